Source: an optimization exercise on an open RTL-to-GDS flow (aim: a short achievable clock period and few clock cycles). Production flows keep margins and buffers that such runs may drop. RTL that was checked went through simulation tests only; none was proved equivalent to the original. Order is by start time. A run may have started before the one above it ended, and the first run may already hold edits. Not every run is shown, and edits may drop behaviour that the tests do not exercise. The RTL of runs 2 and 4 was laid out without a check of its function. Power figures rest on the tool's default switching activity, not on a simulated workload.

$ cat flow/run.sh
#!/bin/bash
# synth_recipe.tcl (not shown) runs the flow's synth.tcl, then flattens the netlist and writes it again
# the make line also repeats each setting of config.mk as NAME=value (left out here)
make -C /OpenROAD-flow-scripts/flow DESIGN_CONFIG=/design/flow/config.mk WORK_HOME=/design/flow/orfs CLKGATE_MAP_FILE= SYNTH_SCRIPT=/design/flow/synth_recipe.tcl finish
$ cat flow/config.mk
export PLATFORM = sky130hd
export DESIGN_NAME = pru_raster
export DESIGN_NICKNAME = pru_raster
export VERILOG_FILES = /design/flow/design.v
export SDC_FILE = /design/flow/constraint.sdc
export NUM_CORES = 4
export LEC_CHECK = 0
export CAP_MARGIN = 20
export CORE_MARGIN = 2
export CORE_UTILIZATION = 40
export PLACE_DENSITY = 0.6
export SLEW_MARGIN = 20
$ cat flow/constraint.sdc
create_clock -name core_clock -period 13.5 [get_ports {clk}]
set_input_delay 2.7000 -clock core_clock [delete_from_list [all_inputs] [get_ports {clk}]]
set_output_delay 2.7000 -clock core_clock [all_outputs]
set_load 0.01 [all_outputs]
$ cat flow/design.v
module pru_raster (
    input  wire        clk,
    input  wire        rst,
    input  wire        cmd_valid,
    output wire        cmd_ready,
    input  wire [1:0]  cmd_op,         
    input  wire        cmd_raw,        
    input  wire [15:0] cmd_x0,
    input  wire [15:0] cmd_y0,
    input  wire [15:0] cmd_x1,
    input  wire [15:0] cmd_y1,
    input  wire [31:0] cmd_color,
    input  wire [31:0] surf_base,
    input  wire [15:0] surf_stride,
    input  wire [15:0] surf_w,
    input  wire [15:0] surf_h,
    input  wire [15:0] surf_xmin,
    input  wire [15:0] surf_xmax,
    input  wire [15:0] surf_ymin,
    input  wire [15:0] surf_ymax,
    input  wire [4:0]  surf_ptype,
    input  wire        surf_endian,
    input  wire [2:0]  surf_bitoff,
    input  wire        surf_axes_swap,
    input  wire        surf_x_swap,
    input  wire        surf_y_swap,
    output wire        busy,
    output reg         mem_valid,
    input  wire        mem_ready,
    output reg  [29:0] mem_addr,
    output reg  [31:0] mem_wdata,
    output reg  [31:0] mem_wmask
);
    localparam OP_LINE   = 2'd0;
    localparam OP_HLINE  = 2'd1;
    localparam OP_VLINE  = 2'd2;
    localparam OP_PUTPIX = 2'd3;
    localparam S_IDLE  = 3'd0;
    localparam S_MAP   = 3'd1;
    localparam S_SETUP = 3'd2;
    localparam S_PIX   = 3'd3;
    localparam S_WR0   = 3'd4;
    localparam S_WR1   = 3'd5;
    localparam S_STEP  = 3'd6;
    reg [2:0] state;
    reg [1:0]  op;
    reg        raw;
    reg [15:0] x0, y0, x1, y1;
    reg [31:0] color;
    reg [31:0] base;
    reg [15:0] stride, sw, sh;
    reg [15:0] xmin, xmax, ymin, ymax;
    reg [4:0]  ptype;
    reg        endian;
    reg [2:0]  bitoff;
    reg        axs, xsw, ysw;
    assign cmd_ready = (state == S_IDLE);
    assign busy      = (state != S_IDLE);
    reg [5:0] bpp;
    always @(*) begin
        case (ptype)
            5'd0:  bpp = 6'd4;
            5'd1:  bpp = 6'd8;
            5'd2:  bpp = 6'd1;
            5'd3:  bpp = 6'd2;
            5'd4:  bpp = 6'd4;
            5'd5:  bpp = 6'd8;
            5'd6:  bpp = 6'd16;
            5'd7:  bpp = 6'd16;
            5'd8:  bpp = 6'd24;
            5'd9:  bpp = 6'd24;
            default: bpp = 6'd32;
        endcase
    end
    wire signed [19:0] ex0 = {{4{x0[15]}}, x0};
    wire signed [19:0] ey0 = {{4{y0[15]}}, y0};
    wire signed [19:0] ex1 = {{4{x1[15]}}, x1};
    wire signed [19:0] ey1 = {{4{y1[15]}}, y1};
    wire signed [19:0] sw_s = {4'd0, sw};
    wire signed [19:0] sh_s = {4'd0, sh};
    reg  signed [19:0] lxa, lya, lxb, lyb;
    reg                empty;
    always @(*) begin
        lxa = ex0; lya = ey0; lxb = ex1; lyb = ey1; empty = 1'b0;
        case (op)
            OP_HLINE:  begin lyb = ey0; empty = (ex1 < ex0); end
            OP_VLINE:  begin lxb = ex0; empty = (ey1 < ey0); end
            OP_PUTPIX: begin lxb = ex0; lyb = ey0; end
            default: ;
        endcase
    end
    function signed [39:0] xform;    
        input signed [19:0] x, y;
        reg   signed [19:0] u, v;
        begin
            if (raw) begin
                u = x; v = y;
            end else begin
                if (axs) begin u = y; v = x; end
                else     begin u = x; v = y; end
                if (xsw) u = sw_s - 20'sd1 - u;
                if (ysw) v = sh_s - 20'sd1 - v;
            end
            xform = {u, v};
        end
    endfunction
    wire signed [39:0] ma = xform(lxa, lya);
    wire signed [39:0] mb = xform(lxb, lyb);
    reg signed [19:0] pxa, pya, pxb, pyb;
    wire signed [19:0] adx = (pxb >= pxa) ? (pxb - pxa) : (pxa - pxb);
    wire signed [19:0] ady = (pyb >= pya) ? (pyb - pya) : (pya - pyb);
    wire               steep_n = (ady > adx);
    wire signed [19:0] sa0 = steep_n ? pya : pxa;
    wire signed [19:0] sb0 = steep_n ? pxa : pya;
    wire signed [19:0] sa1 = steep_n ? pyb : pxb;
    wire signed [19:0] sb1 = steep_n ? pxb : pyb;
    wire               swp = (sa0 > sa1);
    wire signed [19:0] ta0 = swp ? sa1 : sa0;
    wire signed [19:0] tb0 = swp ? sb1 : sb0;
    wire signed [19:0] ta1 = swp ? sa0 : sa1;
    wire signed [19:0] tb1 = swp ? sb0 : sb1;
    wire signed [19:0] da_n = ta1 - ta0;
    wire signed [19:0] db_n = (tb1 >= tb0) ? (tb1 - tb0) : (tb0 - tb1);
    reg               steep;
    reg signed [19:0] a, b, a_end, da, db, err;
    reg               bdown;
    wire signed [19:0] px = steep ? b : a;
    wire signed [19:0] py = steep ? a : b;
    wire clipped = (px < $signed({4'd0, xmin})) || (px > $signed({4'd0, xmax})) ||
                   (py < $signed({4'd0, ymin})) || (py > $signed({4'd0, ymax}));
    wire [21:0] bitpos   = px[15:0] * bpp + {19'd0, bitoff};
    wire [31:0] byteaddr = base + py[15:0] * stride + {13'd0, bitpos[21:3]};
    wire [2:0]  spos     = bitpos[2:0];
    wire [31:0] pmask_lo = (bpp == 6'd32) ? 32'hFFFF_FFFF : ((32'd1 << bpp) - 32'd1);
    wire [2:0]  pshift   = (bpp >= 6'd8) ? 3'd0 :
                           (endian ? (3'd0 - bpp[2:0] - spos) : spos);
    wire [31:0] pmask    = pmask_lo << pshift;
    wire [31:0] pdata    = (color & pmask_lo) << pshift;
    wire [63:0] wmask64  = {32'd0, pmask} << {byteaddr[1:0], 3'b000};
    wire [63:0] wdata64  = {32'd0, pdata} << {byteaddr[1:0], 3'b000};
    reg  [29:0] addr1;
    reg  [31:0] data1, mask1;
    reg         need1;
    always @(posedge clk) begin
        if (rst) begin
            state     <= S_IDLE;
            mem_valid <= 1'b0;
        end else begin
            case (state)
                S_IDLE: begin
                    if (cmd_valid) begin
                        op     <= cmd_op;
                        raw    <= cmd_raw;
                        x0     <= cmd_x0;
                        y0     <= cmd_y0;
                        x1     <= cmd_x1;
                        y1     <= cmd_y1;
                        color  <= cmd_color;
                        base   <= surf_base;
                        stride <= surf_stride;
                        sw     <= surf_w;
                        sh     <= surf_h;
                        xmin   <= surf_xmin;
                        xmax   <= surf_xmax;
                        ymin   <= surf_ymin;
                        ymax   <= surf_ymax;
                        ptype  <= surf_ptype;
                        endian <= surf_endian;
                        bitoff <= surf_bitoff;
                        axs    <= surf_axes_swap;
                        xsw    <= surf_x_swap;
                        ysw    <= surf_y_swap;
                        state  <= S_MAP;
                    end
                end
                S_MAP: begin
                    pxa <= ma[39:20];
                    pya <= ma[19:0];
                    pxb <= mb[39:20];
                    pyb <= mb[19:0];
                    state <= empty ? S_IDLE : S_SETUP;
                end
                S_SETUP: begin
                    steep <= steep_n;
                    a     <= ta0;
                    b     <= tb0;
                    a_end <= ta1;
                    da    <= da_n;
                    db    <= db_n;
                    err   <= da_n >>> 1;
                    bdown <= (tb0 >= tb1);
                    state <= S_PIX;
                end
                S_PIX: begin
                    if (clipped) begin
                        state <= S_STEP;
                    end else begin
                        mem_valid <= 1'b1;
                        mem_addr  <= byteaddr[31:2];
                        mem_wdata <= wdata64[31:0];
                        mem_wmask <= wmask64[31:0];
                        addr1     <= byteaddr[31:2] + 30'd1;
                        data1     <= wdata64[63:32];
                        mask1     <= wmask64[63:32];
                        need1     <= |wmask64[63:32];
                        state     <= S_WR0;
                    end
                end
                S_WR0: begin
                    if (mem_ready) begin
                        if (need1) begin
                            mem_addr  <= addr1;
                            mem_wdata <= data1;
                            mem_wmask <= mask1;
                            state     <= S_WR1;
                        end else begin
                            mem_valid <= 1'b0;
                            state     <= S_STEP;
                        end
                    end
                end
                S_WR1: begin
                    if (mem_ready) begin
                        mem_valid <= 1'b0;
                        state     <= S_STEP;
                    end
                end
                S_STEP: begin
                    if (a == a_end) begin
                        state <= S_IDLE;
                    end else begin
                        a <= a + 20'sd1;
                        if (err - db < 0) begin
                            b   <= bdown ? b - 20'sd1 : b + 20'sd1;
                            err <= err - db + da;
                        end else begin
                            err <= err - db;
                        end
                        state <= S_PIX;
                    end
                end
                default: state <= S_IDLE;
            endcase
        end
    end
endmodule
==> out/metrics.yaml, run 1 <==
fin_nets: 7868
synth_most_common_cell: "inv_1"
area_growth_pct: 16.6
core_um2: 146000
arrival_ns: 13.34
hp-start: "mem_valid"
grt-busiest-layer: "met2"
avgSynthCellArea_um2: 9.25
antenna_found_initial: 8
first_iter_violations: 4140
grt_usage_pct: 25.1
firstDrtPassIters: 8
dr_total_vias: 47899
worstRegToRegCells: 57
clk_pin_slew_ns: 0.06
fmax_ghz: 0.0775
die_w_um: 387
ys_ff_latch: 640
clock_skew_ns: 0.0511
grt_pass1_vias: 47880
fin_crit_sh_pct: 95.6
min_path_type: "reg2reg"
slowest_delay_ns: 0.70
crit_required_ns: 13.94
drt-total-wl_mm: 190
use_met2_pct: 40.5
grt_overflow: 0
ys_seq_area_share_pct: 32.6
slew_headroom_pct: 13.7
crit_path_top_delay_cell: "mux4_4"
antenna_cells: 0
holdPathEnd: "mem_valid"
grt_pass1_wl_mm: 290
slew_violations: 0
synth-edff-count: 630
synth_top_cell_by_area: "edfxtp_1"
path_max_fanout: 7
yosys.area_share.simple_pct: 14.0
finalHoldViolCount: 0
setup_ws_ns: 0.598
ys_async_sr_fraction_pct: 0
worstSetupPathType: "reg2reg"
fin_crit_ns: 12.90
use_met1_pct: 34.5
start_util_pct: 40.2
timing.rr.end: "db[18]"
grt_max_degree: 78
htree_levels: 3
die-area_um2: 149000
hpwlAfterDp_mm: 151
start_kind: "flip-flop"
cts_tree: "built"
io_pins: 356
cts.path.max_buffers: 3
syn_nets: 7439
cts_buffers: 77
maxCapViolations: 0
clkLatencyLatePin_ns: 0.71
cts-root-buf: "clkbuf_16"
ys_warn_count: 1
pre_cts_slack_ns: -0.0345
synth_area_leaders: "edfxtp_1 (32%), ha_1 (11%), fa_1 (11%), inv_1 (5.0%), nand2_1 (4.7%)"
synth_comb_area_leader: "adder cells"
cp-end-kind: "flip-flop"
netlist_top_cells_count: "inv_1 (775), nand2_1 (730), edfxtp_1 (630)"
clkSinkCount: 640
drt-vias-per-instance: 5.48
whs_path_depth: 1
placementRows: 140
status: "timing/DRC/antenna clean"
final-setup-viol-count: 0
fp.dieH_um: 387
synthAdderAreaFrac_pct: 22.3
synth_cells: 6331
synth_compound_area_share_pct: 14.9
synthMuxAreaShare_pct: 5.27
ff2ff_setup_slack_ns: 0.60
reg2reg_from: "pya[1]"
portBuffers: 355
gp_congestion: 0.953
synth_top_area_share_pct: 32.3
drive_gt1_share_pct: 7.83
use_met3_pct: 3.37
synth_cell_type_count: 99
antenna_left: 0
routedWlPerCell_um: 21.7
tightest_slew_ns: 1.28
drc: 0
synthesis.area_um2: 58600
synth-main-ff-cell: "edfxtp_1"
synth_xor_area_share_pct: 4.16
critical path: cells and delay by family, from the launching register on:
kind | cells | cell delay, ns
AO/OA/AOI/OAI | 29 | 5.91
AND/OR/NAND/NOR | 12 | 1.75
adder cells (fa/ha/maj) | 4 | 1.62
multiplexers | 3 | 1.38
buffers and inverters | 7 | 1.15
flip-flops | 1 | 0.47
XOR/XNOR | 2 | 0.32
cell usage in the layout, fill, tap and decap left out, drive strengths merged, types with 63 or more instances in the layout:
cell,count
mux2,72
nand3,102
a211oi,100
xnor2,171
o21ai,325
a21o,124
and2,104
nor2b,65
ha,535
mux2i,223
a31oi,63
a21oi,431
fa,314
nor2,501
clkdlybuf4s50,355
edfxtp,630
xor2,107
nand2,731
inv,782
nor3,87
buf,253
clkbuf,84
sequential cells by signal, indices dropped and copies added, names as in the netlist, 24 cells and up, named ones only:
| name | cells |
|---|---|
| mem_wmask | 32 |
| color | 32 |
| addr1 | 30 |
| base | 32 |
| mem_wdata | 32 |
| data1 | 24 |
| mask1 | 24 |
| mem_addr | 30 |
per-stage QoR:
stage / setup TNS [ns] / std cells / instance area (µm²) / hold slack, ns / utilization (%)
finish: 0 / 8735 / 68300 / 0.488 / 46.9
global route: -0.0147 / 8735 / 68300 / 0.526 / 46.9
CTS: 0 / 8719 / 68000 / 0.495 / 46.7
detailed placement: -0.0345 / 8581 / 65400 / 0.468 / 44.9
global placement: 0 / 8581 / 65400 / 0.457 / 44.9
floorplan: 0 / 6331 / 58600 / 0.484 / -
final cells by class:
class / instances / area (µm²)
inverters: 779 / 2930
well taps: 1917 / 2400
multi-input cells: 4654 / 35800
flip-flops and latches: 640 / 19100
fillers: 13805 / 77300
clock inverters: 53 / 623
repair buffers: 608 / 5500
clock buffers: 84 / 1950
timing repair:
action	CTS	global route
resized for setup	3	40
hold buffers	0	0
setup buffers	1	15
pin swaps	0	20
endpoints found under the setup margin	1	10
cloned	0	1
how the worst max path moves through the flow:
stage	from	to
2_1_floorplan	pyb[0]	db[18]
3_3_place_gp	pxb[0]	db[18]
3_5_place_dp	pya[1]	db[18]
4_1_cts	pya[1]	db[18]
5_1_grt	pyb[0]	db[18]
6_report	pya[1]	db[18]
cells by family (layout without fill, tap and decap cells):
kind of cell	count (synthesis)	count (layout)
AOI/OAI and AO/OA	1396	1396
xor gates and xnor gates	278	278
adders and majority gates	856	856
buffers and inverters	1038	1524
DFF	640	640
muxes	297	298
and+or+nand+nor	1826	1826
metal layers:
metal	vias to the layer above	part of all wire (%)
met3	288	5.8
met5	-	0.035
li1	22782	-
met4	10	3.8
met2	1606	45
met1	23213	45
Testbench counts, summed over its fixed seeds: cycles 84,453.
Power of run 1 is not shown: default switching activity piles up to over one toggle a cycle in this logic, so the estimate is an artifact.
==> run 2, diff against run 1 <==
==> flow/design.v (replaced) <==
module pru_raster (
    input  wire        clk,
    input  wire        rst,
    input  wire        cmd_valid,
    output wire        cmd_ready,
    input  wire [1:0]  cmd_op,         
    input  wire        cmd_raw,        
    input  wire [15:0] cmd_x0,
    input  wire [15:0] cmd_y0,
    input  wire [15:0] cmd_x1,
    input  wire [15:0] cmd_y1,
    input  wire [31:0] cmd_color,
    input  wire [31:0] surf_base,
    input  wire [15:0] surf_stride,
    input  wire [15:0] surf_w,
    input  wire [15:0] surf_h,
    input  wire [15:0] surf_xmin,
    input  wire [15:0] surf_xmax,
    input  wire [15:0] surf_ymin,
    input  wire [15:0] surf_ymax,
    input  wire [4:0]  surf_ptype,
    input  wire        surf_endian,
    input  wire [2:0]  surf_bitoff,
    input  wire        surf_axes_swap,
    input  wire        surf_x_swap,
    input  wire        surf_y_swap,
    output wire        busy,
    output reg         mem_valid,
    input  wire        mem_ready,
    output reg  [29:0] mem_addr,
    output reg  [31:0] mem_wdata,
    output reg  [31:0] mem_wmask
);
    localparam OP_LINE   = 2'd0;
    localparam OP_HLINE  = 2'd1;
    localparam OP_VLINE  = 2'd2;
    localparam OP_PUTPIX = 2'd3;
    function [34:0] add35;
        input [34:0] a, b;
        input        ci;
        reg   [34:0] g, p, p0;
        integer i, k;
        begin
            p0 = a ^ b;
            g  = a & b;
            p  = p0;
            g[0] = g[0] | (p[0] & ci);
            for (k = 1; k < 35; k = k * 2)
                for (i = 34; i >= k; i = i - 1) begin
                    g[i] = g[i] | (p[i] & g[i - k]);
                    p[i] = p[i] & p[i - k];
                end
            add35 = p0 ^ {g[33:0], ci};
        end
    endfunction
    function [18:0] add18c;
        input [17:0] a, b;
        input        ci;
        reg   [17:0] g, p, p0;
        integer i, k;
        begin
            p0 = a ^ b;
            g  = a & b;
            p  = p0;
            g[0] = g[0] | (p[0] & ci);
            for (k = 1; k < 18; k = k * 2)
                for (i = 17; i >= k; i = i - 1) begin
                    g[i] = g[i] | (p[i] & g[i - k]);
                    p[i] = p[i] & p[i - k];
                end
            add18c = {g[17], p0 ^ {g[16:0], ci}};
        end
    endfunction
    function slt18;
        input [17:0] a, b;
        reg   [18:0] r;
        begin
            r = add18c({~a[17], a[16:0]}, ~{~b[17], b[16:0]}, 1'b1);
            slt18 = ~r[18];
        end
    endfunction
    function [69:0] csa35;       
        input [34:0] a, b, c;
        begin
            csa35 = {(((a & b) | (a & c) | (b & c)) << 1), a ^ b ^ c};
        end
    endfunction
    reg        cmd_ready_r;
    reg        busy_r;
    assign cmd_ready = cmd_ready_r;
    assign busy      = busy_r;
    reg        i_v;
    reg [1:0]  i_op;
    reg        i_raw;
    reg [15:0] i_x0, i_y0, i_x1, i_y1;
    reg [31:0] i_color, i_base;
    reg [15:0] i_stride, i_w, i_h, i_xmin, i_xmax, i_ymin, i_ymax;
    reg [4:0]  i_ptype;
    reg        i_endian;
    reg [2:0]  i_bitoff;
    reg        i_axs, i_xsw, i_ysw;
    wire acc = cmd_valid & cmd_ready_r;
    always @(posedge clk) begin
        i_op     <= cmd_op;
        i_raw    <= cmd_raw;
        i_x0     <= cmd_x0;
        i_y0     <= cmd_y0;
        i_x1     <= cmd_x1;
        i_y1     <= cmd_y1;
        i_color  <= cmd_color;
        i_base   <= surf_base;
        i_stride <= surf_stride;
        i_w      <= surf_w;
        i_h      <= surf_h;
        i_xmin   <= surf_xmin;
        i_xmax   <= surf_xmax;
        i_ymin   <= surf_ymin;
        i_ymax   <= surf_ymax;
        i_ptype  <= surf_ptype;
        i_endian <= surf_endian;
        i_bitoff <= surf_bitoff;
        i_axs    <= surf_axes_swap;
        i_xsw    <= surf_x_swap;
        i_ysw    <= surf_y_swap;
    end
    wire [17:0] ex0 = {{2{i_x0[15]}}, i_x0};
    wire [17:0] ey0 = {{2{i_y0[15]}}, i_y0};
    wire [17:0] ex1 = {{2{i_x1[15]}}, i_x1};
    wire [17:0] ey1 = {{2{i_y1[15]}}, i_y1};
    wire [18:0] r_dxc  = add18c(ex1, ~ex0, 1'b1);
    wire [18:0] r_dxrc = add18c(ex0, ~ex1, 1'b1);
    wire [18:0] r_dyc  = add18c(ey1, ~ey0, 1'b1);
    wire [18:0] r_dyrc = add18c(ey0, ~ey1, 1'b1);
    wire [17:0] r_dx = r_dxc[17:0], r_dxr = r_dxrc[17:0];
    wire [17:0] r_dy = r_dyc[17:0], r_dyr = r_dyrc[17:0];
    wire [16:0] r_adx = r_dx[17] ? r_dxr[16:0] : r_dx[16:0];
    wire [16:0] r_ady = r_dy[17] ? r_dyr[16:0] : r_dy[16:0];
    reg  [17:0] lxb, lyb;
    reg         m_empty;
    always @(*) begin
        lxb = ex1; lyb = ey1; m_empty = 1'b0;
        case (i_op)
            OP_HLINE:  begin lyb = ey0; m_empty = r_dx[17]; end
            OP_VLINE:  begin lxb = ex0; m_empty = r_dy[17]; end
            OP_PUTPIX: begin lxb = ex0; lyb = ey0; end
            default: ;
        endcase
    end
    wire [17:0] wm1 = {2'b00, i_w} - 18'd1;
    wire [17:0] hm1 = {2'b00, i_h} - 18'd1;
    wire [17:0] m_ua = i_axs ? ey0 : ex0;
    wire [17:0] m_va = i_axs ? ex0 : ey0;
    wire [17:0] m_ub = i_axs ? lyb : lxb;
    wire [17:0] m_vb = i_axs ? lxb : lyb;
    wire [17:0] m_uam = add18c(wm1, ~m_ua, 1'b1);
    wire [17:0] m_vam = add18c(hm1, ~m_va, 1'b1);
    wire [17:0] m_ubm = add18c(wm1, ~m_ub, 1'b1);
    wire [17:0] m_vbm = add18c(hm1, ~m_vb, 1'b1);
    wire [17:0] m_xa = i_raw ? ex0 : (i_xsw ? m_uam : m_ua);
    wire [17:0] m_ya = i_raw ? ey0 : (i_ysw ? m_vam : m_va);
    wire [17:0] m_xb = i_raw ? lxb : (i_xsw ? m_ubm : m_ub);
    wire [17:0] m_yb = i_raw ? lyb : (i_ysw ? m_vbm : m_vb);
    wire [17:0] c_xmin = {2'b00, i_xmin}, c_xmax = {2'b00, i_xmax};
    wire [17:0] c_ymin = {2'b00, i_ymin}, c_ymax = {2'b00, i_ymax};
    wire m_rej = (slt18(m_xa, c_xmin) & slt18(m_xb, c_xmin)) |
                 (slt18(c_xmax, m_xa) & slt18(c_xmax, m_xb)) |
                 (slt18(m_ya, c_ymin) & slt18(m_yb, c_ymin)) |
                 (slt18(c_ymax, m_ya) & slt18(c_ymax, m_yb));
    reg [2:0]  m_wc;
    always @(*) begin
        case (i_ptype)
            5'd0:  m_wc = 3'd2;
            5'd1:  m_wc = 3'd3;
            5'd2:  m_wc = 3'd0;
            5'd3:  m_wc = 3'd1;
            5'd4:  m_wc = 3'd2;
            5'd5:  m_wc = 3'd3;
            5'd6:  m_wc = 3'd4;
            5'd7:  m_wc = 3'd4;
            5'd8:  m_wc = 3'd5;
            5'd9:  m_wc = 3'd5;
            default: m_wc = 3'd6;
        endcase
    end
    function [31:0] wmask;
        input [2:0] wc;
        begin
            case (wc)
                3'd0: wmask = 32'h0000_0001;
                3'd1: wmask = 32'h0000_0003;
                3'd2: wmask = 32'h0000_000F;
                3'd3: wmask = 32'h0000_00FF;
                3'd4: wmask = 32'h0000_FFFF;
                3'd5: wmask = 32'h00FF_FFFF;
                default: wmask = 32'hFFFF_FFFF;
            endcase
        end
    endfunction
    wire m_f2 = (m_wc >= 3'd4);
    reg  [16:0] r_nm1;
    always @(*) begin
        case (i_op)
            OP_LINE:  r_nm1 = (r_adx > r_ady) ? r_adx : r_ady;
            OP_HLINE: r_nm1 = r_adx;
            OP_VLINE: r_nm1 = r_ady;
            default:  r_nm1 = 17'd0;
        endcase
    end
    wire [17:0] r_n  = {1'b0, r_nm1} + 18'd1;
    wire [18:0] r_wn = m_f2 ? {r_n, 1'b0} : {1'b0, r_n};    
    wire r_pend = i_v & ~m_empty;           
    wire r_go   = r_pend & ~m_rej;          
    reg         s1_v;
    reg  [17:0] s1_pxa, s1_pya, s1_pxb, s1_pyb;
    reg  [31:0] s1_base;
    reg  [15:0] s1_stride, s1_xmin, s1_xmax, s1_ymin, s1_ymax;
    reg  [2:0]  s1_wc;
    reg         s1_f2;
    reg         s1_end;
    reg  [2:0]  s1_bo;
    reg  [31:0] s1_cd;
    always @(posedge clk) begin
        if (rst) s1_v <= 1'b0;
        else     s1_v <= r_go;
        s1_pxa <= m_xa; s1_pya <= m_ya; s1_pxb <= m_xb; s1_pyb <= m_yb;
        s1_base <= i_base; s1_stride <= i_stride;
        s1_xmin <= i_xmin; s1_xmax <= i_xmax; s1_ymin <= i_ymin; s1_ymax <= i_ymax;
        s1_wc <= m_wc; s1_f2 <= m_f2; s1_end <= i_endian; s1_bo <= i_bitoff;
        s1_cd <= i_color & wmask(m_wc);
    end
    wire [17:0] u_xmin = {2'b00, s1_xmin}, u_xmax = {2'b00, s1_xmax};
    wire [17:0] u_ymin = {2'b00, s1_ymin}, u_ymax = {2'b00, s1_ymax};
    wire [18:0] u_dxc  = add18c(s1_pxb, ~s1_pxa, 1'b1);
    wire [18:0] u_dxrc = add18c(s1_pxa, ~s1_pxb, 1'b1);
    wire [18:0] u_dyc  = add18c(s1_pyb, ~s1_pya, 1'b1);
    wire [18:0] u_dyrc = add18c(s1_pya, ~s1_pyb, 1'b1);
    wire [16:0] u_adx = u_dxc[17] ? u_dxrc[16:0] : u_dxc[16:0];
    wire [16:0] u_ady = u_dyc[17] ? u_dyrc[16:0] : u_dyc[16:0];
    wire u_visa = ~(slt18(s1_pxa, u_xmin) | slt18(u_xmax, s1_pxa) |
                    slt18(s1_pya, u_ymin) | slt18(u_ymax, s1_pya));
    wire u_visb = ~(slt18(s1_pxb, u_xmin) | slt18(u_xmax, s1_pxb) |
                    slt18(s1_pyb, u_ymin) | slt18(u_ymax, s1_pyb));
    function [69:0] rowcs;
        input [17:0] y;
        input [15:0] st;
        reg   [34:0] pp [0:15];
        reg   [34:0] ye;
        reg   [69:0] r;
        reg   [34:0] l1 [0:10];
        reg   [34:0] l2 [0:7];
        reg   [34:0] l3 [0:5];
        reg   [34:0] l4 [0:3];
        reg   [34:0] l5 [0:2];
        integer i;
        begin
            ye = {{17{y[17]}}, y};
            for (i = 0; i < 16; i = i + 1)
                pp[i] = st[i] ? (ye << (i + 3)) : 35'd0;
            for (i = 0; i < 5; i = i + 1) begin
                r = csa35(pp[3*i], pp[3*i+1], pp[3*i+2]);
                l1[2*i] = r[34:0]; l1[2*i+1] = r[69:35];
            end
            l1[10] = pp[15];
            for (i = 0; i < 3; i = i + 1) begin
                r = csa35(l1[3*i], l1[3*i+1], l1[3*i+2]);
                l2[2*i] = r[34:0]; l2[2*i+1] = r[69:35];
            end
            l2[6] = l1[9]; l2[7] = l1[10];
            for (i = 0; i < 2; i = i + 1) begin
                r = csa35(l2[3*i], l2[3*i+1], l2[3*i+2]);
                l3[2*i] = r[34:0]; l3[2*i+1] = r[69:35];
            end
            l3[4] = l2[6]; l3[5] = l2[7];
            for (i = 0; i < 2; i = i + 1) begin
                r = csa35(l3[3*i], l3[3*i+1], l3[3*i+2]);
                l4[2*i] = r[34:0]; l4[2*i+1] = r[69:35];
            end
            r = csa35(l4[0], l4[1], l4[2]);
            l5[0] = r[34:0]; l5[1] = r[69:35]; l5[2] = l4[3];
            rowcs = csa35(l5[0], l5[1], l5[2]);
        end
    endfunction
    function [34:0] xoff;     
        input [17:0] x;
        input [2:0]  wc;
        reg   [34:0] xe;
        begin
            xe = {{17{x[17]}}, x};
            case (wc)
                3'd0: xoff = xe;
                3'd1: xoff = xe << 1;
                3'd2: xoff = xe << 2;
                3'd3: xoff = xe << 3;
                3'd4: xoff = xe << 4;
                3'd5: xoff = add35(xe << 4, xe << 3, 1'b0);
                default: xoff = xe << 5;
            endcase
        end
    endfunction
    reg [5:0] u_w;
    always @(*) begin
        case (s1_wc)
            3'd0: u_w = 6'd1;
            3'd1: u_w = 6'd2;
            3'd2: u_w = 6'd4;
            3'd3: u_w = 6'd8;
            3'd4: u_w = 6'd16;
            3'd5: u_w = 6'd24;
            default: u_w = 6'd32;
        endcase
    end
    wire [34:0] u_s8  = {16'd0, s1_stride, 3'd0};
    wire [34:0] u_w35 = {29'd0, u_w};
    wire [69:0] u_mm  = csa35(~u_s8, ~u_w35, 35'd2);
    reg         s2_v;
    reg  [17:0] s2_pxa, s2_pya, s2_pxb, s2_pyb;
    reg  [16:0] s2_adx, s2_ady;
    reg         s2_dxn, s2_dyn, s2_dxz, s2_dyz, s2_visa, s2_visb;
    reg  [69:0] s2_ra, s2_rb;
    reg  [34:0] s2_xoa, s2_xob, s2_b8;
    reg  [34:0] s2_wp, s2_wm, s2_sp, s2_sm, s2_pp, s2_pm, s2_mp, s2_mm;
    reg  [15:0] s2_xmin, s2_xmax, s2_ymin, s2_ymax;
    reg  [2:0]  s2_wc;
    reg         s2_f2, s2_end;
    reg  [31:0] s2_cd;
    always @(posedge clk) begin
        if (rst) s2_v <= 1'b0;
        else     s2_v <= s1_v;
        s2_pxa <= s1_pxa; s2_pya <= s1_pya; s2_pxb <= s1_pxb; s2_pyb <= s1_pyb;
        s2_adx <= u_adx; s2_ady <= u_ady;
        s2_dxn <= u_dxc[17]; s2_dyn <= u_dyc[17];
        s2_dxz <= (s1_pxa == s1_pxb); s2_dyz <= (s1_pya == s1_pyb);
        s2_visa <= u_visa; s2_visb <= u_visb;
        s2_ra <= rowcs(s1_pya, s1_stride);
        s2_rb <= rowcs(s1_pyb, s1_stride);
        s2_xoa <= xoff(s1_pxa, s1_wc);
        s2_xob <= xoff(s1_pxb, s1_wc);
        s2_b8  <= {s1_base, s1_bo};
        s2_wp  <= u_w35;
        s2_wm  <= add35(~u_w35, 35'd0, 1'b1);
        s2_sp  <= u_s8;
        s2_sm  <= add35(~u_s8, 35'd0, 1'b1);
        s2_pp  <= add35(u_s8, u_w35, 1'b0);          
        s2_pm  <= add35(u_w35, ~u_s8, 1'b1);         
        s2_mp  <= add35(u_s8, ~u_w35, 1'b1);         
        s2_mm  <= add35(u_mm[34:0], u_mm[69:35], 1'b0);  
        s2_xmin <= s1_xmin; s2_xmax <= s1_xmax; s2_ymin <= s1_ymin; s2_ymax <= s1_ymax;
        s2_wc <= s1_wc; s2_f2 <= s1_f2; s2_end <= s1_end; s2_cd <= s1_cd;
    end
    wire [18:0] t_cmp   = add18c({1'b0, s2_adx}, ~{1'b0, s2_ady}, 1'b1);
    wire        t_steep = t_cmp[17];                           
    wire [18:0] t_dxyc  = add18c({1'b0, s2_adx}, ~{1'b0, s2_ady}, 1'b1);
    wire [18:0] t_dyxc  = add18c({1'b0, s2_ady}, ~{1'b0, s2_adx}, 1'b1);
    wire [16:0] t_da    = t_steep ? s2_ady : s2_adx;
    wire [16:0] t_db    = t_steep ? s2_adx : s2_ady;
    wire [16:0] t_dmd   = t_steep ? t_dyxc[16:0] : t_dxyc[16:0];    
    wire        t_swp   = t_steep ? s2_dyn : s2_dxn;           
    wire        t_mz    = t_steep ? s2_dxz : s2_dyz;           
    wire        t_mn    = t_steep ? s2_dxn : s2_dyn;           
    wire        t_binc  = ~t_mz & (t_swp ? t_mn : ~t_mn);      
    wire        t_visf  = t_swp ? s2_visb : s2_visa;
    wire        t_visl  = t_swp ? s2_visa : s2_visb;
    wire        t_fwd   = t_visf | ~t_visl;                    
    wire        t_sa    = t_fwd ^ t_swp;                       
    wire        t_majp  = t_fwd;
    wire        t_minp  = t_fwd ? t_binc : ~t_binc;
    wire        t_xp    = t_steep ? t_minp : t_majp;
    wire        t_yp    = t_steep ? t_majp : t_minp;
    wire        t_xmv   = ~t_steep | ~t_mz;
    wire        t_ymv   = t_steep | ~t_mz;
    wire [69:0] t_ca1 = csa35(s2_b8, s2_xoa, s2_ra[34:0]);
    wire [69:0] t_ca2 = csa35(t_ca1[34:0], t_ca1[69:35], s2_ra[69:35]);
    wire [34:0] t_bita = add35(t_ca2[34:0], t_ca2[69:35], 1'b0);
    wire [69:0] t_cb1 = csa35(s2_b8, s2_xob, s2_rb[34:0]);
    wire [69:0] t_cb2 = csa35(t_cb1[34:0], t_cb1[69:35], s2_rb[69:35]);
    wire [34:0] t_bitb = add35(t_cb2[34:0], t_cb2[69:35], 1'b0);
    wire [34:0] t_dx    = t_xp ? s2_wp : s2_wm;
    wire [34:0] t_dy    = t_yp ? s2_sp : s2_sm;
    wire [34:0] t_dboth = t_xp ? (t_yp ? s2_pp : s2_pm) : (t_yp ? s2_mp : s2_mm);
    localparam GW = 18 + 18 + 17*4 + 1 + 5 + 35*3 + 16*4 + 3 + 1 + 1 + 32;
    wire [GW-1:0] s2_word = {
        t_sa ? s2_pxa : s2_pxb,                                
        t_sa ? s2_pya : s2_pyb,                                
        t_db, t_dmd,
        t_fwd ? {1'b0, t_da[16:1]} : ({1'b0, t_da[16:1]} - {16'd0, ~t_da[0]}),    
        t_da,                                                  
        (t_da == 17'd0),                                       
        t_steep, t_xp, t_yp, t_xmv, t_ymv,
        t_sa ? t_bita : t_bitb,                                
        t_steep ? t_dy : t_dx,                                 
        t_dboth,                                               
        s2_xmin, s2_xmax, s2_ymin, s2_ymax,
        s2_wc, s2_f2, s2_end, s2_cd};
    reg           s3_v;
    reg  [GW-1:0] s3_word;
    always @(posedge clk) begin
        if (rst) s3_v <= 1'b0;
        else if (s3_en) s3_v <= s2_v;
        if (s3_en) s3_word <= s2_word;
    end
    reg  [GW-1:0] gq_mem [0:1];
    reg           gq_wp, gq_rp;
    reg  [1:0]    gq_cnt;
    wire          gq_ne = (gq_cnt != 2'd0);
    reg         g_v;
    reg  [17:0] g_px, g_py;
    reg  [16:0] g_db, g_dmd, g_e, g_cnt;
    reg         g_cz;
    reg         g_steep, g_xp, g_yp, g_xmv, g_ymv;
    reg  [34:0] g_bit, g_dmaj, g_dboth;
    reg  [15:0] g_xmin, g_xmax, g_ymin, g_ymax;
    reg  [2:0]  g_wc;
    reg         g_f2, g_end;
    reg  [31:0] g_cd;
    reg         adv;        
    wire g_xlo = slt18(g_px, {2'b00, g_xmin});
    wire g_xhi = slt18({2'b00, g_xmax}, g_px);
    wire g_ylo = slt18(g_py, {2'b00, g_ymin});
    wire g_yhi = slt18({2'b00, g_ymax}, g_py);
    wire g_vis = ~(g_xlo | g_xhi | g_ylo | g_yhi);
    wire g_past = (g_xhi & ~(g_xmv & ~g_xp)) | (g_xlo & ~(g_xmv & g_xp)) |
                  (g_yhi & ~(g_ymv & ~g_yp)) | (g_ylo & ~(g_ymv & g_yp));
    wire g_last = g_cz | g_past;
    wire g_take = adv & (~g_v | g_last);
    wire [18:0] g_tc = add18c({1'b0, g_e}, ~{1'b0, g_db}, 1'b1);
    wire        g_s  = ~g_tc[18];                         
    wire [18:0] g_uc = add18c({1'b0, g_e}, {1'b0, g_dmd}, 1'b0);
    wire        g_xs = ~g_steep | g_s;
    wire        g_ys = g_steep | g_s;
    wire [34:0] g_bit_a = add35(g_bit, g_dmaj, 1'b0);
    wire [34:0] g_bit_b = add35(g_bit, g_dboth, 1'b0);
    wire [18:0] g_pxi = add18c(g_px, g_xp ? 18'd1 : 18'h3FFFF, 1'b0);
    wire [18:0] g_pyi = add18c(g_py, g_yp ? 18'd1 : 18'h3FFFF, 1'b0);
    wire [GW-1:0] g_src   = gq_ne ? gq_mem[gq_rp] : s3_word;
    wire          g_src_v = gq_ne | s3_v;
    wire          gq_pop  = g_take & gq_ne;
    wire          gq_full = gq_cnt[1];
    wire          s3_en   = ~s3_v | ~gq_full | g_take;
    wire          gq_push = s3_v & s3_en & ~(g_take & ~gq_ne);
    always @(posedge clk) begin
        if (gq_push) gq_mem[gq_wp] <= s3_word;
    end
    always @(posedge clk) begin
        if (rst) begin
            g_v <= 1'b0;
            gq_wp <= 1'b0;
            gq_rp <= 1'b0;
            gq_cnt <= 2'd0;
        end else begin
            if (g_take) g_v <= g_src_v;
            if (gq_push) gq_wp <= ~gq_wp;
            if (gq_pop)  gq_rp <= ~gq_rp;
            gq_cnt <= gq_cnt + {1'b0, gq_push} - {1'b0, gq_pop};
        end
        if (g_take) begin
            {g_px, g_py, g_db, g_dmd, g_e, g_cnt, g_cz, g_steep, g_xp, g_yp, g_xmv, g_ymv,
             g_bit, g_dmaj, g_dboth, g_xmin, g_xmax, g_ymin, g_ymax,
             g_wc, g_f2, g_end, g_cd} <= g_src;
        end else if (adv) begin
            g_e   <= g_s ? g_uc[16:0] : g_tc[16:0];
            if (g_xs) g_px <= g_pxi[17:0];
            if (g_ys) g_py <= g_pyi[17:0];
            g_bit <= g_s ? g_bit_b : g_bit_a;
            g_cnt <= g_cnt - 17'd1;
            g_cz  <= (g_cnt == 17'd1);
        end
    end
    reg [2:0] p_wlo;    
    always @(*) begin
        case (g_wc)
            3'd0: p_wlo = 3'd1;
            3'd1: p_wlo = 3'd2;
            3'd2: p_wlo = 3'd4;
            default: p_wlo = 3'd0;
        endcase
    end
    wire [2:0]  p_s   = g_bit[2:0];
    wire [2:0]  p_sh  = (g_end && g_wc < 3'd3) ? (3'd0 - p_wlo - p_s) : p_s;
    wire [4:0]  p_pos = {g_bit[4:3], p_sh};
    wire [63:0] p_m64 = {32'd0, wmask(g_wc)} << p_pos;
    wire [63:0] p_d64 = {32'd0, g_cd} << p_pos;
    wire [29:0] p_wa  = g_bit[34:5];
    reg         q_v;
    reg  [29:0] q_a, q_ap, q_am;
    reg  [31:0] q_mlo, q_mhi, q_dlo, q_dhi;
    reg         q_hnz;
    always @(posedge clk) begin
        if (rst) begin
            q_v <= 1'b0;
        end else if (adv) begin
            q_v <= g_v & g_vis;
        end
        if (adv) begin
            q_a  <= p_wa;
            q_ap <= p_wa + 30'd1;
            q_am <= p_wa - 30'd1;
            q_mlo <= p_m64[31:0];
            q_mhi <= p_m64[63:32];
            q_dlo <= p_d64[31:0];
            q_dhi <= p_d64[63:32];
            q_hnz <= |p_m64[63:32];
        end
    end
    reg         w_v;
    reg  [29:0] w_a, w_ap, w_am;
    reg  [31:0] w_mlo, w_mhi, w_dlo, w_dhi;
    reg         w_hnz;
    wire eq0 = (q_a == w_a);
    wire eqp = (q_a == w_ap);
    wire eqm = (q_a == w_am);
    wire [31:0] mg_lo_lo_d = (w_dlo & ~q_mlo) | q_dlo;    
    wire [31:0] mg_hi_hi_d = (w_dhi & ~q_mhi) | q_dhi;    
    wire [31:0] mg_hi_lo_d = (w_dhi & ~q_mlo) | q_dlo;    
    wire [31:0] mg_lo_hi_d = (w_dlo & ~q_mhi) | q_dhi;    
    reg         e0_v, e1_v;
    reg  [93:0] e0, e1;            
    reg         wn_v;
    reg  [29:0] wn_a, wn_ap, wn_am;
    reg  [31:0] wn_mlo, wn_mhi, wn_dlo, wn_dhi;
    reg         wn_hnz;
    always @(*) begin
        e0_v = 1'b0; e1_v = 1'b0;
        e0 = {w_a, w_dlo, w_mlo};
        e1 = {w_ap, w_dhi, w_mhi};
        wn_v = w_v; wn_a = w_a; wn_ap = w_ap; wn_am = w_am;
        wn_mlo = w_mlo; wn_mhi = w_mhi; wn_dlo = w_dlo; wn_dhi = w_dhi; wn_hnz = w_hnz;
        if (q_v) begin
            wn_v = 1'b1;
            if (w_v && eq0) begin
                wn_mlo = w_mlo | q_mlo; wn_dlo = mg_lo_lo_d;
                wn_mhi = w_mhi | q_mhi; wn_dhi = mg_hi_hi_d;
                wn_hnz = w_hnz | q_hnz;
            end else if (w_v && eqp) begin
                e0_v = 1'b1;
                wn_a = q_a; wn_ap = q_ap; wn_am = q_am;
                wn_mlo = w_mhi | q_mlo; wn_dlo = mg_hi_lo_d;
                wn_mhi = q_mhi; wn_dhi = q_dhi;
                wn_hnz = q_hnz;
            end else if (w_v && eqm) begin
                e0_v = w_hnz;
                e0 = {w_ap, w_dhi, w_mhi};
                wn_a = q_a; wn_ap = q_ap; wn_am = q_am;
                wn_mlo = q_mlo; wn_dlo = q_dlo;
                wn_mhi = w_mlo | q_mhi; wn_dhi = mg_lo_hi_d;
                wn_hnz = 1'b1;
            end else begin
                e0_v = w_v;
                e1_v = w_v & w_hnz;
                wn_a = q_a; wn_ap = q_ap; wn_am = q_am;
                wn_mlo = q_mlo; wn_dlo = q_dlo;
                wn_mhi = q_mhi; wn_dhi = q_dhi;
                wn_hnz = q_hnz;
            end
        end else begin
            e0_v = w_v;
            e1_v = w_v & w_hnz;
            wn_v = 1'b0;
        end
    end
    always @(posedge clk) begin
        if (rst) begin
            w_v <= 1'b0;
        end else if (adv) begin
            w_v <= wn_v;
        end
        if (adv) begin
            w_a <= wn_a; w_ap <= wn_ap; w_am <= wn_am;
            w_mlo <= wn_mlo; w_mhi <= wn_mhi; w_dlo <= wn_dlo; w_dhi <= wn_dhi;
            w_hnz <= wn_hnz;
        end
    end
    localparam WQD = 4;
    reg  [93:0] wq_mem [0:WQD-1];
    reg  [1:0]  wq_wp, wq_rp;
    reg  [2:0]  wq_cnt;
    wire        wq_ne  = (wq_cnt != 3'd0);
    wire        o_free = ~mem_valid | mem_ready;
    wire        push0  = adv & e0_v;
    wire        push1  = adv & e1_v;
    wire        byp    = o_free & ~wq_ne;         
    wire        wq_pop = o_free & wq_ne;
    wire [1:0]  nin    = {1'b0, push0} + {1'b0, push1};
    always @(posedge clk) begin
        if (push0) wq_mem[wq_wp] <= e0;
        if (push1) wq_mem[wq_wp + 2'd1] <= e1;
    end
    wire [93:0] wq_head = wq_mem[wq_rp];
    always @(posedge clk) begin
        if (rst) begin
            wq_wp  <= 2'd0;
            wq_rp  <= 2'd0;
            wq_cnt <= 3'd0;
            adv    <= 1'b1;
            mem_valid <= 1'b0;
        end else begin
            wq_wp  <= wq_wp + nin;
            if (o_free & (wq_ne | push0)) wq_rp <= wq_rp + 2'd1;
            wq_cnt <= wq_cnt + {1'b0, nin} - {2'd0, o_free & (wq_ne | push0)};
            adv    <= (wq_cnt + {1'b0, nin}) <= 3'd2;
            if (o_free) mem_valid <= wq_ne | push0;
        end
        if (o_free) {mem_addr, mem_wdata, mem_wmask} <= wq_ne ? wq_head : e0;
    end
    localparam [5:0] THETA = 6'd10;
    reg  [19:0] t_cnt;       
    reg  [18:0] n_lag;       
    reg  [18:0] dec_r;       
    wire g_early = g_take & g_v & g_past & ~g_cz;
    wire [17:0] g_cnt1 = {1'b0, g_cnt} + 18'd1;
    wire [18:0] dec_n = g_early ? (g_f2 ? {g_cnt1, 1'b0} : {1'b0, g_cnt1}) :
                        ((adv & g_v) ? (g_f2 ? 19'd2 : 19'd1) : 19'd0);
    wire [2:0]  t_pipe = {2'd0, q_v} + {2'd0, q_v & q_hnz} + {2'd0, w_v} + {2'd0, w_v & w_hnz} +
                         {2'd0, mem_valid};
    wire        t_big  = (t_cnt[19:5] != 15'd0) | (n_lag[18:5] != 14'd0);
    wire [6:0]  t_sum  = {2'd0, t_cnt[4:0]} + {2'd0, n_lag[4:0]} + {4'd0, wq_cnt} + {4'd0, t_pipe};
    wire [7:0]  lim0   = {2'd0, THETA} - {1'b0, t_sum};             
    wire [7:0]  lim1   = lim0 - 8'd2;                                
    function fits;
        input [7:0]  lim;
        input        f2;
        input [1:0]  op;
        input [16:0] adx, ady;
        reg   [6:0]  lf;
        reg          fx, fy;
        begin
            lf = f2 ? {1'b0, lim[6:1]} : lim[6:0];
            fx = (adx[16:7] == 10'd0) & (adx[6:0] < lf);
            fy = (ady[16:7] == 10'd0) & (ady[6:0] < lf);
            case (op)
                OP_LINE:  fits = fx & fy;
                OP_HLINE: fits = fx;
                OP_VLINE: fits = fy;
                default:  fits = (lf != 7'd0);
            endcase
            fits = fits & ~lim[7];
        end
    endfunction
    wire ok0 = ~t_big & ~lim0[7] & (~r_pend | fits(lim0, m_f2, i_op, r_adx, r_ady));
    wire ok1 = ~t_big & ~lim1[7] & (~r_pend | fits(lim1, m_f2, i_op, r_adx, r_ady));
    wire [2:0] occ = {1'b0, gq_cnt} + {2'd0, i_v} + {2'd0, s1_v} + {2'd0, s2_v} + {2'd0, s3_v};
    wire room0 = (occ <= 3'd2);
    wire room1 = (occ <= 3'd1);
    wire rdy0  = ok0 & room0;
    wire rdy1  = ok1 & room1 & (cmd_op == OP_PUTPIX);
    always @(posedge clk) begin
        if (rst) begin
            i_v         <= 1'b0;
            cmd_ready_r <= 1'b1;
            busy_r      <= 1'b0;
            t_cnt       <= 20'd0;
            n_lag       <= 19'd0;
            dec_r       <= 19'd0;
        end else begin
            i_v    <= acc;
            cmd_ready_r <= acc ? rdy1 : rdy0;
            t_cnt  <= t_cnt + {1'b0, n_lag} - {1'b0, dec_r};
            n_lag  <= r_go ? r_wn : 19'd0;
            dec_r  <= dec_n;
            busy_r <= acc | i_v | s1_v | s2_v | s3_v | gq_ne | g_v | q_v | w_v |
                      wq_ne | (mem_valid & ~mem_ready);
        end
    end
endmodule
--- a/flow/config.mk
+++ b/flow/config.mk
@@ -11,2 +11,3 @@
 export PLACE_DENSITY = 0.6
+export SETUP_SLACK_MARGIN = 5
 export SLEW_MARGIN = 20
==> run 2 against run 1 <==
Compared with the run above:
- still clean on timing, DRC and antenna
- sequential share of layout area is 16 points higher
- count of clock-buffer cells in the layout up 400
- fmax increased by 66%
- critical path type unchanged
- highest routed layer unchanged
==> out/metrics.yaml, run 2 <==
status: "timing/DRC/antenna clean"
pre_cts_slack_ns: 5.48
rsz0062_at_grt: "no"
p_switching_mw: 20.1
regArea_um2: 87700
multi_input_area_um2: 80900
syn_nets: 17276
layout_common_cells: "edfxtp_1 (2,160), nand2_1 (1,341), nor2_1 (1,321)"
setup_ws_ns: 5.71
netlist_top_cells_count: "edfxtp_1 (2,160), nand2_1 (1,344), nor2_1 (1,330)"
p_leak_nw: 78.1
fin_crit_ns: 7.79
ys_ff_latch: 3301
portBuffers: 355
core_um2: 437000
path_max_fanout: 26
grt_usage_pct: 22.9
ys_async_sr_fraction_pct: 0
cts_hold_buf: 0
clk_pin_slew_ns: 0.07
synthesis.area_um2: 175000
cts-root-buf: "clkbuf_16"
clock_skew_ns: 0.139
htree_levels: 5
drc: 0
clkPwrFrac_pct: 20.1
top_regs: "gq_mem (628), wq_mem (376), s3_word (314)"
use_met1_pct: 31.0
drt-vias-per-instance: 5.46
synth-edff-count: 2160
drive_gt1_share_pct: 8.82
worstSetupPathType: "reg2reg"
die_w_um: 666
synth_most_common_cell: "edfxtp_1"
crit_path_top_delay_cell: "o32ai_1"
min_path_type: "reg2reg"
cts_buffers: 354
die-area_um2: 443000
gp_congestion: 0.965
fmax_ghz: 0.128
start_kind: "flip-flop"
crit_top_cell: "a21oi_1"
synth_area_leaders: "edfxtp_1 (37%), dfxtp_1 (13%), fa_1 (8.0%), ha_1 (7.3%), mux2i_1 (3.3%)"
use_met3_pct: 2.99
synth-main-ff-cell: "edfxtp_1"
start_util_pct: 40.1
drt-total-wl_mm: 521
ir_drop_mv: 0.262
clkSinkCount: 3301
grt_pass1_wl_mm: 765
tightest_slew_ns: 1.33
synth_top_cell_by_area: "edfxtp_1"
antenna_left: 0
io_pins: 356
grt-busiest-layer: "met2"
firstDrtPassIters: 8
routedWlPerCell_um: 24.0
layout_commonest_cell: "edfxtp_1"
avgSynthCellArea_um2: 11.5
fin_nets: 17534
finalHoldViolCount: 0
synth_cell_type_count: 106
grt_overflow: 0
ys_seq_area_share_pct: 50.1
dr_total_vias: 118130
fin_tns_setup_ns: 0
maxCapViolations: 0
arrival_ns: 8.61
grt_pass1_vias: 116178
slew_headroom_pct: 11.4
cts.path.max_buffers: 4
clkLatencyLatePin_ns: 1.01
area_growth_pct: 12.6
use_met2_pct: 37.4
ys_warn_count: 13
final-setup-viol-count: 0
crit_required_ns: 14.32
nFillCells: 40079
synth_top_area_share_pct: 37.0
cts_tree: "built"
grt_max_degree: 169
netSwitchingFraction_pct: 41.4
seqPwrFrac_pct: 31.8
antenna_found_initial: 44
cp-end-kind: "flip-flop"
placementRows: 243
slowest_delay_ns: 0.71
hpwlAfterDp_mm: 374
slew_violations: 0
power.density_nw_per_um2: 247
largest_reg_flops: 628
fin_crit_sh_pct: 57.7
p_int_mw: 28.5
fp.dieH_um: 666
pwr-share-comb_pct: 48.1
top_register: "gq_mem"
synth_cells: 15292
first_iter_violations: 10385
## run 2: changes by cell type after synthesis, sizes merged, moves of 387 or more
cell    delta
nand2    +613
dfxtp   +1131
fa       +387
edfxtp  +1530
ha       +489
o21ai    +414
nor2     +829
## run 2: metrics by stage
step | hold WS (ns) | total power [mW] | cell area (µm²) | util, % | std cells
2_1_floorplan | 0.310 | 31.0 | 175000 | - | 15292
3_3_place_gp | 0.311 | 38.6 | 185000 | 42.4 | 20950
3_5_place_dp | 0.312 | 38.9 | 185000 | 42.4 | 20950
4_1_cts | 0.274 | 48.8 | 197000 | 45.1 | 21607
5_1_grt | 0.279 | 52.0 | 197000 | 45.1 | 21640
6_report | 0.284 | 48.6 | 197000 | 45.1 | 21653
## run 2: layout make-up
type | instances | area share [%]
Antenna cell | 45 | 0.0571
Clock buffer | 484 | 4.99
Clock inverter | 173 | 0.942
Inverter | 1139 | 2.18
Multi-Input combinational cell | 10183 | 41.0
Sequential cell | 3301 | 44.5
Tap cell | 5757 | 3.65
Timing Repair Buffer | 571 | 2.68
## run 2: worst max-delay path, delay by kind of cell (launching register included)
family,cells,cell delay [ns]
buf+inv,5,0.87
simple gates,8,1.31
xor+xnor,1,0.14
fa+ha+maj,4,1.36
flops,1,0.33
compound gates,12,3.63
## run 2: worst paths after layout
check / startpoint / to / slack [ns] / cells after the start
max: i_op[0] / n_lag[9] / 5.71 / 30
min: i_base[18] / s1_base[18] / 0.28 / 0
max reg2reg: i_op[0] / n_lag[9] / 5.71 / 30
min reg2reg: i_base[18] / s1_base[18] / 0.28 / 0
## run 2: cells by family (layout without fill, tap and decap cells)
family                     count (synthesis)  after routing  share of synthesized area, %
DFF                                     3301           3301                          50.1
buffers and inverters                   1808           2367                          3.92
xor gates and xnor gates                 651            651                          3.26
adders and majority gates               1725           1725                          15.3
AOI/OAI and AO/OA                       2948           2948                          10.7
muxes                                   1083           1083                          7.19
other                                      0             45                             0
and+or+nand+nor                         3776           3776                          9.56
## run 2: power groups by stage
stage               Combinational (mW)  Sequential [mW]  Clock, mW
global placement                  23.0             15.6          0
finish                            23.4             15.5       9.78
detailed placement                23.2             15.7          0
floorplan                         16.0             15.0          0
global route                      26.0             15.7       10.3
CTS                               23.4             15.5       9.96
## run 2: routing by layer
| metal | wire (µm) | share of wire [%] |
|---|---|---|
| met2 | 243000 | 47 |
| met5 | 41 | 0.0079 |
| met1 | 224000 | 43 |
| met4 | 22300 | 4.3 |
| met3 | 31900 | 6.1 |
## run 2: what timing repair did
item / in CTS / in global routing
setup buffers: 0 / 0
setup endpoints to repair: 0 / 19
resized for setup: 0 / 1
==> run 3, diff against run 2 <==
--- a/flow/design.v
+++ b/flow/design.v
@@ -162,8 +162,2 @@
     wire [17:0] m_yb = i_raw ? lyb : (i_ysw ? m_vbm : m_vb);
-    wire [17:0] c_xmin = {2'b00, i_xmin}, c_xmax = {2'b00, i_xmax};
-    wire [17:0] c_ymin = {2'b00, i_ymin}, c_ymax = {2'b00, i_ymax};
-    wire m_rej = (slt18(m_xa, c_xmin) & slt18(m_xb, c_xmin)) |
-                 (slt18(c_xmax, m_xa) & slt18(c_xmax, m_xb)) |
-                 (slt18(m_ya, c_ymin) & slt18(m_yb, c_ymin)) |
-                 (slt18(c_ymax, m_ya) & slt18(c_ymax, m_yb));
     reg [2:0]  m_wc;
@@ -211,3 +205,2 @@
     wire r_pend = i_v & ~m_empty;           
-    wire r_go   = r_pend & ~m_rej;          
     reg         s1_v;
@@ -221,5 +214,6 @@
     reg  [31:0] s1_cd;
+    reg  [18:0] s1_wn;
     always @(posedge clk) begin
         if (rst) s1_v <= 1'b0;
-        else     s1_v <= r_go;
+        else     s1_v <= r_pend;
         s1_pxa <= m_xa; s1_pya <= m_ya; s1_pxb <= m_xb; s1_pyb <= m_yb;
@@ -229,2 +223,3 @@
         s1_cd <= i_color & wmask(m_wc);
+        s1_wn <= r_wn;
     end
@@ -238,2 +233,7 @@
     wire [16:0] u_ady = u_dyc[17] ? u_dyrc[16:0] : u_dyc[16:0];
+    wire u_xalo = slt18(s1_pxa, u_xmin), u_xahi = slt18(u_xmax, s1_pxa);
+    wire u_xblo = slt18(s1_pxb, u_xmin), u_xbhi = slt18(u_xmax, s1_pxb);
+    wire u_yalo = slt18(s1_pya, u_ymin), u_yahi = slt18(u_ymax, s1_pya);
+    wire u_yblo = slt18(s1_pyb, u_ymin), u_ybhi = slt18(u_ymax, s1_pyb);
+    wire u_rej  = (u_xalo & u_xblo) | (u_xahi & u_xbhi) | (u_yalo & u_yblo) | (u_yahi & u_ybhi);
     wire u_visa = ~(slt18(s1_pxa, u_xmin) | slt18(u_xmax, s1_pxa) |
@@ -327,3 +327,3 @@
         if (rst) s2_v <= 1'b0;
-        else     s2_v <= s1_v;
+        else     s2_v <= s1_v & ~u_rej;
         s2_pxa <= s1_pxa; s2_pya <= s1_pya; s2_pxb <= s1_pxb; s2_pyb <= s1_pyb;
@@ -603,3 +603,3 @@
     end
-    localparam [5:0] THETA = 6'd10;
+    localparam [5:0] THETA = 6'd12;
     reg  [19:0] t_cnt;       
@@ -607,2 +607,3 @@
     reg  [18:0] dec_r;       
+    reg  [18:0] drop_r;      
     wire g_early = g_take & g_v & g_past & ~g_cz;
@@ -652,2 +653,3 @@
             dec_r       <= 19'd0;
+            drop_r      <= 19'd0;
         end else begin
@@ -655,5 +657,6 @@
             cmd_ready_r <= acc ? rdy1 : rdy0;
-            t_cnt  <= t_cnt + {1'b0, n_lag} - {1'b0, dec_r};
-            n_lag  <= r_go ? r_wn : 19'd0;
+            t_cnt  <= t_cnt + {1'b0, n_lag} - {1'b0, dec_r} - {1'b0, drop_r};
+            n_lag  <= r_pend ? r_wn : 19'd0;
             dec_r  <= dec_n;
+            drop_r <= (s1_v & u_rej) ? s1_wn : 19'd0;
             busy_r <= acc | i_v | s1_v | s2_v | s3_v | gq_ne | g_v | q_v | w_v |
==> flow/flow/run.sh (new file) <==
#!/bin/bash
cp standard.sh standard_copy.sh.txt
echo "export SETUP_SLACK_MARGIN = 8" >> config.mk
bash standard.sh > standard.log 2>&1
==> flow/standard.sh (new file) <==
#!/bin/bash
# synth_recipe.tcl (not shown) runs the flow's synth.tcl, then flattens the netlist and writes it again
# the make line also repeats each setting of config.mk as NAME=value (left out here)
make -C /OpenROAD-flow-scripts/flow DESIGN_CONFIG=/design/flow/config.mk WORK_HOME=/design/flow/orfs CLKGATE_MAP_FILE= SYNTH_SCRIPT=/design/flow/synth_recipe.tcl "${@:-finish}"
--- a/flow/config.mk
+++ b/flow/config.mk
@@ -11,3 +11,3 @@
 export PLACE_DENSITY = 0.6
-export SETUP_SLACK_MARGIN = 5
 export SLEW_MARGIN = 20
+export SETUP_SLACK_MARGIN = 8
removed: flow/run.sh
==> run 3 against run 2 <==
Compared with the run above:
- worst setup slack gained 2.1 ns
- count of clock-buffer cells in the layout fell by 1
- worst hold slack improved by 0.0050 ns
- via count fell by 2.0%
- largest cell class unchanged
- highest routed layer unchanged
==> out/metrics.yaml, run 3 <==
crit_required_ns: 14.37
synth_most_common_cell: "edfxtp_1"
synth-edff-count: 2160
layout_common_cells: "edfxtp_1 (2,160), nand2_1 (1,219), nor2_1 (1,193)"
cts.path.max_buffers: 4
min_path_type: "reg2reg"
synth-main-ff-cell: "edfxtp_1"
slowest_delay_ns: 0.46
firstDrtPassIters: 7
fin_crit_ns: 5.71
fmax_ghz: 0.175
fin_tns_setup_ns: 0
ys_async_sr_fraction_pct: 0
cts_buffers: 364
netlist_top_cells_count: "edfxtp_1 (2,160), nand2_1 (1,231), nor2_1 (1,214)"
ys_seq_area_share_pct: 51.0
finalHoldViolCount: 0
ys_ff_latch: 3339
antenna_left: 0
largest_reg_flops: 628
nFillCells: 39038
critPathBufInv: 5
arrival_ns: 6.58
fin_crit_sh_pct: 42.3
clock_skew_ns: 0.0801
top_register: "gq_mem"
p_leak_nw: 77.9
grt_pass1_wl_mm: 756
cp-end-kind: "flip-flop"
drc: 0
cts-root-buf: "clkbuf_16"
start_util_pct: 40.2
htree_levels: 5
die_w_um: 663
ys_warn_count: 13
synthesis.area_um2: 174000
placementRows: 241
ir_drop_mv: 0.261
slew_headroom_pct: 5.09
avgSynthCellArea_um2: 11.8
power.total_mw: 50.0
top_regs: "gq_mem (628), wq_mem (376), s3_word (314)"
grt_pass1_vias: 113153
clkLatencyLatePin_ns: 0.99
worstSetupPathType: "reg2reg"
grt_overflow: 0
drive_gt1_share_pct: 12.2
core_um2: 432000
layout_commonest_cell: "edfxtp_1"
slew_violations: 0
path_max_fanout: 7
grt_max_degree: 171
clk_pin_slew_ns: 0.06
status: "timing/DRC/antenna clean"
area_growth_pct: 14.8
synth_top_area_share_pct: 37.4
gp_congestion: 0.927
tightest_slew_ns: 1.42
antenna_found_initial: 56
cp_top_family: "simple AND/OR/NAND/NOR gates"
clkSinkCount: 3339
portBuffers: 355
syn_nets: 16645
first_iter_violations: 10566
hpwlAfterDp_mm: 373
io_pins: 356
routedWlPerCell_um: 24.3
power.density_nw_per_um2: 251
synth_cells: 14762
dr_total_vias: 115735
synth_top_cell_by_area: "edfxtp_1"
maxCapViolations: 0
fin_nets: 17069
synth_area_leaders: "edfxtp_1 (37%), dfxtp_1 (14%), fa_1 (8.3%), ha_1 (6.5%), mux2i_1 (3.7%)"
drt-total-wl_mm: 517
final-setup-viol-count: 0
grt_usage_pct: 22.9
fp.dieH_um: 663
rsz0062_at_grt: "yes"
crit_path_top_delay_cell: "or3b_4"
cts_tree: "built"
drt-vias-per-instance: 5.43
die-area_um2: 439000
synth_cell_type_count: 113
start_kind: "flip-flop"
[run 3: cell types whose count changed in the layout (fill, tap and decap cells not counted), sizes merged, moves of 47 or more]
cell / change
nor2: -113
nand2: -112
inv: -71
a21oi: -53
a211oi: -48
buf: +144
ha: -120
diode: +47
mux2i: +64
mux2: +48
o21ai: -55
[run 3: where the power goes]
| part | switching (mW) | internal [mW] |
|---|---|---|
| sequential | 1.74 | 14.0 |
| clock | 4.28 | 5.87 |
| combinational | 14.6 | 9.52 |
[run 3: routing by layer]
layer	routed length [µm]	part of all wire, %	track usage, %
met1	224000	43	31.4
met2	236000	46	36.2
met3	34700	6.7	3.46
met4	22500	4.4	9.51
met5	84	0.016	0
[run 3: per-stage QoR]
| step | instance area, µm² | instances | hold WS (ns) | utilization [%] | worst slack (ns) |
|---|---|---|---|---|---|
| after floorplan | 174000 | 14762 | 0.310 | - | 5.84 |
| after global placement | 184000 | 20387 | 0.310 | 42.6 | 6.30 |
| after CTS | 198000 | 21166 | 0.293 | 45.9 | 7.88 |
| after detailed placement | 184000 | 20387 | 0.312 | 42.6 | 6.26 |
| after global routing | 199000 | 21291 | 0.297 | 46.2 | 7.63 |
| final | 199000 | 21300 | 0.289 | 46.2 | 7.79 |
[run 3: cell families after synthesis]
kind of cell / Yosys count / synth area share (%)
buffers and inverters: 1725 / 3.81
adder cells (fa/ha/maj): 1628 / 14.8
multiplexers: 1205 / 8.06
flip-flops: 3339 / 51.0
AO/OA/AOI/OAI: 2729 / 10.1
AND/OR/NAND/NOR: 3474 / 8.89
XOR/XNOR: 662 / 3.35
[run 3: cell type report]
| type | instances | area, µm² | area share (%) |
|---|---|---|---|
| multi-input combinational | 9700 | 80400 | 40.4 |
| clock buffer | 483 | 10100 | 5.06 |
| tap | 5710 | 7140 | 3.59 |
| clock inverter | 195 | 2130 | 1.07 |
| antenna | 92 | 230 | 0.116 |
| inverter | 1066 | 4020 | 2.02 |
| timing repair buffer | 715 | 6630 | 3.33 |
| sequential | 3339 | 88600 | 44.5 |
[run 3: timing repair]
item                                    in CTS  in global routing
endpoints found under the setup margin     830                826
gates resized for setup                    285                139
setup buffers                               97                 41
pin swaps                                   89                 75
hold buffers                                 0                  0
cloned                                       4                  1
[run 3: final timing paths]
kind	start	end	slack, ns	depth (start not counted)
worst max-delay path	i_y0[3]	n_lag[17]	7.79	25
worst min-delay path	s1_cd[5]	s2_cd[5]	0.29	0
worst max register to register	i_y0[3]	n_lag[17]	7.79	25
worst min register to register	s1_cd[5]	s2_cd[5]	0.29	0
Testbench counts for the RTL of run 3, summed over its fixed seeds: cycles 25,644.
==> run 4, diff against run 3 <==
--- a/flow/design.v
+++ b/flow/design.v
@@ -148,12 +148,20 @@
     end
-    wire [17:0] wm1 = {2'b00, i_w} - 18'd1;
-    wire [17:0] hm1 = {2'b00, i_h} - 18'd1;
-    wire [17:0] m_ua = i_axs ? ey0 : ex0;
-    wire [17:0] m_va = i_axs ? ex0 : ey0;
-    wire [17:0] m_ub = i_axs ? lyb : lxb;
-    wire [17:0] m_vb = i_axs ? lxb : lyb;
-    wire [17:0] m_uam = add18c(wm1, ~m_ua, 1'b1);
-    wire [17:0] m_vam = add18c(hm1, ~m_va, 1'b1);
-    wire [17:0] m_ubm = add18c(wm1, ~m_ub, 1'b1);
-    wire [17:0] m_vbm = add18c(hm1, ~m_vb, 1'b1);
+    wire [17:0] mw_x0 = add18c({2'b00, i_w}, ~ex0, 1'b0);
+    wire [17:0] mw_x1 = add18c({2'b00, i_w}, ~ex1, 1'b0);
+    wire [17:0] mw_y0 = add18c({2'b00, i_w}, ~ey0, 1'b0);
+    wire [17:0] mw_y1 = add18c({2'b00, i_w}, ~ey1, 1'b0);
+    wire [17:0] mh_x0 = add18c({2'b00, i_h}, ~ex0, 1'b0);
+    wire [17:0] mh_x1 = add18c({2'b00, i_h}, ~ex1, 1'b0);
+    wire [17:0] mh_y0 = add18c({2'b00, i_h}, ~ey0, 1'b0);
+    wire [17:0] mh_y1 = add18c({2'b00, i_h}, ~ey1, 1'b0);
+    wire b_x1 = (i_op == OP_LINE) | (i_op == OP_HLINE);
+    wire b_y1 = (i_op == OP_LINE) | (i_op == OP_VLINE);
+    wire [17:0] m_ua  = i_axs ? ey0 : ex0;
+    wire [17:0] m_va  = i_axs ? ex0 : ey0;
+    wire [17:0] m_ub  = i_axs ? lyb : lxb;
+    wire [17:0] m_vb  = i_axs ? lxb : lyb;
+    wire [17:0] m_uam = i_axs ? mw_y0 : mw_x0;
+    wire [17:0] m_vam = i_axs ? mh_x0 : mh_y0;
+    wire [17:0] m_ubm = i_axs ? (b_y1 ? mw_y1 : mw_y0) : (b_x1 ? mw_x1 : mw_x0);
+    wire [17:0] m_vbm = i_axs ? (b_x1 ? mh_x1 : mh_x0) : (b_y1 ? mh_y1 : mh_y0);
     wire [17:0] m_xa = i_raw ? ex0 : (i_xsw ? m_uam : m_ua);
@@ -193,13 +201,2 @@
     wire m_f2 = (m_wc >= 3'd4);
-    reg  [16:0] r_nm1;
-    always @(*) begin
-        case (i_op)
-            OP_LINE:  r_nm1 = (r_adx > r_ady) ? r_adx : r_ady;
-            OP_HLINE: r_nm1 = r_adx;
-            OP_VLINE: r_nm1 = r_ady;
-            default:  r_nm1 = 17'd0;
-        endcase
-    end
-    wire [17:0] r_n  = {1'b0, r_nm1} + 18'd1;
-    wire [18:0] r_wn = m_f2 ? {r_n, 1'b0} : {1'b0, r_n};    
     wire r_pend = i_v & ~m_empty;           
@@ -214,3 +211,5 @@
     reg  [31:0] s1_cd;
-    reg  [18:0] s1_wn;
+    reg  [16:0] s1_ladx, s1_lady;    
+    reg  [1:0]  s1_op;
+    reg         s1_swp;
     always @(posedge clk) begin
@@ -223,3 +222,4 @@
         s1_cd <= i_color & wmask(m_wc);
-        s1_wn <= r_wn;
+        s1_ladx <= r_adx; s1_lady <= r_ady; s1_op <= i_op;
+        s1_swp <= i_axs & ~i_raw;
     end
@@ -238,6 +238,15 @@
     wire u_rej  = (u_xalo & u_xblo) | (u_xahi & u_xbhi) | (u_yalo & u_yblo) | (u_yahi & u_ybhi);
-    wire u_visa = ~(slt18(s1_pxa, u_xmin) | slt18(u_xmax, s1_pxa) |
-                    slt18(s1_pya, u_ymin) | slt18(u_ymax, s1_pya));
-    wire u_visb = ~(slt18(s1_pxb, u_xmin) | slt18(u_xmax, s1_pxb) |
-                    slt18(s1_pyb, u_ymin) | slt18(u_ymax, s1_pyb));
+    wire [16:0] u_ex  = (s1_op == OP_LINE || s1_op == OP_HLINE) ? s1_ladx : 17'd0;
+    wire [16:0] u_ey  = (s1_op == OP_LINE || s1_op == OP_VLINE) ? s1_lady : 17'd0;
+    wire        u_xgt = (u_ex > u_ey);
+    wire        u_ygt = (u_ey > u_ex);
+    wire [16:0] u_nm1 = u_xgt ? u_ex : u_ey;
+    wire [16:0] u_dbl = u_xgt ? u_ey : u_ex;
+    wire        u_stp = s1_swp ? u_xgt : u_ygt;             
+    wire [17:0] u_n  = {1'b0, u_nm1} + 18'd1;
+    wire [18:0] u_wn = ~s1_f2 ? {1'b0, u_n} :
+                       u_stp  ? {u_n, 1'b0} :
+                                ({1'b0, u_n} + {2'b0, u_dbl} + 19'd1);
+    wire u_visa = ~(u_xalo | u_xahi | u_yalo | u_yahi);
+    wire u_visb = ~(u_xblo | u_xbhi | u_yblo | u_ybhi);
     function [69:0] rowcs;
@@ -322,2 +331,3 @@
     reg  [15:0] s2_xmin, s2_xmax, s2_ymin, s2_ymax;
+    reg  [3:0]  s2_fla, s2_flb;      
     reg  [2:0]  s2_wc;
@@ -333,2 +343,4 @@
         s2_visa <= u_visa; s2_visb <= u_visb;
+        s2_fla <= {u_xalo, u_xahi, u_yalo, u_yahi};
+        s2_flb <= {u_xblo, u_xbhi, u_yblo, u_ybhi};
         s2_ra <= rowcs(s1_pya, s1_stride);
@@ -379,3 +391,7 @@
     wire [34:0] t_dboth = t_xp ? (t_yp ? s2_pp : s2_pm) : (t_yp ? s2_mp : s2_mm);
-    localparam GW = 18 + 18 + 17*4 + 1 + 5 + 35*3 + 16*4 + 3 + 1 + 1 + 32;
+    wire [18:0] t_xminm = add18c({2'b00, s2_xmin}, 18'h3FFFF, 1'b0);
+    wire [18:0] t_xmaxp = add18c({2'b00, s2_xmax}, 18'd1, 1'b0);
+    wire [18:0] t_yminm = add18c({2'b00, s2_ymin}, 18'h3FFFF, 1'b0);
+    wire [18:0] t_ymaxp = add18c({2'b00, s2_ymax}, 18'd1, 1'b0);
+    localparam GW = 18 + 18 + 17*4 + 1 + 5 + 35*3 + 4 + 18*4 + 3 + 1 + 1 + 32 + 18;
     wire [GW-1:0] s2_word = {
@@ -391,4 +407,9 @@
         t_dboth,                                               
-        s2_xmin, s2_xmax, s2_ymin, s2_ymax,
-        s2_wc, s2_f2, s2_end, s2_cd};
+        t_sa ? s2_fla : s2_flb,                                
+        t_xp ? t_xminm[17:0] : {2'b00, s2_xmin},
+        t_xp ? {2'b00, s2_xmax} : t_xmaxp[17:0],
+        t_yp ? t_yminm[17:0] : {2'b00, s2_ymin},
+        t_yp ? {2'b00, s2_ymax} : t_ymaxp[17:0],
+        s2_wc, s2_f2 & t_steep, s2_end, s2_cd,
+        (s2_f2 & ~t_steep) ? ({1'b0, t_db} + 18'd1) : 18'd0};
     reg           s3_v;
@@ -410,11 +431,11 @@
     reg  [34:0] g_bit, g_dmaj, g_dboth;
-    reg  [15:0] g_xmin, g_xmax, g_ymin, g_ymax;
+    reg         g_xlo, g_xhi, g_ylo, g_yhi;
+    reg  [17:0] g_kxl, g_kxh, g_kyl, g_kyh;
     reg  [2:0]  g_wc;
-    reg         g_f2, g_end;
+    reg         g_f2, g_end;      
+    reg  [17:0] g_extra;
     reg  [31:0] g_cd;
     reg         adv;        
-    wire g_xlo = slt18(g_px, {2'b00, g_xmin});
-    wire g_xhi = slt18({2'b00, g_xmax}, g_px);
-    wire g_ylo = slt18(g_py, {2'b00, g_ymin});
-    wire g_yhi = slt18({2'b00, g_ymax}, g_py);
+    wire g_exl = (g_px == g_kxl), g_exh = (g_px == g_kxh);
+    wire g_eyl = (g_py == g_kyl), g_eyh = (g_py == g_kyh);
     wire g_vis = ~(g_xlo | g_xhi | g_ylo | g_yhi);
@@ -437,3 +458,3 @@
     wire          gq_full = gq_cnt[1];
-    wire          s3_en   = ~s3_v | ~gq_full | g_take;
+    wire          s3_en   = ~s3_v | ~gq_full;
     wire          gq_push = s3_v & s3_en & ~(g_take & ~gq_ne);
@@ -456,8 +477,17 @@
             {g_px, g_py, g_db, g_dmd, g_e, g_cnt, g_cz, g_steep, g_xp, g_yp, g_xmv, g_ymv,
-             g_bit, g_dmaj, g_dboth, g_xmin, g_xmax, g_ymin, g_ymax,
-             g_wc, g_f2, g_end, g_cd} <= g_src;
+             g_bit, g_dmaj, g_dboth, g_xlo, g_xhi, g_ylo, g_yhi,
+             g_kxl, g_kxh, g_kyl, g_kyh,
+             g_wc, g_f2, g_end, g_cd, g_extra} <= g_src;
         end else if (adv) begin
             g_e   <= g_s ? g_uc[16:0] : g_tc[16:0];
-            if (g_xs) g_px <= g_pxi[17:0];
-            if (g_ys) g_py <= g_pyi[17:0];
+            if (g_xs) begin
+                g_px  <= g_pxi[17:0];
+                g_xlo <= g_xp ? (g_xlo & ~g_exl) : (g_xlo | g_exl);
+                g_xhi <= g_xp ? (g_xhi | g_exh) : (g_xhi & ~g_exh);
+            end
+            if (g_ys) begin
+                g_py  <= g_pyi[17:0];
+                g_ylo <= g_yp ? (g_ylo & ~g_eyl) : (g_ylo | g_eyl);
+                g_yhi <= g_yp ? (g_yhi | g_eyh) : (g_yhi & ~g_eyh);
+            end
             g_bit <= g_s ? g_bit_b : g_bit_a;
@@ -607,7 +637,7 @@
     reg  [18:0] dec_r;       
-    reg  [18:0] drop_r;      
     wire g_early = g_take & g_v & g_past & ~g_cz;
     wire [17:0] g_cnt1 = {1'b0, g_cnt} + 18'd1;
-    wire [18:0] dec_n = g_early ? (g_f2 ? {g_cnt1, 1'b0} : {1'b0, g_cnt1}) :
+    wire [18:0] dec_s = g_early ? (g_f2 ? {g_cnt1, 1'b0} : {1'b0, g_cnt1}) :
                         ((adv & g_v) ? (g_f2 ? 19'd2 : 19'd1) : 19'd0);
+    wire [18:0] dec_n = dec_s + ((g_take & g_v) ? {1'b0, g_extra} : 19'd0);
     wire [2:0]  t_pipe = {2'd0, q_v} + {2'd0, q_v & q_hnz} + {2'd0, w_v} + {2'd0, w_v & w_hnz} +
@@ -616,31 +646,5 @@
     wire [6:0]  t_sum  = {2'd0, t_cnt[4:0]} + {2'd0, n_lag[4:0]} + {4'd0, wq_cnt} + {4'd0, t_pipe};
-    wire [7:0]  lim0   = {2'd0, THETA} - {1'b0, t_sum};             
-    wire [7:0]  lim1   = lim0 - 8'd2;                                
-    function fits;
-        input [7:0]  lim;
-        input        f2;
-        input [1:0]  op;
-        input [16:0] adx, ady;
-        reg   [6:0]  lf;
-        reg          fx, fy;
-        begin
-            lf = f2 ? {1'b0, lim[6:1]} : lim[6:0];
-            fx = (adx[16:7] == 10'd0) & (adx[6:0] < lf);
-            fy = (ady[16:7] == 10'd0) & (ady[6:0] < lf);
-            case (op)
-                OP_LINE:  fits = fx & fy;
-                OP_HLINE: fits = fx;
-                OP_VLINE: fits = fy;
-                default:  fits = (lf != 7'd0);
-            endcase
-            fits = fits & ~lim[7];
-        end
-    endfunction
-    wire ok0 = ~t_big & ~lim0[7] & (~r_pend | fits(lim0, m_f2, i_op, r_adx, r_ady));
-    wire ok1 = ~t_big & ~lim1[7] & (~r_pend | fits(lim1, m_f2, i_op, r_adx, r_ady));
-    wire [2:0] occ = {1'b0, gq_cnt} + {2'd0, i_v} + {2'd0, s1_v} + {2'd0, s2_v} + {2'd0, s3_v};
-    wire room0 = (occ <= 3'd2);
-    wire room1 = (occ <= 3'd1);
-    wire rdy0  = ok0 & room0;
-    wire rdy1  = ok1 & room1 & (cmd_op == OP_PUTPIX);
+    reg         ts_ok;
+    wire [2:0]  occ = {1'b0, gq_cnt} + {2'd0, s2_v} + {2'd0, s3_v};
+    wire        rdy0 = ts_ok & ~r_pend & ~(s1_v & ~u_rej) & (n_lag == 19'd0) & (occ <= 3'd1);
     always @(posedge clk) begin
@@ -653,10 +657,10 @@
             dec_r       <= 19'd0;
-            drop_r      <= 19'd0;
+            ts_ok       <= 1'b1;
         end else begin
             i_v    <= acc;
-            cmd_ready_r <= acc ? rdy1 : rdy0;
-            t_cnt  <= t_cnt + {1'b0, n_lag} - {1'b0, dec_r} - {1'b0, drop_r};
-            n_lag  <= r_pend ? r_wn : 19'd0;
+            cmd_ready_r <= ~acc & rdy0;
+            ts_ok  <= ~t_big & (t_sum <= {1'b0, THETA});
+            t_cnt  <= t_cnt + {1'b0, n_lag} - {1'b0, dec_r};
+            n_lag  <= (s1_v & ~u_rej) ? u_wn : 19'd0;
             dec_r  <= dec_n;
-            drop_r <= (s1_v & u_rej) ? s1_wn : 19'd0;
             busy_r <= acc | i_v | s1_v | s2_v | s3_v | gq_ne | g_v | q_v | w_v |
==> flow/flow/run.sh (replaced) <==
#!/bin/bash
cp standard.sh standard_copy.sh.txt
echo "export SETUP_SLACK_MARGIN = 9" >> config.mk
bash standard.sh > standard.log 2>&1
--- a/flow/config.mk
+++ b/flow/config.mk
@@ -12,2 +12,2 @@
 export SLEW_MARGIN = 20
-export SETUP_SLACK_MARGIN = 8
+export SETUP_SLACK_MARGIN = 9
==> run 4 against run 3 <==
Compared with the run above:
- the layout now fails its checks (capacitance limit, slew limit)
- clock power about the same
- fmax increased by 15%
- sequential cell count increased by 126
- wire length increased by 6.3%
- clock skew increased by 0.025 ns
- worst setup slack improved by 0.74 ns
- critical path type unchanged
- largest power group unchanged
==> out/metrics.yaml, run 4 <==
status: "complete, but fails checks"
so_faults: "capacitance limit, slew limit"
drt-total-wl_mm: 550
avgSynthCellArea_um2: 11.5
synthesis.area_um2: 182000
yosys.area_share.simple_pct: 9.41
finalHoldWorstSlack_ns: 0.276
holdPathEnd: "s2_b8[23]"
fin_crit_ns: 4.97
ff2ff_setup_slack_ns: 8.53
finalHoldViolCount: 0
start_kind: "flip-flop"
fp.dieH_um: 678
use_met2_pct: 36.5
clock_skew_ns: 0.105
rsz0062_at_grt: "yes"
fin_crit_sh_pct: 36.8
reg2reg_from: "s1_op[0]"
synth_top_cell_by_area: "edfxtp_1"
worstSetupPathType: "reg2reg"
cts_hold_buf: 0
top_register: "gq_mem"
grt_pass1_vias: 121052
syn_nets: 17663
synth_xor_area_share_pct: 4.22
layout.cells.non_filler: 22517
worstRegToRegCells: 27
ys_async_sr_fraction_pct: 0
use_met3_pct: 3.54
power.density_nw_per_um2: 251
placementRows: 247
dpl.cell_count: 21585
slew_headroom_pct: -5.34
arrival_ns: 5.84
antenna_found_initial: 43
synth_top_area_share_pct: 37.6
synth-main-ff-cell: "edfxtp_1"
die_w_um: 678
fin_nets: 18076
final-setup-viol-count: 0
clkLatencyLatePin_ns: 1.01
utilization_pct: 46.1
start_util_pct: 40.2
dr_total_vias: 123891
drc: 0
antenna_left: 0
maxCapViolations: 1
hpwlAfterDp_mm: 389
grt-busiest-layer: "met2"
synth_cells: 15773
portBuffers: 355
synthMuxAreaShare_pct: 7.36
use_met1_pct: 31.8
ys_seq_area_share_pct: 50.7
grt_pass1_wl_mm: 803
gp_congestion: 0.950
drive_gt1_share_pct: 11.5
synthAdderAreaFrac_pct: 14.2
synth_compound_area_share_pct: 10.5
synth_cell_type_count: 94
clk_pin_slew_ns: 0.06
p_leak_nw: 81.3
drt-vias-per-instance: 5.50
tightest_slew_ns: 1.58
core_um2: 453000
whs_path_depth: 0
firstDrtPassIters: 8
timing.rr.end: "n_lag[16]"
fin_tns_setup_ns: 0
clkSinkCount: 3465
grt_usage_pct: 23.1
io_pins: 356
layout_common_cells: "edfxtp_1 (2,276), nand2_1 (1,474), nor2_1 (1,228)"
area_growth_pct: 14.6
top_regs: "gq_mem (686), wq_mem (376), s3_word (343)"
die-area_um2: 460000
synth_area_leaders: "edfxtp_1 (38%), dfxtp_1 (13%), fa_1 (7.7%), ha_1 (6.4%), mux2i_1 (3.3%)"
cts-root-buf: "clkbuf_16"
slew_violations: 6
min_path_type: "reg2reg"
ir_drop_mv: 0.201
grt_max_degree: 159
cp-end-kind: "flip-flop"
ys_warn_count: 13
cts.path.max_buffers: 4
hp-start: "s1_base[20]"
cts_tree: "built"
synth_most_common_cell: "edfxtp_1"
fmax_ghz: 0.201
pre_cts_slack_ns: 6.98
netlist_top_cells_count: "edfxtp_1 (2,276), nand2_1 (1,488), nor2_1 (1,254)"
htree_levels: 5
setup_ws_ns: 8.53
routedWlPerCell_um: 24.4
grt_overflow: 0
layout_commonest_cell: "edfxtp_1"
synth-edff-count: 2276
first_iter_violations: 12056
cts_buffers: 375
crit_required_ns: 14.37
path_max_fanout: 8
largest_reg_flops: 686
synth_comb_area_leader: "adder cells"
ys_ff_latch: 3465
[run 4: through the flow]
stage | area (µm²) | power [mW]
after CTS | 207000 | 51.8
final | 209000 | 52.3
after floorplan | 182000 | 32.0
after detailed placement | 192000 | 40.7
after global placement | 192000 | 40.5
after global routing | 208000 | 55.7
[run 4: cells by family (layout without fill, tap and decap cells)]
kind of cell | after synthesis | after routing
simple gates | 3870 | 3875
buf+inv | 1756 | 2473
flops | 3465 | 3465
other cells | 0 | 42
mux | 1126 | 1126
xor+xnor | 875 | 875
compound gates | 3041 | 3045
fa+ha+maj | 1640 | 1640
[run 4: final cells by class]
type | instances | area [µm²]
Fill cell | 41208 | 244000
Sequential cell | 3465 | 92300
Multi-Input combinational cell | 10561 | 85000
Clock buffer | 513 | 10600
Tap cell | 5976 | 7480
Timing Repair Buffer | 741 | 7350
Inverter | 1040 | 4100
Clock inverter | 177 | 1660
Antenna cell | 42 | 105
Timing Repair inverter | 2 | 17.5
[run 4: critical path, cell delays in order, from the launching register on]
cell and delay [ns]:
dfxtp_4 0.43, buf_12 0.19, nor2b_4 0.07, ha_4 0.27
and4_4 0.23, a21oi_2 0.06, o211ai_1 0.30, a21o_4 0.26
buf_12 0.15, mux2i_4 0.24, and3_4 0.25, nand2_2 0.06
xor2_1 0.15, mux2i_2 0.20, ha_1 0.29, a21oi_2 0.16
o21bai_1 0.10, a21o_1 0.20, a21oi_2 0.16, buf_4 0.14
o21ai_4 0.05, a21oi_2 0.20, o21ai_2 0.10, a21oi_2 0.16
buf_4 0.14, xnor2_2 0.11, a21oi_2 0.08, nor3_2 0.15
[run 4: repair_timing]
| item | 4_1_cts | 5_1_grt |
|---|---|---|
| setup buffers | 95 | 80 |
| gates resized for setup | 449 | 192 |
| cloned | 16 | 8 |
| pin swaps | 44 | 52 |
| setup endpoints to repair | 1470 | 703 |
[run 4: power by group]
part | switching [mW] | internal, mW | leakage (nW) | total, mW
sequential | 1.90 | 14.7 | 32.3 | 16.6
clock | 4.37 | 5.88 | 6.00 | 10.2
combinational | 15.8 | 9.68 | 43.1 | 25.5
[run 4: how the worst max path moves through the flow]
stage                   from            to
detailed placement  s1_op[0]     n_lag[17]
CTS                 s1_op[1]     n_lag[17]
global route        s1_op[0]     n_lag[18]
global placement    s1_op[0]     n_lag[17]
finish              s1_op[0]     n_lag[16]
floorplan               g_xp  gq_mem[0][0]
[run 4: per-layer routing]
metal | up-vias | part of all wire [%]
li1 | 57060 | -
met1 | 61350 | 43
met2 | 4528 | 45
met3 | 931 | 7.0
met4 | 22 | 4.7
met5 | - | 0.026
==> run 5, diff against run 4 <==
--- a/flow/design.v
+++ b/flow/design.v
@@ -201,2 +201,4 @@
     wire m_f2 = (m_wc >= 3'd4);
+    wire [16:0] r_ex = (i_op == OP_LINE || i_op == OP_HLINE) ? r_adx : 17'd0;
+    wire [16:0] r_ey = (i_op == OP_LINE || i_op == OP_VLINE) ? r_ady : 17'd0;
     wire r_pend = i_v & ~m_empty;           
@@ -212,2 +214,4 @@
     reg  [16:0] s1_ladx, s1_lady;    
+    reg         s1_xgt, s1_ygt;
+    reg  [18:0] s1_sum2;             
     reg  [1:0]  s1_op;
@@ -222,3 +226,5 @@
         s1_cd <= i_color & wmask(m_wc);
-        s1_ladx <= r_adx; s1_lady <= r_ady; s1_op <= i_op;
+        s1_ladx <= r_ex; s1_lady <= r_ey; s1_op <= i_op;
+        s1_xgt <= (r_ex > r_ey); s1_ygt <= (r_ey > r_ex);
+        s1_sum2 <= {2'b00, r_ex} + {2'b00, r_ey} + 19'd2;
         s1_swp <= i_axs & ~i_raw;
@@ -238,13 +244,10 @@
     wire u_rej  = (u_xalo & u_xblo) | (u_xahi & u_xbhi) | (u_yalo & u_yblo) | (u_yahi & u_ybhi);
-    wire [16:0] u_ex  = (s1_op == OP_LINE || s1_op == OP_HLINE) ? s1_ladx : 17'd0;
-    wire [16:0] u_ey  = (s1_op == OP_LINE || s1_op == OP_VLINE) ? s1_lady : 17'd0;
-    wire        u_xgt = (u_ex > u_ey);
-    wire        u_ygt = (u_ey > u_ex);
-    wire [16:0] u_nm1 = u_xgt ? u_ex : u_ey;
-    wire [16:0] u_dbl = u_xgt ? u_ey : u_ex;
-    wire        u_stp = s1_swp ? u_xgt : u_ygt;             
-    wire [17:0] u_n  = {1'b0, u_nm1} + 18'd1;
+    wire [16:0] u_nm1 = s1_xgt ? s1_ladx : s1_lady;
+    wire [16:0] u_dbl = s1_xgt ? s1_lady : s1_ladx;
+    wire        u_stp = s1_swp ? s1_xgt : s1_ygt;           
+    wire [18:0] u_n1  = add18c({1'b0, u_nm1}, 18'd0, 1'b1);
+    wire [17:0] u_n   = u_n1[17:0];
     wire [18:0] u_wn = ~s1_f2 ? {1'b0, u_n} :
                        u_stp  ? {u_n, 1'b0} :
-                                ({1'b0, u_n} + {2'b0, u_dbl} + 19'd1);
+                                s1_sum2;
     wire u_visa = ~(u_xalo | u_xahi | u_yalo | u_yahi);
--- a/flow/config.mk
+++ b/flow/config.mk
@@ -7,3 +7,3 @@
 export LEC_CHECK = 0
-export CAP_MARGIN = 20
+export CAP_MARGIN = 40
 export CORE_MARGIN = 2
@@ -11,3 +11,3 @@
 export PLACE_DENSITY = 0.6
-export SLEW_MARGIN = 20
+export SLEW_MARGIN = 40
 export SETUP_SLACK_MARGIN = 9
==> run 5 against run 4 <==
Compared with the run above:
- now clean on timing, DRC and antenna
- clock skew fell by 0.027 ns
- utilization shrank 0.096 points
- worst hold slack better by 0.037 ns
- register-to-register slack got worse by 0.31 ns
- fmax shrank 5.9%
- wire length rose by 0.38%
- global-route usage about the same
- synthesized area increased by 0.33%
- critical path type unchanged
- largest power group unchanged
==> out/metrics.yaml, run 5 <==
finalHoldViolCount: 0
netSwitchingFraction_pct: 41.6
die-area_um2: 462000
ys_warn_count: 13
grt_overflow: 0
ys_ff_latch: 3484
ys_async_sr_fraction_pct: 0
clkPwrFrac_pct: 20.0
first_iter_violations: 11838
arrival_ns: 6.17
syn_nets: 17767
ir_drop_mv: 0.250
clkSinkCount: 3484
grt_max_degree: 156
largest_reg_flops: 686
worstRegToRegCells: 26
synth_top_cell_by_area: "edfxtp_1"
top_register: "gq_mem"
rsz0062_at_grt: "yes"
tightest_slew_ns: 0.956
status: "timing/DRC/antenna clean"
power.density_nw_per_um2: 247
wl_met1_mm: 238
holdPathEnd: "s1_base[22]"
drt-vias-per-instance: 5.49
top_regs: "gq_mem (686), wq_mem (376), s3_word (343)"
fin_crit_sh_pct: 39.1
portBuffers: 355
start_util_pct: 40.1
gp_congestion: 0.940
synth_top_area_share_pct: 37.4
fin_nets: 18149
worstSetupPathType: "reg2reg"
antenna_left: 0
synth-edff-count: 2276
synth_cell_type_count: 100
final-setup-viol-count: 0
layout_commonest_cell: "edfxtp_1"
pwr-share-comb_pct: 47.8
layout_common_cells: "edfxtp_1 (2,276), nand2_1 (1,507), nor2_1 (1,291)"
clk_pin_slew_ns: 0.06
reg2reg_from: "i_x0[6]"
core_um2: 455000
seqPwrFrac_pct: 32.1
avgSynthCellArea_um2: 11.5
slew_headroom_pct: 35.6
fin_tns_setup_ns: 0
drc: 0
routedWlPerCell_um: 24.4
drt-total-wl_mm: 552
slew_violations: 0
fin_crit_ns: 5.28
synthesis.area_um2: 183000
synth_cells: 15861
grt_pass1_vias: 120937
clock_skew_ns: 0.0780
synth_area_leaders: "edfxtp_1 (37%), dfxtp_1 (13%), fa_1 (7.7%), ha_1 (6.5%), nand2_1 (3.1%)"
hp-start: "i_base[22]"
start_kind: "flip-flop"
nFillCells: 41324
p_leak_nw: 81.9
wl_met3_mm: 39.8
grt_usage_pct: 23.1
grt_pass1_wl_mm: 804
drive_gt1_share_pct: 11.8
synth_most_common_cell: "edfxtp_1"
cp-end-kind: "flip-flop"
io_pins: 356
ys_seq_area_share_pct: 50.7
cts_buffers: 377
p_switching_mw: 21.5
placementRows: 248
dr_wl_met2_mm: 250
area_growth_pct: 14.6
firstDrtPassIters: 7
timing.rr.end: "s1_sum2[16]"
min_path_type: "reg2reg"
ff2ff_setup_slack_ns: 8.22
synth-main-ff-cell: "edfxtp_1"
cts.path.max_buffers: 4
htree_levels: 5
whs_path_depth: 0
hpwlAfterDp_mm: 391
dr_total_vias: 124164
crit_required_ns: 14.39
power.total_mw: 51.7
path_max_fanout: 4
cts_tree: "built"
p_int_mw: 30.2
maxCapViolations: 0
fp.dieH_um: 679
netlist_top_cells_count: "edfxtp_1 (2,276), nand2_1 (1,517), nor2_1 (1,319)"
top_layer: "met5"
antenna_found_initial: 57
fmax_ghz: 0.189
cts-root-buf: "clkbuf_16"
die_w_um: 679
clkLatencyLatePin_ns: 1.01
cts_hold_buf: 0
run 5: cell types whose count changed in the layout (fill, tap and decap cells not counted), sizes merged, moves of 27 or more:
| cell | delta |
|---|---|
| xnor2 | -31 |
| xor2 | +47 |
| inv | -28 |
| mux2i | -37 |
| a21oi | +40 |
| o21ai | -108 |
| nor2 | +64 |
| nand2 | +27 |
| a21o | +33 |
run 5: worst max-delay path by stage:
stage / start / end / slack [ns] / depth (start not counted)
2_1_floorplan: adv / gq_mem[1][0] / 6.07 / 5
5_1_grt: i_x1[1] / s1_sum2[16] / 8.01 / 25
6_report: i_x0[6] / s1_sum2[16] / 8.22 / 26
3_5_place_dp: i_x0[11] / s1_sum2[16] / 7.05 / 24
4_1_cts: i_x0[6] / s1_sum2[17] / 8.04 / 26
3_3_place_gp: i_x0[11] / s1_sum2[18] / 7.00 / 24
run 5: worst max-delay path, cell delays in order (launching register included):
cell	delay [ns]
dfxtp_2	0.35
inv_4	0.04
ha_4	0.21
a21o_1	0.15
a21o_1	0.15
a21o_1	0.21
a311o_1	0.37
o41ai_4	0.33
a21oi_4	0.14
buf_12	0.16
buf_16	0.12
a221o_1	0.40
buf_6	0.15
a21oi_4	0.19
xnor2_4	0.16
nand2_2	0.10
ha_4	0.31
inv_2	0.04
ha_4	0.21
and3_4	0.16
a21oi_2	0.12
o21ai_2	0.08
or4_4	0.43
o311ai_4	0.10
o2111ai_2	0.17
a21oi_2	0.21
xnor2_1	0.14
run 5: repair_timing:
item / in CTS / in global routing
setup buffers: 69 / 62
gates resized for setup: 419 / 221
gates cloned: 8 / 8
endpoints found under the hold margin: 0 / 0
endpoints found under the setup margin: 1652 / 692
pin swaps: 71 / 65
run 5: metrics by stage:
stage | cell area (µm²) | setup WS [ns] | hold slack (ns) | utilization, % | cells
after floorplan | 183000 | 6.07 | 0.310 | - | 15861
after CTS | 208000 | 8.04 | 0.318 | 45.6 | 22490
after global routing | 209000 | 8.01 | 0.321 | 46.0 | 22608
final | 209000 | 8.22 | 0.313 | 46.0 | 22614
after detailed placement | 193000 | 7.05 | 0.312 | 42.4 | 21713
after global placement | 193000 | 7.00 | 0.310 | 42.4 | 21705
run 5: cell type report:
type / instances / area, µm² / area share, %
clock buffers: 510 / 10400 / 4.98
multi-input cells: 10648 / 85400 / 40.8
repair buffers: 723 / 7270 / 3.47
inverters: 1009 / 3960 / 1.89
well taps: 6000 / 7510 / 3.59
diodes: 50 / 125 / 0.0598
clock inverters: 190 / 1890 / 0.905
flip-flops and latches: 3484 / 92600 / 44.3
run 5: cell families after synthesis:
logic type	synth area share, %
compound gates	10.6
xor+xnor	4.28
fa+ha+maj	14.2
buf+inv	3.61
flops	50.7
mux	6.97
simple gates	9.63
run 5: layer usage:
layer  vias up  GRT usage (%)
met5         -              0
met1     61464           32.1
li1      57225              -
met3       927           3.49
met2      4522           36.4
met4        26           9.05
run 5: power by group through the flow:
stage | Combinational [mW] | Sequential, mW | Clock [mW]
after floorplan | 16.3 | 15.9 | 0
after global placement | 23.5 | 16.8 | 0
after detailed placement | 23.8 | 16.8 | 0
after CTS | 24.3 | 16.6 | 10.6
after global routing | 27.3 | 16.8 | 11.0
final | 24.7 | 16.6 | 10.4
Testbench counts for the RTL of run 5, summed over its fixed seeds: cycles 26,499.
==> run 6, diff against run 5 <==
--- a/flow/design.v
+++ b/flow/design.v
@@ -215,3 +215,2 @@
     reg         s1_xgt, s1_ygt;
-    reg  [18:0] s1_sum2;             
     reg  [1:0]  s1_op;
@@ -228,3 +227,2 @@
         s1_xgt <= (r_ex > r_ey); s1_ygt <= (r_ey > r_ex);
-        s1_sum2 <= {2'b00, r_ex} + {2'b00, r_ey} + 19'd2;
         s1_swp <= i_axs & ~i_raw;
@@ -244,2 +242,4 @@
     wire u_rej  = (u_xalo & u_xblo) | (u_xahi & u_xbhi) | (u_yalo & u_yblo) | (u_yahi & u_ybhi);
+    wire [69:0] u_scs = csa35({18'd0, s1_ladx}, {18'd0, s1_lady}, 35'd2);
+    wire [34:0] u_sum2 = add35(u_scs[34:0], u_scs[69:35], 1'b0);    
     wire [16:0] u_nm1 = s1_xgt ? s1_ladx : s1_lady;
@@ -251,3 +251,3 @@
                        u_stp  ? {u_n, 1'b0} :
-                                s1_sum2;
+                                u_sum2[18:0];
     wire u_visa = ~(u_xalo | u_xahi | u_yalo | u_yahi);
@@ -604,7 +604,7 @@
     end
-    localparam WQD = 4;
+    localparam WQD = 8;
     reg  [93:0] wq_mem [0:WQD-1];
-    reg  [1:0]  wq_wp, wq_rp;
-    reg  [2:0]  wq_cnt;
-    wire        wq_ne  = (wq_cnt != 3'd0);
+    reg  [2:0]  wq_wp, wq_rp;
+    reg  [3:0]  wq_cnt;
+    wire        wq_ne  = (wq_cnt != 4'd0);
     wire        o_free = ~mem_valid | mem_ready;
@@ -617,3 +617,3 @@
         if (push0) wq_mem[wq_wp] <= e0;
-        if (push1) wq_mem[wq_wp + 2'd1] <= e1;
+        if (push1) wq_mem[wq_wp + 3'd1] <= e1;
     end
@@ -622,5 +622,5 @@
         if (rst) begin
-            wq_wp  <= 2'd0;
-            wq_rp  <= 2'd0;
-            wq_cnt <= 3'd0;
+            wq_wp  <= 3'd0;
+            wq_rp  <= 3'd0;
+            wq_cnt <= 4'd0;
             adv    <= 1'b1;
@@ -628,6 +628,6 @@
         end else begin
-            wq_wp  <= wq_wp + nin;
-            if (o_free & (wq_ne | push0)) wq_rp <= wq_rp + 2'd1;
-            wq_cnt <= wq_cnt + {1'b0, nin} - {2'd0, o_free & (wq_ne | push0)};
-            adv    <= (wq_cnt + {1'b0, nin}) <= 3'd2;
+            wq_wp  <= wq_wp + {1'b0, nin};
+            if (o_free & (wq_ne | push0)) wq_rp <= wq_rp + 3'd1;
+            wq_cnt <= wq_cnt + {2'b0, nin} - {3'd0, o_free & (wq_ne | push0)};
+            adv    <= (wq_cnt + {2'b0, nin}) <= 4'd6;
             if (o_free) mem_valid <= wq_ne | push0;
@@ -636,3 +636,3 @@
     end
-    localparam [5:0] THETA = 6'd12;
+    localparam [5:0] THETA = 6'd11;
     reg  [19:0] t_cnt;       
@@ -648,3 +648,3 @@
     wire        t_big  = (t_cnt[19:5] != 15'd0) | (n_lag[18:5] != 14'd0);
-    wire [6:0]  t_sum  = {2'd0, t_cnt[4:0]} + {2'd0, n_lag[4:0]} + {4'd0, wq_cnt} + {4'd0, t_pipe};
+    wire [6:0]  t_sum  = {2'd0, t_cnt[4:0]} + {2'd0, n_lag[4:0]} + {3'd0, wq_cnt} + {4'd0, t_pipe};
     reg         ts_ok;
==> run 6 against run 5 <==
Compared with the run above:
- via count up 8.5%
- fmax up 18%
- register-to-register slack better by 0.85 ns
- global-route usage fell by 0.28 points
- utilization down 0.33 points
- worst setup slack better by 0.82 ns
- wire length rose by 9.0%
- highest routed layer unchanged
==> out/metrics.yaml, run 6 <==
synth-edff-count: 2652
grt_pass1_wl_mm: 879
cts_buffers: 406
setup_ws_ns: 9.04
cp_top_family: "flip-flops"
layout.cells.non_filler: 24372
slowest_delay_ns: 0.51
crit_required_ns: 10.80
first_iter_violations: 13260
cts-root-buf: "clkbuf_16"
nFillCells: 45730
grt_usage_pct: 22.8
routedWlPerCell_um: 24.7
ir_drop_mv: 0.205
cts.path.max_buffers: 4
synthesis.area_um2: 202000
clkLatencyLatePin_ns: 1.05
antenna_found_initial: 34
pre_cts_slack_ns: 8.03
cts_hold_buf: 0
cp-end-kind: "output port"
hpwlAfterDp_mm: 420
ys_ff_latch: 3845
largest_reg_flops: 752
clkSinkCount: 3845
tightest_slew_ns: 1.07
path_max_fanout: 1
clock_skew_ns: 0.153
die-area_um2: 511000
power.density_nw_per_um2: 237
place_area_um2: 213000
top_register: "wq_mem"
fp.dieH_um: 715
firstDrtPassIters: 7
drt-total-wl_mm: 601
cts_tree: "built"
ff2ff_setup_slack_ns: 9.07
rsz0062_at_grt: "yes"
syn_nets: 19023
postLayoutCellArea_um2: 229000
synth_cells: 17113
arrival_ns: 1.76
fin_tns_setup_ns: 0
fmax_ghz: 0.224
layout_common_cells: "edfxtp_1 (2,652), nor2_1 (1,435), nand2_1 (1,252)"
synth-main-ff-cell: "edfxtp_1"
synth_area_leaders: "edfxtp_1 (39%), dfxtp_1 (12%), fa_1 (7.0%), ha_1 (5.9%), mux2i_1 (3.4%)"
netlist_top_cells_count: "edfxtp_1 (2,652), nor2_1 (1,463), nand2_1 (1,257)"
grt_pass1_vias: 131518
finalHoldWorstSlack_ns: 0.297
dpl.cell_count: 23431
fin_crit_ns: 4.46
antenna_left: 0
core_um2: 502000
placementRows: 260
crit_path_top_delay_cell: "edfxtp_1"
dr_total_vias: 134674
htree_levels: 5
layout_commonest_cell: "edfxtp_1"
drive_gt1_share_pct: 11.0
critPathBufInv: 1
drt-vias-per-instance: 5.53
die_w_um: 715
multi_input_area_um2: 91800
clk_pin_slew_ns: 0.06
grt_max_degree: 194
synth_top_cell_by_area: "edfxtp_1"
ys_seq_area_share_pct: 51.3
area_growth_pct: 13.5
regArea_um2: 104000
cp_cell_sequence: "buf_2"
start_kind: "flip-flop"
ys_async_sr_fraction_pct: 0
grt_overflow: 0
slew_violations: 0
ys_warn_count: 13
gp_congestion: 0.938
fin_nets: 19210
maxCapViolations: 0
slew_headroom_pct: 28.8
finalHoldViolCount: 0
min_path_type: "reg2reg"
io_pins: 356
synth_top_area_share_pct: 39.4
synth_cell_type_count: 104
worstSetupPathType: "reg2out"
portBuffers: 355
drc: 0
synth_most_common_cell: "edfxtp_1"
final-setup-viol-count: 0
top_regs: "wq_mem (752), gq_mem (686), s3_word (343)"
fin_crit_sh_pct: 33.0
status: "timing/DRC/antenna clean"
avgSynthCellArea_um2: 11.8
p_leak_nw: 89.0
start_util_pct: 40.2
[run 6: final cells by class]
cell class,count,share of cell area (%)
diodes,47,0.0513
clock buffers,539,4.96
clock inverters,213,1.02
inverters,1038,1.78
multi-input cells,11261,40.0
flip-flops and latches,3845,45.2
well taps,6681,3.65
repair buffers,744,3.28
repair inverters,4,0.0153
[run 6: worst paths after layout]
check / start / endpoint / cells past startpoint
max reg2reg: s1_stride[5] / s2_rb[30] / 12
min reg2reg: s1_cd[7] / s2_cd[7] / 0
min: s1_cd[7] / s2_cd[7] / 0
max: mem_wdata[25] / mem_wdata[25] / 1
[run 6: metal layers]
layer / GRT usage (%) / up-vias / part of all wire, %
met1: 32.0 / 66910 / 43
li1: - / 61668 / -
met2: 36.3 / 5113 / 45
met4: 7.62 / 12 / 3.8
met5: 0 / - / 0.014
met3: 3.49 / 971 / 7.4
[run 6: cell families (layout without fill, tap and decap cells)]
logic type / count (synthesis) / in the layout / share of synthesized area, %
simple gates: 3918 / 3921 / 8.67
flops: 3845 / 3845 / 51.3
compound gates: 3388 / 3390 / 10.6
buf+inv: 2012 / 2538 / 4.04
fa+ha+maj: 1659 / 1659 / 12.9
mux: 1413 / 1413 / 8.75
xor+xnor: 878 / 878 / 3.81
other cells: 0 / 47 / 0
[run 6: what timing repair did]
action	CTS	global route
hold endpoints to repair	0	0
cloned	7	7
gates resized for setup	371	182
pin swaps	11	31
setup buffers	52	69
setup endpoints to repair	1244	723
[run 6: report_power, final]
group	total, mW	switching, mW	leakage [nW]	internal (mW)
Sequential	18.0	1.99	35.7	16.0
Combinational	25.0	15.2	46.6	9.76
Clock	11.5	4.88	6.69	6.57
Total	54.4	22.1	89.0	32.3
[run 6: through the flow]
step	power [mW]	utilization [%]
2_1_floorplan	34.0	-
3_3_place_gp	42.0	42.2
3_5_place_dp	42.4	42.3
4_1_cts	54.1	45.3
5_1_grt	57.8	45.6
6_report	54.4	45.6
Testbench counts for the RTL of run 6, summed over its fixed seeds: cycles 26,329.
==> run 7, diff against run 6 <==
--- a/flow/config.mk
+++ b/flow/config.mk
@@ -9,4 +9,4 @@
 export CORE_MARGIN = 2
-export CORE_UTILIZATION = 40
-export PLACE_DENSITY = 0.6
+export CORE_UTILIZATION = 55
+export PLACE_DENSITY = 0.7
 export SLEW_MARGIN = 40
==> run 7 against run 6 <==
Compared with the run above:
- count of clock-buffer cells in the layout decreased by 25
- global-route usage is 7.8 points higher
- still clean
- worst hold slack got worse by 0.00062 ns
- sequential power about the same
- critical endpoint is now mem_wdata[16]
- critical path depth stayed put
- cell area down 1.1%
==> out/metrics.yaml, run 7 <==
top_register: "wq_mem"
netSwitchingFraction_pct: 40.5
place_area_um2: 210000
drive_gt1_share_pct: 11.0
gp_congestion: 0.968
p_switching_mw: 21.9
drt-total-wl_mm: 585
clkSinkCount: 3845
synth_most_common_cell: "edfxtp_1"
cp_top_family: "flip-flops"
ys_async_sr_fraction_pct: 0
routedWlPerCell_um: 26.0
fin_crit_ns: 4.47
worstSetupPathType: "reg2out"
synth_area_leaders: "edfxtp_1 (39%), dfxtp_1 (12%), fa_1 (7.0%), ha_1 (5.9%), mux2i_1 (3.4%)"
synthAdderAreaFrac_pct: 12.9
cts_buffers: 395
synth_top_cell_by_area: "edfxtp_1"
pwr-share-comb_pct: 46.1
synth_top_area_share_pct: 39.4
antenna_found_initial: 22
io_pins: 356
crit_required_ns: 10.80
cts_tree: "built"
cts.path.max_buffers: 4
synth_comb_area_leader: "adder cells"
dr_total_vias: 136187
firstDrtPassIters: 8
synth-main-ff-cell: "edfxtp_1"
fmax_ghz: 0.224
fin_nets: 19224
whs_path_depth: 0
slew_violations: 0
synth_cell_type_count: 104
postLayoutCellArea_um2: 227000
slew_headroom_pct: 30.2
clkLatencyLatePin_ns: 1.00
min_path_type: "reg2reg"
power.density_nw_per_um2: 238
multi_input_area_um2: 91700
slowest_delay_ns: 0.55
netlist_top_cells_count: "edfxtp_1 (2,652), nor2_1 (1,463), nand2_1 (1,257)"
hpwlAfterDp_mm: 403
ys_seq_area_share_pct: 51.3
clk_pin_slew_ns: 0.06
synth_xor_area_share_pct: 3.81
first_iter_violations: 14703
yosys.area_share.simple_pct: 8.67
synthMuxAreaShare_pct: 8.75
core_um2: 366000
grt_pass1_wl_mm: 856
regArea_um2: 104000
tightest_slew_ns: 1.05
p_int_mw: 32.2
clock_skew_ns: 0.109
finalHoldViolCount: 0
grt_pass1_vias: 132048
cts_hold_buf: 0
ir_drop_mv: 0.189
htree_levels: 5
drt-vias-per-instance: 6.05
cts-root-buf: "clkbuf_16"
rsz0062_at_grt: "yes"
syn_nets: 19023
top_regs: "wq_mem (752), gq_mem (686), s3_word (343)"
placementRows: 222
cp_cell_sequence: "buf_2"
crit_path_top_delay_cell: "edfxtp_1"
area_growth_pct: 12.2
synthesis.area_um2: 202000
fp.dieH_um: 610
seqPwrFrac_pct: 33.4
fin_crit_sh_pct: 33.1
arrival_ns: 1.77
layout_common_cells: "edfxtp_1 (2,652), nor2_1 (1,437), nand2_1 (1,249)"
grt_overflow: 0
p_leak_nw: 89.0
clkPwrFrac_pct: 20.5
portBuffers: 355
status: "timing/DRC/antenna clean"
layout_commonest_cell: "edfxtp_1"
synth_cells: 17113
maxCapViolations: 0
cp_num_cells: 1
final-setup-viol-count: 0
ys_ff_latch: 3845
synth_compound_area_share_pct: 10.6
grt_usage_pct: 30.7
synth-edff-count: 2652
antenna_left: 0
die-area_um2: 372000
worstRegToRegCells: 14
critPathBufInv: 1
utilization_pct: 62.0
drc: 0
grt_max_degree: 136
fin_tns_setup_ns: 0
path_max_fanout: 1
largest_reg_flops: 752
start_kind: "flip-flop"
nFillCells: 28279
ys_warn_count: 13
start_util_pct: 55.3
avgSynthCellArea_um2: 11.8
cp-end-kind: "output port"
die_w_um: 610
run 7: cell count changes in the layout (fill, tap and decap cells not counted), moves of 10 or more:
cell / before / now
diode_2: 47 / 27
dlygate4sd2_1: 61 / 79
buf_6: 37 / 47
clkbuf_1: 81 / 65
dfxtp_2: 29 / 40
run 7: timing repair:
item,4_1_cts,5_1_grt
setup endpoints to repair,1872,1045
gates resized for setup,365,197
setup buffers,83,74
endpoints found under the hold margin,0,0
pin swaps,13,32
cloned,12,14
run 7: kinds of logic after synthesis:
family | Yosys count
AND/OR/NAND/NOR | 3918
multiplexers | 1413
XOR/XNOR | 878
AO/OA/AOI/OAI | 3388
buffers and inverters | 2012
flip-flops | 3845
adder cells (fa/ha/maj) | 1659
run 7: per-stage QoR:
| step | std cells | hold WS [ns] | total power [mW] | worst slack [ns] |
|---|---|---|---|---|
| after CTS | 22372 | 0.302 | 53.6 | 8.89 |
| final | 22492 | 0.297 | 54.0 | 9.03 |
| after floorplan | 17113 | 0.310 | 34.0 | 6.20 |
| after detailed placement | 21545 | 0.312 | 42.0 | 7.11 |
| after global routing | 22478 | 0.311 | 57.4 | 8.86 |
| after global placement | 21526 | 0.310 | 41.6 | 6.84 |
run 7: worst paths after layout:
| check | startpoint | to | slack (ns) |
|---|---|---|---|
| worst min register to register | i_base[16] | s1_base[16] | 0.30 |
| worst max register to register | s1_pya[4] | s2_ady[8] | 9.03 |
| worst max-delay path | mem_wdata[16] | mem_wdata[16] | 9.03 |
| worst min-delay path | i_base[16] | s1_base[16] | 0.30 |
run 7: power by group through the flow:
stage          logic, mW  registers [mW]  clock network (mW)
6_report            24.9            18.0                11.1
5_1_grt             27.5            18.2                11.7
4_1_cts             24.4            18.0                11.2
3_5_place_dp        23.8            18.3                   0
3_3_place_gp        23.4            18.2                   0
2_1_floorplan       16.9            17.2                   0
run 7: per-layer routing:
metal	wire length, µm	track usage, %	share of wire, %	vias up
met1	236000	41.5	40	66897
met5	186	0.0387	0.032	-
met3	49900	5.26	8.5	1218
met4	29000	13.0	5.0	20
met2	270000	49.0	46	6358
li1	-	-	-	61694
run 7: final cells by class:
type / count / share of cell area, %
diodes: 27 / 0.0298
clock buffers: 514 / 4.88
clock inverters: 218 / 0.947
inverters: 1038 / 1.81
multi-input cells: 11263 / 40.4
flip-flops and latches: 3845 / 45.7
well taps: 4816 / 2.66
repair buffers: 767 / 3.51
repair inverters: 4 / 0.0144
==> run 8, diff against run 7 <==
--- a/flow/design.v
+++ b/flow/design.v
@@ -609,8 +609,8 @@
     wire        wq_ne  = (wq_cnt != 4'd0);
-    wire        o_free = ~mem_valid | mem_ready;
     wire        push0  = adv & e0_v;
     wire        push1  = adv & e1_v;
-    wire        byp    = o_free & ~wq_ne;         
-    wire        wq_pop = o_free & wq_ne;
+    wire        wq_pop = mem_valid & mem_ready;
     wire [1:0]  nin    = {1'b0, push0} + {1'b0, push1};
+    wire        wq_c0  = (wq_cnt == 4'd0);
+    wire        wq_c1  = (wq_cnt == 4'd1);
     always @(posedge clk) begin
@@ -619,3 +619,8 @@
     end
-    wire [93:0] wq_head = wq_mem[wq_rp];
+    wire [93:0] wq_h0 = wq_mem[wq_rp];
+    wire [93:0] wq_h1 = wq_mem[wq_rp + 3'd1];
+    wire [93:0] nh_pop  = (wq_c0 | wq_c1) ? e0 : wq_h1;
+    wire [93:0] nh_keep = wq_c0 ? e0 : wq_h0;
+    wire        nv_pop  = ~(wq_c0 | wq_c1) | (nin != 2'd0);
+    wire        nv_keep = ~wq_c0 | (nin != 2'd0);
     always @(posedge clk) begin
@@ -629,8 +634,8 @@
             wq_wp  <= wq_wp + {1'b0, nin};
-            if (o_free & (wq_ne | push0)) wq_rp <= wq_rp + 3'd1;
-            wq_cnt <= wq_cnt + {2'b0, nin} - {3'd0, o_free & (wq_ne | push0)};
+            if (wq_pop) wq_rp <= wq_rp + 3'd1;
+            wq_cnt <= wq_cnt + {2'b0, nin} - {3'd0, wq_pop};
             adv    <= (wq_cnt + {2'b0, nin}) <= 4'd6;
-            if (o_free) mem_valid <= wq_ne | push0;
+            mem_valid <= wq_pop ? nv_pop : nv_keep;
         end
-        if (o_free) {mem_addr, mem_wdata, mem_wmask} <= wq_ne ? wq_head : e0;
+        {mem_addr, mem_wdata, mem_wmask} <= wq_pop ? nh_pop : nh_keep;
     end
@@ -645,4 +650,3 @@
     wire [18:0] dec_n = dec_s + ((g_take & g_v) ? {1'b0, g_extra} : 19'd0);
-    wire [2:0]  t_pipe = {2'd0, q_v} + {2'd0, q_v & q_hnz} + {2'd0, w_v} + {2'd0, w_v & w_hnz} +
-                         {2'd0, mem_valid};
+    wire [2:0]  t_pipe = {2'd0, q_v} + {2'd0, q_v & q_hnz} + {2'd0, w_v} + {2'd0, w_v & w_hnz};
     wire        t_big  = (t_cnt[19:5] != 15'd0) | (n_lag[18:5] != 14'd0);
@@ -669,3 +673,3 @@
             busy_r <= acc | i_v | s1_v | s2_v | s3_v | gq_ne | g_v | q_v | w_v |
-                      wq_ne | (mem_valid & ~mem_ready);
+                      (wq_cnt > {3'd0, wq_pop});
         end
--- a/flow/config.mk
+++ b/flow/config.mk
@@ -9,4 +9,4 @@
 export CORE_MARGIN = 2
-export CORE_UTILIZATION = 55
-export PLACE_DENSITY = 0.7
+export CORE_UTILIZATION = 40
+export PLACE_DENSITY = 0.6
 export SLEW_MARGIN = 40
==> run 8 against run 7 <==
Compared with the run above:
- final cell count is 11% higher
- clock power is 5% higher
- worst setup slack worse by 0.26 ns
- count of clock-buffer cells in the layout is 36 higher
- utilization is 16 points lower
- worst hold slack worse by 0.018 ns
- synthesized area is 2.4% higher
- combinational power is 3% lower
- global-route usage is 7.0 points lower
- sequential power is 2% lower
- largest cell class unchanged
==> out/metrics.yaml, run 8 <==
layout_common_cells: "edfxtp_1 (2,558), nand2_1 (1,723), dfxtp_1 (1,204)"
whs_path_depth: 0
tightest_slew_ns: 0.975
clock_skew_ns: 0.181
syn_nets: 19504
ys_ff_latch: 3845
nFillCells: 46949
synth-main-ff-cell: "edfxtp_1"
critPathBufInv: 3
first_iter_violations: 15486
cts_buffers: 411
top_register: "wq_mem"
clkPwrFrac_pct: 21.7
maxCapViolations: 0
placementRows: 264
fin_crit_ns: 4.73
portBuffers: 355
synth_most_common_cell: "edfxtp_1"
ys_async_sr_fraction_pct: 0
dr_total_vias: 141535
power.total_mw: 53.4
cts_hold_buf: 0
drive_gt1_share_pct: 14.8
fin_tns_setup_ns: 0
finalHoldWorstSlack_ns: 0.279
postLayoutCellArea_um2: 236000
slowest_delay_ns: 0.38
die_w_um: 723
place_area_um2: 218000
status: "timing/DRC/antenna clean"
crit_required_ns: 14.39
cts.path.max_buffers: 4
grt_pass1_wl_mm: 930
synth-edff-count: 2558
rsz0062_at_grt: "yes"
drt-vias-per-instance: 5.65
start_kind: "flip-flop"
cts_tree: "built"
p_leak_nw: 90.1
final-setup-viol-count: 0
avgSynthCellArea_um2: 11.7
grt_usage_pct: 23.7
utilization_pct: 45.7
power.density_nw_per_um2: 226
dpl.cell_count: 24075
netSwitchingFraction_pct: 40.4
crit_top_cell: "o21a_1"
cp_top_family: "compound AO/OA/AOI/OAI gates"
arrival_ns: 5.61
cts-root-buf: "clkbuf_16"
grt-busiest-layer: "met2"
fp.dieH_um: 723
clkSinkCount: 3845
routedWlPerCell_um: 25.7
synth_top_area_share_pct: 37.1
drc: 0
worstRegToRegCells: 25
grt_max_degree: 179
clk_pin_slew_ns: 0.06
cp_num_cells: 25
setup_ws_ns: 8.77
p_int_mw: 31.8
seqPwrFrac_pct: 32.9
fin_nets: 19680
firstDrtPassIters: 7
start_util_pct: 40.1
io_pins: 356
slew_violations: 0
top_regs: "wq_mem (752), gq_mem (686), s3_word (343)"
slew_headroom_pct: 34.7
clkLatencyLatePin_ns: 1.08
layout_commonest_cell: "edfxtp_1"
min_path_type: "reg2reg"
pwr-share-comb_pct: 45.4
grt_pass1_vias: 137879
synthesis.area_um2: 207000
core_um2: 516000
layout.cells.non_filler: 25068
synth_cells: 17598
area_growth_pct: 14.1
antenna_found_initial: 32
htree_levels: 5
cp-end-kind: "flip-flop"
largest_reg_flops: 752
netlist_top_cells_count: "edfxtp_1 (2,558), nand2_1 (1,731), dfxtp_1 (1,287)"
ys_seq_area_share_pct: 49.6
ys_warn_count: 13
ir_drop_mv: 0.203
synth_cell_type_count: 101
path_max_fanout: 5
p_switching_mw: 21.6
crit_path_top_delay_cell: "dfxtp_4"
use_met1_pct: 33.2
hpwlAfterDp_mm: 438
use_met3_pct: 3.91
gp_congestion: 0.929
die-area_um2: 523000
grt_overflow: 0
synth_area_leaders: "edfxtp_1 (37%), dfxtp_1 (12%), fa_1 (6.8%), ha_1 (5.7%), mux4_2 (4.2%)"
fin_crit_sh_pct: 35.0
synth_top_cell_by_area: "edfxtp_1"
antenna_left: 0
worstSetupPathType: "reg2reg"
finalHoldViolCount: 0
pre_cts_slack_ns: 6.90
use_met2_pct: 37.2
drt-total-wl_mm: 643
fmax_ghz: 0.212
## run 8: cell count changes in the layout (fill, tap and decap cells not counted), sizes merged, moves of 98 or more
cell | before | now
nand2 | 1267 | 1731
a31oi | 111 | 209
mux4 | 194 | 386
a21oi | 1054 | 871
mux2 | 534 | 819
nor2 | 1464 | 1161
## run 8: final timing paths
kind	startpoint	endpoint	slack (ns)
setup reg to reg	i_y0[1]	s1_ygt	8.77
setup / recovery	i_y0[1]	s1_ygt	8.77
hold / removal	s1_cd[14]	s2_cd[14]	0.28
hold reg to reg	s1_cd[14]	s2_cd[14]	0.28
## run 8: layout make-up
class | count | area (µm²) | share of cell area, %
Clock inverter | 221 | 2440 | 1.03
Multi-Input combinational cell | 11693 | 97800 | 41.5
Timing Repair Buffer | 818 | 8760 | 3.71
Timing Repair inverter | 3 | 28.8 | 0.0122
Inverter | 1002 | 3980 | 1.69
Clock buffer | 550 | 11500 | 4.87
Sequential cell | 3845 | 103000 | 43.5
Tap cell | 6916 | 8650 | 3.67
Antenna cell | 20 | 50.0 | 0.0212
## run 8: worst register-to-register path: cells and delay by family, from the launching register on
kind	cells	cell delay, ns
AO/OA/AOI/OAI	16	2.66
XOR/XNOR	1	0.17
adder cells (fa/ha/maj)	2	0.60
buffers and inverters	3	0.34
flip-flops	1	0.38
multiplexers	1	0.22
AND/OR/NAND/NOR	2	0.22
## run 8: power by group through the flow
stage	logic (mW)	registers, mW	clock network (mW)
detailed placement	23.1	17.8	0
CTS	23.6	17.6	11.8
global placement	22.7	17.8	0
floorplan	16.2	16.8	0
global route	26.8	17.8	12.2
finish	24.2	17.6	11.6
## run 8: kinds of logic (layout without fill, tap and decap cells)
family | Yosys count | in the layout | synth area share, %
XOR/XNOR | 881 | 881 | 3.73
adder cells (fa/ha/maj) | 1653 | 1653 | 12.5
other | 0 | 20 | 0
multiplexers | 1869 | 1869 | 11.9
AO/OA/AOI/OAI | 3153 | 3154 | 9.55
buffers and inverters | 2066 | 2594 | 3.87
flip-flops | 3845 | 3845 | 49.6
AND/OR/NAND/NOR | 4131 | 4136 | 8.81
## run 8: repair_timing
item / CTS / global route
pin swaps: 46 / 49
hold endpoints to repair: 0 / 0
gates resized for setup: 494 / 155
setup endpoints to repair: 2198 / 1074
setup buffers: 74 / 88
cloned: 16 / 15
## run 8: metal layers
layer	wire, µm	vias to the layer above	part of all wire (%)
met5	50	-	0.0078
met4	26500	8	4.1
met3	54700	1167	8.5
met2	289000	6284	45
met1	273000	70476	42
li1	-	63600	-
Testbench counts for the RTL of run 8, summed over its fixed seeds: cycles 26,420.
==> run 9, diff against run 8 <==
==> flow/flow/run.sh (replaced) <==
#!/bin/bash
cp standard.sh standard_copy.sh.txt
echo "export SETUP_SLACK_MARGIN = 9.5" >> config.mk
bash standard.sh > standard.log 2>&1
--- a/flow/config.mk
+++ b/flow/config.mk
@@ -12,2 +12,2 @@
 export SLEW_MARGIN = 40
-export SETUP_SLACK_MARGIN = 9
+export SETUP_SLACK_MARGIN = 9.5
==> run 9 against run 8 <==
Compared with the run above:
- worst hold slack lost 0.042 ns
- via count grew 2.5%
- first-iteration DRC count grew 6.8%
- synthesized cell count is the same
- worst setup slack gained 0.037 ns
- cell area grew 3.7%
- highest routed layer unchanged
==> out/metrics.yaml, run 9 <==
cp_cell_sequence: "inv_1 -> ha_1 -> and3_1 -> o21a_1 -> a41oi_2 -> a211o_1 -> buf_12 -> mux2i_1 -> or2_2 -> ha_4 -> nor2b_1 -> o21a_1 -> o21a_1 -> o21a_1 -> o21a_1 -> o21a_1 -> o21a_1 -> o21ai_2 -> a21oi_2 -> a221oi_2 -> a21oi_1"
die-area_um2: 523000
rsz0062_at_grt: "yes"
ir_drop_mv: 0.197
area_growth_pct: 18.4
synth-main-ff-cell: "edfxtp_1"
antenna_found_initial: 38
netlist_top_cells_count: "edfxtp_1 (2,558), nand2_1 (1,731), dfxtp_1 (1,287)"
synthesis.area_um2: 207000
clk_pin_slew_ns: 0.06
first_iter_violations: 16539
firstDrtPassIters: 9
pre_cts_slack_ns: 7.10
ys_async_sr_fraction_pct: 0
htree_levels: 5
status: "timing/DRC/antenna clean"
slew_headroom_pct: 36.8
fin_nets: 20078
fp.dieH_um: 723
synth_cells: 17598
io_pins: 356
grt_pass1_vias: 140347
fmax_ghz: 0.213
cts_buffers: 408
grt_usage_pct: 24.6
tightest_slew_ns: 0.948
maxCapViolations: 0
cts_tree: "built"
utilization_pct: 47.4
drt-total-wl_mm: 676
start_kind: "flip-flop"
core_um2: 516000
syn_nets: 19504
synth_most_common_cell: "edfxtp_1"
min_path_type: "reg2reg"
placementRows: 264
drt-vias-per-instance: 5.70
grt_max_degree: 157
layout_commonest_cell: "edfxtp_1"
die_w_um: 723
synth_cell_type_count: 101
cts-root-buf: "clkbuf_16"
nFillCells: 45878
largest_reg_flops: 752
fin_crit_ns: 4.69
crit_top_cell: "o21a_1"
synth-edff-count: 2558
synth_top_cell_by_area: "edfxtp_1"
antenna_left: 0
drc: 0
slew_violations: 0
routedWlPerCell_um: 26.6
ys_seq_area_share_pct: 49.6
crit_required_ns: 14.40
start_util_pct: 40.1
grt_overflow: 0
slowest_delay_ns: 0.50
drive_gt1_share_pct: 20.7
clock_skew_ns: 0.178
hpwlAfterDp_mm: 435
clkSinkCount: 3845
arrival_ns: 5.59
finalHoldViolCount: 0
final-setup-viol-count: 0
gp_congestion: 0.924
synth_top_area_share_pct: 37.1
path_max_fanout: 21
cp-end-kind: "flip-flop"
clkLatencyLatePin_ns: 1.09
cts.path.max_buffers: 4
worstSetupPathType: "reg2reg"
fin_crit_sh_pct: 34.7
dr_total_vias: 145076
setup_ws_ns: 8.81
ys_warn_count: 13
top_regs: "wq_mem (752), gq_mem (686), s3_word (343)"
avgSynthCellArea_um2: 11.7
power.density_nw_per_um2: 230
layout_common_cells: "edfxtp_1 (2,558), nand2_1 (1,703), dfxtp_1 (1,085)"
grt_pass1_wl_mm: 959
fin_tns_setup_ns: 0
portBuffers: 355
crit_path_top_delay_cell: "dfxtp_1"
ys_ff_latch: 3845
top_register: "wq_mem"
p_leak_nw: 93.3
synth_area_leaders: "edfxtp_1 (37%), dfxtp_1 (12%), fa_1 (6.8%), ha_1 (5.7%), mux4_2 (4.2%)"
run 9: cell count changes in the layout (fill, tap and decap cells not counted), moves of 103 or more:
cell     change
buf_6      +143
buf_4      +211
nor2_1     -103
dfxtp_1    -119
fa_2       +106
fa_1       -106
run 9: cell type report:
cell class              count  area [µm²]  area share, %
multi-input cells       11695      101000           41.1
inverters                1002        4170           1.70
flip-flops and latches   3845      103000           42.1
well taps                6916        8650           3.53
repair inverters           20         334          0.136
clock inverters           237        2480           1.01
repair buffers           1200       14200           5.79
diodes                     25        62.6         0.0256
clock buffers             525       11300           4.62
run 9: worst paths after layout:
kind	start	end	slack, ns	cells past startpoint
worst max register to register	i_x0[13]	s1_ygt	8.81	21
worst min register to register	s1_cd[22]	s2_cd[22]	0.24	0
worst max-delay path	i_x0[13]	s1_ygt	8.81	21
worst min-delay path	s1_cd[22]	s2_cd[22]	0.24	0
run 9: metrics by stage:
stage | cells | hold slack, ns | area (µm²) | power [mW]
3_3_place_gp | 24050 | 0.310 | 217000 | 40.6
5_1_grt | 25456 | 0.283 | 245000 | 59.7
3_5_place_dp | 24067 | 0.312 | 218000 | 41.0
4_1_cts | 25184 | 0.251 | 240000 | 54.5
2_1_floorplan | 17598 | 0.310 | 207000 | 33.0
6_report | 25465 | 0.237 | 245000 | 56.4
run 9: repair_timing:
action / CTS / global route
gates resized for setup: 1533 / 620
hold buffers: 0 / 0
cloned: 69 / 35
pin swaps: 177 / 282
endpoints found under the setup margin: 3163 / 1012
setup buffers: 286 / 214
run 9: report_power, final:
part           switching, mW  total, mW  leakage [nW]  internal (mW)
registers               1.98       17.7          35.6           15.7
logic                   15.9       27.2          50.9           11.3
clock network           4.96       11.5          6.75           6.57
run 9: worst max-delay path, delay by kind of cell, from the launching register on:
kind | cells | cell delay (ns)
adder cells (fa/ha/maj) | 2 | 0.70
buffers and inverters | 2 | 0.40
AO/OA/AOI/OAI | 13 | 2.16
flip-flops | 1 | 0.50
multiplexers | 1 | 0.12
AND/OR/NAND/NOR | 3 | 0.69
run 9: cells by family (layout without fill, tap and decap cells):
group | Yosys count | after routing | synth area share (%)
adders and majority gates | 1653 | 1653 | 12.5
xor gates and xnor gates | 881 | 881 | 3.73
and+or+nand+nor | 4131 | 4137 | 8.81
AOI/OAI and AO/OA | 3153 | 3155 | 9.55
other | 0 | 25 | 0
DFF | 3845 | 3845 | 49.6
buffers and inverters | 2066 | 2984 | 3.87
muxes | 1869 | 1869 | 11.9
run 9: metal layers:
metal,track usage (%),part of all wire [%],wire length (µm)
met1,34.3,42,281000
met5,0,0.014,97
met2,38.2,44,300000
met3,4.34,9.2,62000
met4,9.91,4.9,33100
==> run 10, diff against run 9 <==
--- a/flow/design.v
+++ b/flow/design.v
@@ -609,8 +609,8 @@
     wire        wq_ne  = (wq_cnt != 4'd0);
+    wire        o_free = ~mem_valid | mem_ready;
     wire        push0  = adv & e0_v;
     wire        push1  = adv & e1_v;
-    wire        wq_pop = mem_valid & mem_ready;
+    wire        byp    = o_free & ~wq_ne;         
+    wire        wq_pop = o_free & wq_ne;
     wire [1:0]  nin    = {1'b0, push0} + {1'b0, push1};
-    wire        wq_c0  = (wq_cnt == 4'd0);
-    wire        wq_c1  = (wq_cnt == 4'd1);
     always @(posedge clk) begin
@@ -619,8 +619,3 @@
     end
-    wire [93:0] wq_h0 = wq_mem[wq_rp];
-    wire [93:0] wq_h1 = wq_mem[wq_rp + 3'd1];
-    wire [93:0] nh_pop  = (wq_c0 | wq_c1) ? e0 : wq_h1;
-    wire [93:0] nh_keep = wq_c0 ? e0 : wq_h0;
-    wire        nv_pop  = ~(wq_c0 | wq_c1) | (nin != 2'd0);
-    wire        nv_keep = ~wq_c0 | (nin != 2'd0);
+    wire [93:0] wq_head = wq_mem[wq_rp];
     always @(posedge clk) begin
@@ -634,8 +629,8 @@
             wq_wp  <= wq_wp + {1'b0, nin};
-            if (wq_pop) wq_rp <= wq_rp + 3'd1;
-            wq_cnt <= wq_cnt + {2'b0, nin} - {3'd0, wq_pop};
+            if (o_free & (wq_ne | push0)) wq_rp <= wq_rp + 3'd1;
+            wq_cnt <= wq_cnt + {2'b0, nin} - {3'd0, o_free & (wq_ne | push0)};
             adv    <= (wq_cnt + {2'b0, nin}) <= 4'd6;
-            mem_valid <= wq_pop ? nv_pop : nv_keep;
+            if (o_free) mem_valid <= wq_ne | push0;
         end
-        {mem_addr, mem_wdata, mem_wmask} <= wq_pop ? nh_pop : nh_keep;
+        if (o_free) {mem_addr, mem_wdata, mem_wmask} <= wq_ne ? wq_head : e0;
     end
@@ -650,3 +645,4 @@
     wire [18:0] dec_n = dec_s + ((g_take & g_v) ? {1'b0, g_extra} : 19'd0);
-    wire [2:0]  t_pipe = {2'd0, q_v} + {2'd0, q_v & q_hnz} + {2'd0, w_v} + {2'd0, w_v & w_hnz};
+    wire [2:0]  t_pipe = {2'd0, q_v} + {2'd0, q_v & q_hnz} + {2'd0, w_v} + {2'd0, w_v & w_hnz} +
+                         {2'd0, mem_valid};
     wire        t_big  = (t_cnt[19:5] != 15'd0) | (n_lag[18:5] != 14'd0);
@@ -673,3 +669,3 @@
             busy_r <= acc | i_v | s1_v | s2_v | s3_v | gq_ne | g_v | q_v | w_v |
-                      (wq_cnt > {3'd0, wq_pop});
+                      wq_ne | (mem_valid & ~mem_ready);
         end
==> run 10 against run 9 <==
Compared with the run above:
- still clean on timing, DRC and antenna
- wire length fell by 4.0%
- worst setup slack improved by 0.26 ns
- first-iteration DRC count is 11% lower
- count of clock-buffer cells in the layout decreased by 16
- critical path depth down 20
- combinational power rose by 1%
- cell area fell by 2.2%
- largest cell class unchanged
- highest routed layer unchanged
==> out/metrics.yaml, run 10 <==
status: "timing/DRC/antenna clean"
fp.dieH_um: 715
arrival_ns: 1.73
cp_top_family: "flip-flops"
fmax_ghz: 0.226
drt-vias-per-instance: 5.61
nFillCells: 44673
final-setup-viol-count: 0
maxCapViolations: 0
grt_pass1_wl_mm: 926
fin_crit_ns: 4.43
drc: 0
ys_warn_count: 13
power.density_nw_per_um2: 238
firstDrtPassIters: 7
dr_total_vias: 139445
critPathLaunch: "mem_wmask[13]"
rsz0062_at_grt: "yes"
path_max_fanout: 1
synth_top_cell_by_area: "edfxtp_1"
power.total_mw: 57.1
synth_most_common_cell: "edfxtp_1"
crit_required_ns: 10.80
grt_max_degree: 112
critPathBufInv: 1
grt_usage_pct: 24.3
ir_drop_mv: 0.258
portBuffers: 355
cts.path.max_buffers: 4
top_regs: "wq_mem (752), gq_mem (686), s3_word (343)"
finalHoldViolCount: 0
fin_crit_sh_pct: 32.8
fin_tns_setup_ns: 0
synth_cells: 17113
hp-start: "s1_cd[25]"
slew_headroom_pct: 33.8
p_leak_nw: 93.0
placementRows: 260
syn_nets: 19023
core_um2: 502000
slew_violations: 0
area_growth_pct: 18.5
grt_overflow: 0
netlist_top_cells_count: "edfxtp_1 (2,652), nor2_1 (1,463), nand2_1 (1,257)"
start_kind: "flip-flop"
synth_top_area_share_pct: 39.4
cts_buffers: 407
layout_common_cells: "edfxtp_1 (2,652), nor2_1 (1,291), nand2_1 (1,233)"
worstRegToRegCells: 12
min_path_type: "reg2reg"
synth-edff-count: 2652
fin_nets: 19703
cp_cell_sequence: "buf_2"
cp-end-kind: "output port"
first_iter_violations: 14646
clkSinkCount: 3845
holdPathEnd: "s2_cd[25]"
die-area_um2: 511000
top_layer: "met5"
wl_met3_mm: 54.2
crit_path_top_delay_cell: "edfxtp_1"
synth_area_leaders: "edfxtp_1 (39%), dfxtp_1 (12%), fa_1 (7.0%), ha_1 (5.9%), mux2i_1 (3.4%)"
ff2ff_setup_slack_ns: 9.17
hpwlAfterDp_mm: 422
whs_path_depth: 0
clock_skew_ns: 0.145
wl_met1_mm: 273
avgSynthCellArea_um2: 11.8
synth-main-ff-cell: "edfxtp_1"
drt-total-wl_mm: 649
slowest_delay_ns: 0.49
ys_seq_area_share_pct: 51.3
die_w_um: 715
gp_congestion: 0.952
cts-root-buf: "clkbuf_16"
ys_async_sr_fraction_pct: 0
io_pins: 356
layout_commonest_cell: "edfxtp_1"
synthesis.area_um2: 202000
reg2reg_from: "s1_stride[7]"
largest_reg_flops: 752
ys_ff_latch: 3845
worstSetupPathType: "reg2out"
dr_wl_met2_mm: 292
antenna_found_initial: 38
clkLatencyLatePin_ns: 1.06
drive_gt1_share_pct: 18.1
timing.rr.end: "s2_ra[33]"
tightest_slew_ns: 0.992
synth_cell_type_count: 104
htree_levels: 5
cts_tree: "built"
grt_pass1_vias: 135245
antenna_left: 0
top_register: "wq_mem"
start_util_pct: 40.2
cts_hold_buf: 0
routedWlPerCell_um: 26.1
clk_pin_slew_ns: 0.06
run 10: cell count changes in the layout (fill, tap and decap cells not counted), sizes merged, moves of 97 or more:
cell | previous run | this run
a211oi | 149 | 246
a21oi | 871 | 1054
a31oi | 209 | 111
mux2 | 819 | 535
mux4 | 386 | 194
nand2 | 1732 | 1268
nor2 | 1164 | 1463
run 10: stage by stage:
step | cell area, µm² | setup slack (ns) | std cells | hold slack, ns | utilization, %
2_1_floorplan | 202000 | 6.20 | 17113 | 0.310 | -
3_3_place_gp | 212000 | 7.38 | 23422 | 0.310 | 42.2
6_report | 239000 | 9.07 | 24846 | 0.303 | 47.7
5_1_grt | 239000 | 9.04 | 24836 | 0.312 | 47.7
4_1_cts | 235000 | 8.99 | 24630 | 0.309 | 46.9
3_5_place_dp | 212000 | 7.72 | 23433 | 0.312 | 42.3
run 10: logic make-up after synthesis:
kind of cell               share of synthesized area, %
and+or+nand+nor                                    8.67
DFF                                                51.3
AOI/OAI and AO/OA                                  10.6
buffers and inverters                              4.04
adders and majority gates                          12.9
muxes                                              8.75
xor gates and xnor gates                           3.81
run 10: repair_timing:
action	in CTS	in global routing
setup buffers	374	154
endpoints found under the hold margin	0	0
gates resized for setup	1625	493
gates cloned	67	31
setup endpoints to repair	2890	1417
pin swaps	380	250
run 10: how the worst max path moves through the flow:
stage                         end  slack [ns]  cells past startpoint
finish              mem_wmask[13]        9.07                      1
global route        mem_wmask[13]        9.04                      1
CTS                 mem_wmask[13]        8.99                      1
detailed placement      s2_mm[18]        7.72                     18
global placement        dec_r[18]        7.38                     22
floorplan            gq_mem[1][0]        6.20                      3
run 10: layout make-up:
type	count	area, µm²	share of cell area, %
Multi-Input combinational cell	11270	95500	39.9
Timing Repair inverter	8	71.3	0.0298
Clock buffer	509	11200	4.67
Tap cell	6681	8360	3.49
Antenna cell	25	62.6	0.0261
Inverter	1038	4250	1.78
Clock inverter	247	2620	1.09
Timing Repair Buffer	1223	13600	5.69
Sequential cell	3845	104000	43.3
run 10: worst register-to-register path, cell delays in order (launching register included):
cell and delay [ns]:
dfxtp_4 0.36, clkinvlp_4 0.08, buf_8 0.16, buf_12 0.18, nor2_4 0.07, fa_1 0.58, inv_1 0.07, fa_1 0.47
fa_2 0.66, inv_2 0.07, fa_1 0.51, fa_2 0.57, fa_2 0.43
run 10: per-layer routing:
| layer | track usage, % | vias up |
|---|---|---|
| li1 | - | 62732 |
| met4 | 9.44 | 12 |
| met1 | 33.4 | 69332 |
| met2 | 38.1 | 6119 |
| met5 | 0 | - |
| met3 | 4.28 | 1250 |
run 10: power breakdown:
part / internal [mW] / total [mW] / switching [mW] / leakage [nW]
Clock: 6.53 / 11.5 / 5.01 / 6.75
Combinational: 11.1 / 27.6 / 16.5 / 50.5
Sequential: 16.0 / 17.9 / 1.96 / 35.7
Testbench counts for the RTL of run 10, summed over its fixed seeds: cycles 26,329.

## what the ideal ports hide
How much do the figures lean on ideal ports? The routed layouts below were timed once more, with nothing changed but the port constraints. Step 1, drivers: a clkbuf_16 drives clk and a buf_2 each remaining input, both assumed. Step 2 also shifts input and output timing later by t, the mid clock arrival at the registers, as if the neighbouring blocks saw the same clock. Slacks: ideal / step 1 / step 2; pairs: ideal / step 1.
run	shift t [ns]	slack for setup (ns)	worst setup path after step 2
run 1	0.762	0.598 / 0.598 / 0.598	register to register
run 2	1.057	5.711 / 5.711 / 5.711	register to register
run 3	1.062	7.789 / 7.789 / 7.789	register to register
run 4	1.070	8.529 / 8.529 / 8.495	input to register
run 5	1.095	8.218 / 8.218 / 8.218	register to register
run 6	1.099	9.041 / 8.920 / 8.439	input to register
run 7	1.062	9.029 / 8.919 / 8.529	input to register
run 8	1.108	8.773 / 8.773 / 8.061	input to register
run 9	1.127	8.810 / 8.810 / 8.533	input to register
run 10	1.102	9.072 / 8.956 / 8.495	input to register
The setup slack of run 8, which loses most, moves by 0.000 ns with the drivers and by -0.712 ns with both steps.
